What follows belongs to an exercise in optimizing a design on an open flow for small area, a short achievable clock period and few clock cycles; a production flow would make more cautious choices. The RTL was checked by simulation tests, not by an equivalence proof against the original design. Order is by start time. A run may have started before the one above it ended, and the first run may already hold edits. Some runs may be left out. An edit can pass the tests and still lose a function that they never use. No activity file was given, so power comes from the tool's default toggle rates.

==> design/flow/design.v <==
module gorilla_enc (
    input  wire        clk,
    input  wire        rst,
    input  wire        in_valid,
    output wire        in_ready,
    input  wire [1:0]  in_op,
    input  wire [31:0] in_ts,
    input  wire [63:0] in_val,
    output wire        out_valid,
    input  wire        out_ready,
    output wire [63:0] out_data,
    output wire        out_last,
    output wire [3:0]  out_nbytes
);
    localparam OP_INIT   = 2'd0;
    localparam OP_PUSH   = 2'd1;
    localparam OP_FINISH = 2'd2;
    localparam B_IDLE  = 2'd0;
    localparam B_FRESH = 2'd1;
    localparam B_MANY  = 2'd2;
    localparam B_DONE  = 2'd3;
    localparam S_CMD = 2'd0;
    localparam S_TS  = 2'd1;
    localparam S_VAL = 2'd2;
    localparam S_EOS = 2'd3;
    localparam ACC_W = 160;
    localparam REC_W = 80;
    reg [1:0]  bstate;
    reg [1:0]  seq;
    reg        flushing;
    reg [31:0] t0;
    reg [31:0] tprev;
    reg [31:0] tdprev;
    reg [63:0] vprev;
    reg        win_valid;
    reg [4:0]  win_l;
    reg [5:0]  win_t;
    reg [31:0] cur_ts;
    reg [63:0] cur_val;
    reg [ACC_W-1:0] acc;
    reg [7:0]       cnt;
    wire emit_last = flushing && (cnt <= 8'd64);
    assign out_valid  = flushing || (cnt >= 8'd64);
    assign out_data   = acc[ACC_W-1 -: 64];
    assign out_last   = emit_last;
    assign out_nbytes = emit_last ? cnt[6:3] : 4'd8;
    wire out_fire = out_valid && out_ready;
    assign in_ready = (seq == S_CMD) && !flushing && (cnt < 8'd64);
    wire in_fire = in_valid && in_ready;
    wire can_append = (cnt < 8'd64);
    wire first = (bstate == B_FRESH);
    wire [31:0] tdelta = cur_ts - (first ? t0 : tprev);
    wire [31:0] dod    = tdelta - tdprev;
    wire signed [31:0] dod_s = dod;
    reg [REC_W-1:0] ts_rec;
    reg [6:0]       ts_len;
    always @(*) begin
        if (first) begin
            ts_rec = {66'd0, tdelta[13:0]};
            ts_len = 7'd14;
        end else if (dod == 32'd0) begin
            ts_rec = {REC_W{1'b0}};
            ts_len = 7'd1;
        end else if (dod_s >= -32'sd63 && dod_s <= 32'sd64) begin
            ts_rec = {71'd0, 2'b10, dod[6:0]};
            ts_len = 7'd9;
        end else if (dod_s >= -32'sd255 && dod_s <= 32'sd256) begin
            ts_rec = {68'd0, 3'b110, dod[8:0]};
            ts_len = 7'd12;
        end else if (dod_s >= -32'sd2047 && dod_s <= 32'sd2048) begin
            ts_rec = {64'd0, 4'b1110, dod[11:0]};
            ts_len = 7'd16;
        end else begin
            ts_rec = {44'd0, 4'b1111, dod};
            ts_len = 7'd36;
        end
    end
    wire [63:0] vxor = cur_val ^ vprev;
    reg [6:0] lz;
    reg [6:0] tz;
    integer i;
    always @(*) begin
        lz = 7'd64;
        for (i = 0; i < 64; i = i + 1)
            if (vxor[i]) lz = 7'd63 - i[6:0];
        tz = 7'd64;
        for (i = 63; i >= 0; i = i - 1)
            if (vxor[i]) tz = i[6:0];
    end
    wire [4:0] lz_c = (lz > 7'd31) ? 5'd31 : lz[4:0];
    wire       reuse = win_valid && (lz >= {2'b00, win_l}) && (tz >= {1'b0, win_t});
    wire [6:0] reuse_bits = 7'd64 - {2'b00, win_l} - {1'b0, win_t};
    wire [6:0] sig_bits   = 7'd64 - {2'b00, lz_c} - tz;
    reg [REC_W-1:0] val_rec;
    reg [6:0]       val_len;
    always @(*) begin
        if (first) begin
            val_rec = {16'd0, cur_val};
            val_len = 7'd64;
        end else if (vxor == 64'd0) begin
            val_rec = {REC_W{1'b0}};
            val_len = 7'd1;
        end else if (reuse) begin
            val_rec = ({{(REC_W-2){1'b0}}, 2'b10} << reuse_bits) | ({16'd0, vxor} >> win_t);
            val_len = 7'd2 + reuse_bits;
        end else begin
            val_rec = ({{(REC_W-13){1'b0}}, 2'b11, lz_c, sig_bits[5:0]} << sig_bits) |
                      ({16'd0, vxor} >> tz);
            val_len = 7'd13 + sig_bits;
        end
    end
    reg [REC_W-1:0] rec;
    reg [6:0]       rec_len;
    always @(*) begin
        case (seq)
            S_TS:    begin rec = ts_rec;  rec_len = ts_len;  end
            S_VAL:   begin rec = val_rec; rec_len = val_len; end
            default: begin rec = {{(REC_W-37){1'b0}}, 4'hF, 32'hFFFFFFFF, 1'b0}; rec_len = 7'd37; end
        endcase
    end
    wire [REC_W-1:0] rec_top  = rec << (7'd80 - rec_len);
    wire [ACC_W-1:0] acc_app  = acc | ({rec_top, {(ACC_W-REC_W){1'b0}}} >> cnt);
    wire [7:0]       cnt_app  = cnt + {1'b0, rec_len};
    wire [7:0]       cnt_pad  = (cnt_app + 8'd7) & 8'hF8;
    always @(posedge clk) begin
        if (rst) begin
            bstate    <= B_IDLE;
            seq       <= S_CMD;
            flushing  <= 1'b0;
            cnt       <= 8'd0;
            win_valid <= 1'b0;
        end else begin
            if (out_fire) begin
                if (emit_last) begin
                    acc      <= {ACC_W{1'b0}};
                    cnt      <= 8'd0;
                    flushing <= 1'b0;
                end else begin
                    acc <= acc << 64;
                    cnt <= cnt - 8'd64;
                end
            end
            case (seq)
                S_CMD: if (in_fire) begin
                    case (in_op)
                        OP_INIT: begin
                            acc       <= {in_ts, {(ACC_W-32){1'b0}}};
                            cnt       <= 8'd32;
                            t0        <= in_ts;
                            win_valid <= 1'b0;
                            bstate    <= B_FRESH;
                        end
                        OP_PUSH: if (bstate == B_FRESH || bstate == B_MANY) begin
                            cur_ts  <= in_ts;
                            cur_val <= in_val;
                            seq     <= S_TS;
                        end
                        OP_FINISH: if (bstate == B_FRESH || bstate == B_MANY) begin
                            seq <= S_EOS;
                        end
                        default: ;
                    endcase
                end
                S_TS: if (can_append) begin
                    acc <= acc_app;
                    cnt <= cnt_app;
                    seq <= S_VAL;
                end
                S_VAL: if (can_append) begin
                    acc    <= acc_app;
                    cnt    <= cnt_app;
                    tprev  <= cur_ts;
                    tdprev <= tdelta;
                    vprev  <= cur_val;
                    if (!first && vxor != 64'd0 && !reuse) begin
                        win_valid <= 1'b1;
                        win_l     <= lz_c;
                        win_t     <= tz[5:0];
                    end
                    bstate <= B_MANY;
                    seq    <= S_CMD;
                end
                S_EOS: if (can_append) begin
                    acc      <= acc_app;
                    cnt      <= cnt_pad;
                    flushing <= 1'b1;
                    bstate   <= B_DONE;
                    seq      <= S_CMD;
                end
            endcase
        end
    end
endmodule
==> design/flow/run.sh <==
#!/bin/bash
# synth_recipe.tcl (not shown) runs the flow's synth.tcl, then flattens the netlist and writes it again
# the make line also repeats each setting of config.mk as NAME=value (left out here)
make -C /OpenROAD-flow-scripts/flow DESIGN_CONFIG=/design/flow/config.mk WORK_HOME=/design/flow/orfs CLKGATE_MAP_FILE= SYNTH_SCRIPT=/design/flow/synth_recipe.tcl finish
==> design/flow/config.mk <==
export PLATFORM = sky130hd
export DESIGN_NAME = gorilla_enc
export DESIGN_NICKNAME = gorilla_enc
export VERILOG_FILES = /design/flow/design.v
export SDC_FILE = /design/flow/constraint.sdc
export NUM_CORES = 4
export LEC_CHECK = 0
export CAP_MARGIN = 20
export CORE_MARGIN = 2
export CORE_UTILIZATION = 25
export SLEW_MARGIN = 20
==> design/flow/constraint.sdc <==
create_clock -name core_clock -period 15.0 [get_ports {clk}]
set_input_delay 3.0000 -clock core_clock [delete_from_list [all_inputs] [get_ports {clk}]]
set_output_delay 3.0000 -clock core_clock [all_outputs]
set_load 0.01 [all_outputs]
==> results of run 1 <==
==> layer usage <==
| metal | part of all wire | vias to the layer above | GRT usage |
|---|---|---|---|
| li1 | - | 33700 | - |
| met1 | 0.43 | 43200 | 0.614 |
| met2 | 0.37 | 7295 | 0.558 |
| met3 | 0.16 | 1194 | 0.207 |
| met4 | 0.047 | 60 | 0.162 |
| met5 | 0.00087 | - | 0.00502 |
==> worst paths after layout <==
check                            endpoint  slack (ns)
worst max register to register    acc[11]        0.83
worst max-delay path              acc[11]        0.83
worst min-delay path            tprev[28]        0.46
worst min register to register  tprev[28]        0.46
==> registers in the layout, indices dropped and copies added, names as in the netlist, 2 cells and up <==
name and flops:
acc 160, bstate 2, cnt 8, cur_ts 32
cur_val 64, seq 2, t0 32, tdprev 32
tprev 32, vprev 64, win_l 5, win_t 6
==> kinds of logic (layout without fill, tap and decap cells) <==
logic type	count (synthesis)	count (layout)	synth area share
AO/OA/AOI/OAI	3224	3224	0.372
AND/OR/NAND/NOR	2645	2645	0.200
XOR/XNOR	205	205	0.0299
buffers and inverters	827	2030	0.0576
adder cells (fa/ha/maj)	119	119	0.0248
flip-flops	441	441	0.213
other	0	48	0
multiplexers	412	412	0.102
==> metrics by stage <==
stage	cell area, sq um	hold WS (ns)	setup WS [ns]	std cells
floorplan	61500	0.426	0.280	7873
global placement	77800	0.433	0.960	12200
detailed placement	77900	0.442	1.21	12200
CTS	79900	0.461	1.06	12300
global route	80000	0.470	0.250	12300
finish	80100	0.465	0.828	12300
==> final cells by class <==
class	instances	area, sq um	area share
diodes	48	120	0.00150
clock buffers	66	1500	0.0188
clock inverters	43	571	0.00712
inverters	151	579	0.00723
multi-input cells	6605	45700	0.571
flip-flops and latches	441	13100	0.164
well taps	3220	4030	0.0503
repair buffers	1770	14500	0.181
==> timing repair <==
item / CTS / global route
setup buffers: 0 / 0
hold buffers: 0 / 0
resized for setup: 0 / 1
setup endpoints to repair: 0 / 1
==> cells in the final DEF, fill, tap and decap left out, types with 70 or more instances in the layout <==
master,instances
a211oi_1,188
a21o_1,90
a21oi_1,577
a221oi_1,102
a22oi_1,70
a31oi_1,113
and2_1,88
and3_1,75
buf_4,1533
clkdlybuf4s50_1,172
edfxtp_1,427
ha_1,109
inv_1,125
mux2i_1,181
mux4_2,167
nand2_1,801
nand3_1,249
nand4_1,71
nor2_1,701
nor3_1,270
o211ai_1,252
o21a_1,73
o21ai_0,518
o221ai_1,98
o22ai_1,127
o31ai_1,115
xnor2_1,96
xor2_1,77
==> flow_summary.ini, run 1 <==
[logic_synthesis]
syn_inst = 7873
synthTopCellsByCount = nand2_1 (806), nor2_1 (721), a21oi_1 (587)
syn-cell-area_sq_mm = 0.0615
yosysMostFrequentCell = nand2_1
synth_enable_flop_cells = 427
ys_ff_latch = 441
synth_nets = 8094
ys_async_sr_fraction = 0
synthFlopType = edfxtp_1
synth_cell_types = 125
ys_seq_area_frac = 0.213
synth_area_leaders = edfxtp_1 (21%), mux4_2 (6.1%), nand2_1 (4.9%), a21oi_1 (4.8%), nor2_1 (4.4%)
ys_warn_count = 1
postSynthAreaPerCell_sq_um = 7.81
synth_area_leader_cell = edfxtp_1
synth_top_area_share = 0.208

[clocking]
cts_tree = built
path_clk_slew_ns = 0.07
cts.sinks = 441
root_buffer = clkbuf_16
cts_max_level = 2
cts_made_buffers = 59
clkLatencyLatePin_ns = 0.75
clockBufferDepth = 3

[setup_path]
cp.arrival_ns = 14.66
critPathRequiredTime_ns = 15.49
cpPeakStageDelay_ns = 0.87
worst_setup_path_start_kind = register
cp_num_buf_inv = 8
end_kind = register
crit_top_cell = a21o_1
cp_slowest_cell = o311ai_0
crit_cells = 58
worstSetupPathType = reg -> reg
r2r-start = bstate[1]
reg2regPathDepth = 58
startpoint = bstate[1]
worstPathMaxFanout = 11
path_delay_family = compound AO/OA/AOI/OAI gates

[timing]
slew_headroom = 0.0463
worstMarginPinSlew_ns = 1.43
fin_crit_sh = 0.945
post-route-min-period_ns = 14.17
setup_tns_ns = 0
max_freq_mhz = 70.6
rsz0062_at_grt = false
setup_violations = 0
final.setup_skew_ns = 0.0717
final_hold_viol_count = 0
drv_slew = 0

[outcome]
status = finished clean

[detailed_routing]
remaining_drc_errors = 0
via_per_inst = 6.93
vias = 85500
ant_nets = 0
drt_iter0_markers = 16300
avgRoutedWirePerCell_microns = 46.2
drt-pass1-iter-count = 7
drt_wl_total_microns = 570000

[floorplanning]
initial_core_util = 0.251
pin_count = 173
die_w_microns = 500
die_area_sq_mm = 0.250
core_area_sq_mm = 0.245
rows = 182
die_h_microns = 500

[final_layout]
fin_util = 0.327
drive_gt1_frac = 0.246
area_delta_synth_final_pct = 30.2
finalNetCount = 9249
fillers = 26100

[placement]
dp_hpwl_microns = 459000
place.gp.congestion = 1.12
port_buffers = 172

[global_routing]
grt_max_degree = 93
grt_antenna_before_repair = 91
grt_pass1_wl_microns = 744000
track_usage = 0.435
grt_pass1_vias = 77300
grt-ovfl-total = 0

[min_path]
min-delay-path-class = reg -> reg
holdCritStartpoint = cur_ts[28]
holdPathStages = 0

[run]
drv_cap = 0
Testbench counts, summed over its fixed seeds: cycles 55,052.
Power of run 1 is not shown: the default activity estimate is doubtful for this run.
==> run 2, diff against run 1 <==
==> design/flow/design.v (replaced) <==
module gorilla_enc (
    input  wire        clk,
    input  wire        rst,
    input  wire        in_valid,
    output wire        in_ready,
    input  wire [1:0]  in_op,
    input  wire [31:0] in_ts,
    input  wire [63:0] in_val,
    output wire        out_valid,
    input  wire        out_ready,
    output wire [63:0] out_data,
    output wire        out_last,
    output wire [3:0]  out_nbytes
);
    localparam OP_INIT   = 2'd0;
    localparam OP_PUSH   = 2'd1;
    localparam OP_FINISH = 2'd2;
    localparam B_IDLE  = 2'd0;
    localparam B_FRESH = 2'd1;
    localparam B_MANY  = 2'd2;
    localparam B_DONE  = 2'd3;
    localparam K_NONE   = 2'd0;
    localparam K_INIT   = 2'd1;
    localparam K_PUSH   = 2'd2;
    localparam K_FINISH = 2'd3;
    wire stall;
    assign in_ready = !stall;
    reg        iv;
    reg [1:0]  iop;
    reg [31:0] its;
    reg [63:0] ival;
    always @(posedge clk) begin
        if (rst)
            iv <= 1'b0;
        else if (!stall)
            iv <= in_valid;
        if (!stall) begin
            iop  <= in_op;
            its  <= in_ts;
            ival <= in_val;
        end
    end
    reg [1:0]  bstate;
    reg [31:0] tprev;       
    reg [31:0] tpred;       
    reg [63:0] vprev;       
    reg        win_valid;
    reg [4:0]  win_l;
    reg [5:0]  win_t;
    reg [6:0]  win_len;     
    wire first   = (bstate == B_FRESH);
    wire is_open = (bstate == B_FRESH) || (bstate == B_MANY);
    wire go1     = iv && !stall;
    wire do_init = go1 && (iop == OP_INIT);
    wire do_push = go1 && (iop == OP_PUSH) && is_open;
    wire do_fin  = go1 && (iop == OP_FINISH) && is_open;
    wire [31:0] dod  = its - tpred;
    wire [13:0] td14 = its[13:0] - tprev[13:0];
    wire [31:0] tpred_nx = {its[30:0], 1'b0} - tprev;
    wire dz   = (dod == 32'd0);
    wire d_c1 = (dod[31:7]  == 25'd0 && (!dod[6]  || dod[5:0]  == 6'd0)) ||
                (&dod[31:6]  && dod[5:0]  != 6'd0);
    wire d_c2 = (dod[31:9]  == 23'd0 && (!dod[8]  || dod[7:0]  == 8'd0)) ||
                (&dod[31:8]  && dod[7:0]  != 8'd0);
    wire d_c3 = (dod[31:12] == 20'd0 && (!dod[11] || dod[10:0] == 11'd0)) ||
                (&dod[31:11] && dod[10:0] != 11'd0);
    reg [35:0] ts_rec;      
    reg [5:0]  ts_len;
    always @(*) begin
        if (first) begin
            ts_rec = {td14, 22'd0};
            ts_len = 6'd14;
        end else if (dz) begin
            ts_rec = 36'd0;
            ts_len = 6'd1;
        end else if (d_c1) begin
            ts_rec = {2'b10, dod[6:0], 27'd0};
            ts_len = 6'd9;
        end else if (d_c2) begin
            ts_rec = {3'b110, dod[8:0], 24'd0};
            ts_len = 6'd12;
        end else if (d_c3) begin
            ts_rec = {4'b1110, dod[11:0], 20'd0};
            ts_len = 6'd16;
        end else begin
            ts_rec = {4'b1111, dod};
            ts_len = 6'd36;
        end
    end
    wire [63:0] vx = ival ^ vprev;
    wire [63:0] vx_rev;
    genvar gi;
    generate
        for (gi = 0; gi < 64; gi = gi + 1) begin : g_rev
            assign vx_rev[gi] = vx[63 - gi];
        end
    endgenerate
    function [6:0] clz64;
        input [63:0] v;
        reg   [31:0] a;
        reg   [15:0] b;
        reg   [7:0]  c;
        reg   [3:0]  d;
        reg   [1:0]  e;
        reg          z32, z16, z8, z4, z2, z1;
        begin
            z32 = (v[63:32] == 32'd0);
            a   = z32 ? v[31:0] : v[63:32];
            z16 = (a[31:16] == 16'd0);
            b   = z16 ? a[15:0] : a[31:16];
            z8  = (b[15:8] == 8'd0);
            c   = z8 ? b[7:0] : b[15:8];
            z4  = (c[7:4] == 4'd0);
            d   = z4 ? c[3:0] : c[7:4];
            z2  = (d[3:2] == 2'd0);
            e   = z2 ? d[1:0] : d[3:2];
            z1  = !e[1];
            clz64 = (v == 64'd0) ? 7'd64 : {1'b0, z32, z16, z8, z4, z2, z1};
        end
    endfunction
    wire [6:0] lz = clz64(vx);
    wire [6:0] tz = clz64(vx_rev);
    wire       vz = (vx == 64'd0);
    wire       reuse  = win_valid && (lz >= {2'b00, win_l}) && (tz >= {1'b0, win_t});
    wire [4:0] lz_c   = (lz > 7'd31) ? 5'd31 : lz[4:0];
    wire [6:0] sig    = 7'd64 - {2'b00, lz_c} - tz;
    reg [12:0] pf_rec;      
    reg [3:0]  pf_len;
    reg [6:0]  pl_len;      
    reg [4:0]  l_use;       
    always @(*) begin
        if (first) begin
            pf_rec = 13'd0;
            pf_len = 4'd0;
            pl_len = 7'd64;
            l_use  = 5'd0;
        end else if (vz) begin
            pf_rec = 13'd0;
            pf_len = 4'd1;
            pl_len = 7'd0;
            l_use  = 5'd0;
        end else if (reuse) begin
            pf_rec = {2'b10, 11'd0};
            pf_len = 4'd2;
            pl_len = win_len;
            l_use  = win_l;
        end else begin
            pf_rec = {2'b11, lz_c, sig[5:0]};
            pf_len = 4'd13;
            pl_len = sig;
            l_use  = lz_c;
        end
    end
    reg [48:0] pf_at;       
    always @(*) begin
        case (ts_len)
            6'd1:    pf_at = {1'd0,  pf_rec, 35'd0};
            6'd9:    pf_at = {9'd0,  pf_rec, 27'd0};
            6'd12:   pf_at = {12'd0, pf_rec, 24'd0};
            6'd16:   pf_at = {16'd0, pf_rec, 20'd0};
            6'd36:   pf_at = {36'd0, pf_rec};
            default: pf_at = 49'd0;
        endcase
    end
    wire [48:0] hdr_push = {ts_rec, 13'd0} | pf_at;
    wire [5:0]  hl_push  = ts_len + {2'b00, pf_len};
    wire [6:0]  len_push = {1'b0, hl_push} + pl_len;
    wire [5:0]  rd_push  = hl_push - {1'b0, l_use};
    wire [5:0]  rm_push  = 6'd0 - {1'b0, l_use};
    always @(posedge clk) begin
        if (rst) begin
            bstate <= B_IDLE;
        end else begin
            if (do_init) begin
                bstate    <= B_FRESH;
                tprev     <= its;
                vprev     <= 64'd0;
                win_valid <= 1'b0;
            end
            if (do_push) begin
                bstate <= B_MANY;
                tprev  <= its;
                tpred  <= tpred_nx;
                vprev  <= ival;
                if (!first && !vz && !reuse) begin
                    win_valid <= 1'b1;
                    win_l     <= lz_c;
                    win_t     <= tz[5:0];
                    win_len   <= sig;
                end
            end
            if (do_fin)
                bstate <= B_DONE;
        end
    end
    reg [1:0]  k2;
    reg [48:0] hdr2;
    reg [63:0] x2;
    reg [5:0]  hl2;         
    reg [6:0]  len2;        
    reg [6:0]  pl2;         
    reg [5:0]  rd2;         
    reg [5:0]  rm2;         
    always @(posedge clk) begin
        if (rst)
            k2 <= K_NONE;
        else if (!stall)
            k2 <= do_init ? K_INIT : do_push ? K_PUSH : do_fin ? K_FINISH : K_NONE;
        if (!stall) begin
            hdr2 <= (iop == OP_INIT)   ? {its, 17'd0} :
                    (iop == OP_FINISH) ? {4'hF, 32'hFFFFFFFF, 13'd0} : hdr_push;
            x2   <= vx;
            hl2  <= hl_push;
            len2 <= len_push;
            pl2  <= pl_len;
            rd2  <= rd_push;
            rm2  <= rm_push;
        end
    end
    reg [63:0] acc;         
    reg [5:0]  cnt;
    reg        ph;          
    reg        ov, sv;      
    reg [63:0] o_data, s_data;
    reg        o_last, s_last;
    reg [3:0]  o_nb, s_nb;
    wire k_push = (k2 == K_PUSH);
    wire k_fin  = (k2 == K_FINISH);
    wire k_init = (k2 == K_INIT);
    wire [7:0] span   = {2'b00, cnt} + {1'b0, len2};
    wire       split  = k_push && !ph && span[7];
    wire [6:0] fsum   = {1'b0, cnt} + 7'd44;           
    wire [6:0] fpad   = {fsum[6:3], 3'b000};
    wire       fmore  = fsum[6] && (fsum[5:3] != 3'd0);  
    assign stall = sv || split || (k_fin && !ph && fmore);
    wire hdr_en = !ph && (k_push || k_fin);
    wire pay_en = k_push && (ph || !split);
    wire [6:0] len_e = !k_push ? 7'd0 : ph ? pl2 : split ? {1'b0, hl2} : len2;
    wire [6:0] psum  = {1'b0, cnt} + len_e;
    wire [6:0] q     = {1'b0, cnt} + (ph ? 7'd0 : {1'b0, hl2});
    wire [5:0] ramt  = cnt + (ph ? rm2 : rd2);
    function [63:0] rotr64;
        input [63:0] v;
        input [5:0]  r;
        reg   [63:0] t;
        begin
            t = v;
            if (r[0]) t = {t[0],    t[63:1]};
            if (r[1]) t = {t[1:0],  t[63:2]};
            if (r[2]) t = {t[3:0],  t[63:4]};
            if (r[3]) t = {t[7:0],  t[63:8]};
            if (r[4]) t = {t[15:0], t[63:16]};
            if (r[5]) t = {t[31:0], t[63:32]};
            rotr64 = t;
        end
    endfunction
    wire [63:0] hdr64 = {hdr2, 15'd0};
    wire [63:0] h_rot = hdr_en ? rotr64(hdr64, cnt) : 64'd0;
    wire [63:0] p_rot = pay_en ? rotr64(x2, ramt) : 64'd0;
    wire [63:0] m_h, m_p;
    generate
        for (gi = 0; gi < 64; gi = gi + 1) begin : g_mask
            assign m_h[gi] = ({1'b0, cnt} <= 7'd63 - gi);
            assign m_p[gi] = !q[6] && (q[5:0] <= 6'd63 - gi);
        end
    endgenerate
    wire [63:0] acc_f = acc | (h_rot & m_h) | (p_rot & m_p);
    wire [63:0] acc_r = (h_rot & ~m_h) | (p_rot & ~m_p);
    wire       w_push = !sv && ((k_push && psum[6]) || k_fin);
    wire       w_last = k_fin && (ph || !fmore);
    wire [3:0] w_nb   = ph ? {1'b0, cnt[5:3]} : fpad[6:3];
    always @(posedge clk) begin
        if (rst) begin
            ph <= 1'b0;
        end else if (!sv) begin
            if (k_init) begin
                acc <= {hdr2[48:17], 32'd0};
                cnt <= 6'd32;
                ph  <= 1'b0;
            end else if (k_push) begin
                acc <= psum[6] ? acc_r : acc_f;
                cnt <= psum[5:0];
                ph  <= split;
            end else if (k_fin) begin
                if (!ph && fmore) begin
                    acc <= acc_r;
                    cnt <= fpad[5:0];
                    ph  <= 1'b1;
                end else begin
                    ph  <= 1'b0;
                end
            end
        end
    end
    wire take = ov && out_ready;
    always @(posedge clk) begin
        if (rst) begin
            ov <= 1'b0;
            sv <= 1'b0;
        end else begin
            if (ov && !take) begin
                if (w_push) begin
                    sv     <= 1'b1;
                    s_data <= acc_f;
                    s_last <= w_last;
                    s_nb   <= w_nb;
                end
            end else if (sv) begin
                ov     <= 1'b1;
                sv     <= 1'b0;
                o_data <= s_data;
                o_last <= s_last;
                o_nb   <= s_nb;
            end else begin
                ov     <= w_push;
                o_data <= acc_f;
                o_last <= w_last;
                o_nb   <= w_nb;
            end
        end
    end
    assign out_valid  = ov;
    assign out_data   = o_data;
    assign out_last   = o_last;
    assign out_nbytes = o_nb;
endmodule
==> run 2 against run 1 <==
Compared with the run above:
- first-iteration DRC count down 74%
- clock skew down 0.017 ns
- area after synthesis down 31%
- critical path depth down 24
- cell area down 39%
- core utilization down 3.5 points
- setup slack better by 4.3 ns
- critical endpoint is now len2[6]
- non-clock buffer count down 1519
- global-route usage down 25 points
- synthesized cell count down 47%
- register-to-register slack better by 4.3 ns
- cell count down 48%
==> flow_summary.ini, run 2 <==
[outcome]
status = finished clean

[global_routing]
met2_usage = 0.282
grt_pass1_vias = 32600
track_usage = 0.181
grt_max_degree = 139
grtUsageMet1 = 0.250
grt_use_met3 = 0.0311
grt-ovfl-total = 0
grt_pass1_wl_microns = 233000
grt_antenna_before_repair = 5
busiest_layer = met2

[timing]
drv_slew = 0
fin_crit_sh = 0.661
final.setup_skew_ns = 0.0551
worstMarginPinSlew_ns = 1.13
rsz0062_at_grt = false
slew_headroom = 0.241
setup_tns_ns = 0
max_freq_mhz = 101
post-route-min-period_ns = 9.92
setup_violations = 0
final_hold_viol_count = 0

[detailed_routing]
remaining_drc_errors = 0
avgRoutedWirePerCell_microns = 24.8
via_per_inst = 5.32
drt-pass1-iter-count = 8
ant_nets = 0
drt_iter0_markers = 4328
vias = 34500
drt_wl_total_microns = 160000

[clocking]
cts_setup_buffers = 0
root_buffer = clkbuf_16
clockBufferDepth = 3
cts_tree = built
postCtsResizedCells = 0
path_clk_slew_ns = 0.06
cts_max_level = 3
holdBufCountCts = 0
clkLatencyLatePin_ns = 0.70
cts_made_buffers = 74
cts.sinks = 606

[pwr]
p_total_mw = 5.48
power_leakage_nw = 17.7
ir_drop_v = 0.0000808
p_per_area_mw_per_mm2 = 112

[floorplanning]
die_h_microns = 415
die_w_microns = 415
core_area_sq_mm = 0.167
rows = 150
die_area_sq_mm = 0.172
pin_count = 173
initial_core_util = 0.252

[setup_path]
worstSetupPathType = reg -> reg
path_delay_family = compound AO/OA/AOI/OAI gates
cp.arrival_ns = 10.35
cpPeakStageDelay_ns = 0.98
r2r_setup_slack_ns = 5.08
critPathRequiredTime_ns = 15.43
cp_num_buf_inv = 3
cp_slowest_cell = nor4_1
end_kind = register
crit_top_cell = a21o_1
r2r-start = ival[29]
worstPathMaxFanout = 21
worst_setup_path_start_kind = register
reg2regPathDepth = 34
timing.rr.end = len2[6]

[final_layout]
ff_latch_area_sq_mm = 0.0181
finalNetCount = 4466
multi_input_area_sq_mm = 0.0224
final_common_cell = edfxtp_1
fin_util = 0.292
fillers = 17400
drive_gt1_frac = 0.126
area_delta_synth_final_pct = 15.9
final_cell_mix = edfxtp_1 (598), nor2_1 (438), nand2_1 (361)

[run]
drv_cap = 0

[placement]
port_buffers = 172
dp_hpwl_microns = 122000
place.gp.congestion = 0.997

[logic_synthesis]
ys_seq_area_frac = 0.430
synth_cell_types = 109
postSynthAreaPerCell_sq_um = 10.2
synth_enable_flop_cells = 598
synth_area_leaders = edfxtp_1 (43%), mux4_2 (6.9%), ha_1 (4.2%), nor2_1 (3.9%), mux2i_1 (3.9%)
ys_async_sr_fraction = 0
syn_inst = 4135
yosysMostFrequentCell = edfxtp_1
ys_warn_count = 1
synthFlopType = edfxtp_1
synth_top_area_share = 0.426
synth_nets = 4389
ys_ff_latch = 606
synth_area_leader_cell = edfxtp_1
synthTopCellsByCount = edfxtp_1 (598), nor2_1 (441), nand2_1 (362)
syn-cell-area_sq_mm = 0.0422

[min_path]
min-delay-path-class = reg -> reg
whs_endpoint = bstate[0]
holdCritStartpoint = bstate[0]
holdPathStages = 2
[run 2: kinds of logic (layout without fill, tap and decap cells)]
kind of cell	after synthesis	count (layout)	share of synthesized area
buffers and inverters	465	600	0.0425
AND/OR/NAND/NOR	1227	1227	0.136
flip-flops	606	606	0.430
multiplexers	423	423	0.143
other	0	1	0
AO/OA/AOI/OAI	1093	1093	0.168
adder cells (fa/ha/maj)	152	152	0.0467
XOR/XNOR	169	169	0.0353
[run 2: layout make-up]
cell class              count  area share
clock inverters            49      0.0113
well taps                2204      0.0564
flip-flops and latches    606       0.371
clock buffers              85      0.0387
repair buffers            251      0.0477
multi-input cells        3064       0.459
diodes                      1   0.0000512
inverters                 215      0.0165
[run 2: worst max path at each step]
stage               slack (ns)       from       end  cells after the start
finish                    5.08   ival[29]   len2[6]                     34
global route              4.41   ival[29]   len2[6]                     34
CTS                       5.14   ival[29]   len2[6]                     34
detailed placement        5.17   ival[29]   len2[6]                     34
global placement          5.21  vprev[29]   len2[6]                     34
floorplan                 1.71     cnt[2]  tprev[0]                     13
[run 2: metal layers]
metal | wire, microns | vias to the layer above
li1 | - | 15700
met1 | 70100 | 16900
met2 | 71100 | 1572
met3 | 12300 | 280
met4 | 6960 | 10
met5 | 62 | -
[run 2: through the flow]
| stage | setup slack (ns) | hold slack, ns | instance area (sq um) | cells |
|---|---|---|---|---|
| after detailed placement | 5.17 | 0.470 | 46400 | 6340 |
| final | 5.08 | 0.475 | 48900 | 6475 |
| after floorplan | 1.71 | 0.438 | 42200 | 4135 |
| after global routing | 4.41 | 0.502 | 48900 | 6474 |
| after global placement | 5.21 | 0.448 | 46400 | 6340 |
| after CTS | 5.14 | 0.477 | 48900 | 6474 |
[run 2: report_power, final]
group / switching (mW) / internal, mW
combinational: 0.982 / 0.637
sequential: 0.0797 / 1.94
clock: 0.794 / 1.04
total: 1.86 / 3.62
[run 2: worst register-to-register path: cells and delay by family (launching register included)]
| kind | cells | cell delay (ns) |
|---|---|---|
| flip-flops | 1 | 0.40 |
| AO/OA/AOI/OAI | 16 | 3.42 |
| buffers and inverters | 3 | 1.04 |
| XOR/XNOR | 3 | 0.63 |
| AND/OR/NAND/NOR | 9 | 3.20 |
| adder cells (fa/ha/maj) | 3 | 0.98 |
Testbench counts for the RTL of run 2, summed over its fixed seeds: cycles 16,311.
==> run 3, diff against run 2 <==
==> design/flow/design.v (replaced) <==
module gorilla_enc (
    input  wire        clk,
    input  wire        rst,
    input  wire        in_valid,
    output wire        in_ready,
    input  wire [1:0]  in_op,
    input  wire [31:0] in_ts,
    input  wire [63:0] in_val,
    output wire        out_valid,
    input  wire        out_ready,
    output wire [63:0] out_data,
    output wire        out_last,
    output wire [3:0]  out_nbytes
);
    localparam OP_INIT   = 2'd0;
    localparam OP_PUSH   = 2'd1;
    localparam OP_FINISH = 2'd2;
    localparam B_IDLE  = 2'd0;
    localparam B_FRESH = 2'd1;
    localparam B_MANY  = 2'd2;
    localparam B_DONE  = 2'd3;
    localparam K_NONE   = 2'd0;
    localparam K_INIT   = 2'd1;
    localparam K_PUSH   = 2'd2;
    localparam K_FINISH = 2'd3;
    genvar gi;
    reg  s1v;               
    reg  rdy;               
    wire stall = s1v;
    assign in_ready = rdy;
    reg        iv;
    reg [1:0]  iop;
    reg [31:0] its;
    reg [63:0] ix;          
    reg [1:0]  bstate;
    reg [63:0] vprev;
    wire       is_open = (bstate == B_FRESH) || (bstate == B_MANY);
    wire       first   = (bstate == B_FRESH);
    wire       go1     = iv && !stall;
    wire       do_init = go1 && (iop == OP_INIT);
    wire       do_push = go1 && (iop == OP_PUSH) && is_open;
    wire       do_fin  = go1 && (iop == OP_FINISH) && is_open;
    wire [63:0] vprev_nx = do_init ? 64'd0 : do_push ? (vprev ^ ix) : vprev;
    always @(posedge clk) begin
        if (rst)
            iv <= 1'b0;
        else if (!stall)
            iv <= in_valid;
        if (!stall) begin
            iop <= in_op;
            its <= in_ts;
            ix  <= in_val ^ vprev_nx;
        end
    end
    reg [31:0] tprev;       
    reg [31:0] tpred;       
    wire [31:0] dod      = its - tpred;
    wire [13:0] td14     = its[13:0] - tprev[13:0];
    wire [31:0] tpred_nx = {its[30:0], 1'b0} - tprev;
    wire dz   = (its == tpred);
    wire d_c1 = (dod[31:7]  == 25'd0 && (!dod[6]  || dod[5:0]  == 6'd0)) ||
                (&dod[31:6]  && dod[5:0]  != 6'd0);
    wire d_c2 = (dod[31:9]  == 23'd0 && (!dod[8]  || dod[7:0]  == 8'd0)) ||
                (&dod[31:8]  && dod[7:0]  != 8'd0);
    wire d_c3 = (dod[31:12] == 20'd0 && (!dod[11] || dod[10:0] == 11'd0)) ||
                (&dod[31:11] && dod[10:0] != 11'd0);
    wire [4:0] tcls = dz   ? 5'b00001 :
                      d_c1 ? 5'b00010 :
                      d_c2 ? 5'b00100 :
                      d_c3 ? 5'b01000 : 5'b10000;
    wire [63:0] vx = ix;
    wire [7:0]  bnz;        
    wire [2:0]  blz [0:7];  
    wire [2:0]  btz [0:7];  
    generate
        for (gi = 0; gi < 8; gi = gi + 1) begin : g_byte
            wire [7:0] b = vx[8*gi +: 8];
            assign bnz[gi] = |b;
            assign blz[gi] = b[7] ? 3'd0 : b[6] ? 3'd1 : b[5] ? 3'd2 : b[4] ? 3'd3 :
                             b[3] ? 3'd4 : b[2] ? 3'd5 : b[1] ? 3'd6 : 3'd7;
            assign btz[gi] = b[0] ? 3'd0 : b[1] ? 3'd1 : b[2] ? 3'd2 : b[3] ? 3'd3 :
                             b[4] ? 3'd4 : b[5] ? 3'd5 : b[6] ? 3'd6 : 3'd7;
        end
    endgenerate
    wire [7:0] hsel, lsel;
    generate
        for (gi = 0; gi < 8; gi = gi + 1) begin : g_sel
            if (gi == 7) begin : g_top
                assign hsel[gi] = bnz[gi];
            end else begin : g_nt
                assign hsel[gi] = bnz[gi] && !(|bnz[7:gi+1]);
            end
            if (gi == 0) begin : g_bot
                assign lsel[gi] = bnz[gi];
            end else begin : g_nb
                assign lsel[gi] = bnz[gi] && !(|bnz[gi-1:0]);
            end
        end
    endgenerate
    wire       vz = !(|bnz);
    reg  [5:0] lz6, tz6;    
    integer k;
    always @(*) begin
        lz6 = 6'd0;
        tz6 = 6'd0;
        for (k = 0; k < 8; k = k + 1) begin
            lz6 = lz6 | ({6{hsel[k]}} & {3'd7 - k[2:0], blz[k]});
            tz6 = tz6 | ({6{lsel[k]}} & {k[2:0], btz[k]});
        end
    end
    always @(posedge clk) begin
        if (rst) begin
            bstate <= B_IDLE;
        end else begin
            if (do_init) begin
                bstate <= B_FRESH;
                tprev  <= its;
            end
            if (do_push) begin
                bstate <= B_MANY;
                tprev  <= its;
                tpred  <= tpred_nx;
            end
            if (do_fin)
                bstate <= B_DONE;
        end
        vprev <= vprev_nx;
    end
    reg [1:0]  kb;
    reg        fb;          
    reg [4:0]  tcb;
    reg [31:0] db;          
    reg [63:0] xb;
    reg [5:0]  lzb, tzb;
    reg        vzb;
    always @(posedge clk) begin
        if (rst)
            kb <= K_NONE;
        else if (!stall)
            kb <= do_init ? K_INIT : do_push ? K_PUSH : do_fin ? K_FINISH : K_NONE;
        if (!stall) begin
            fb  <= first;
            tcb <= tcls;
            db  <= (iop == OP_INIT) ? its : first ? {18'd0, td14} : dod;
            xb  <= (iop == OP_PUSH) ? vx : 64'd0;
            lzb <= lz6;
            tzb <= tz6;
            vzb <= vz;
        end
    end
    reg        win_valid;
    reg [4:0]  win_l;
    reg [5:0]  win_t;
    reg [6:0]  win_len;     
    reg [5:0]  pos;         
    wire kb_init = (kb == K_INIT);
    wire kb_push = (kb == K_PUSH);
    wire kb_fin  = (kb == K_FINISH);
    wire reuse = win_valid && (lzb >= {1'b0, win_l}) && (tzb >= win_t);
    wire [4:0] lz_c = lzb[5] ? 5'd31 : lzb[4:0];
    wire [6:0] sig  = 7'd64 - {2'b00, lz_c} - {1'b0, tzb};
    wire t_f = fb;
    wire t_0 = !fb && tcb[0];
    wire t_1 = !fb && tcb[1];
    wire t_2 = !fb && tcb[2];
    wire t_3 = !fb && tcb[3];
    wire t_4 = !fb && tcb[4];
    wire v_f = fb;
    wire v_z = !fb && vzb;
    wire v_r = !fb && !vzb && reuse;
    wire v_n = !fb && !vzb && !reuse;
    wire [35:0] ts_rec = ({36{t_f}} & {db[13:0], 22'd0}) |
                         ({36{t_1}} & {2'b10, db[6:0], 27'd0}) |
                         ({36{t_2}} & {3'b110, db[8:0], 24'd0}) |
                         ({36{t_3}} & {4'b1110, db[11:0], 20'd0}) |
                         ({36{t_4}} & {4'b1111, db});
    wire [5:0]  ts_len = ({6{t_f}} & 6'd14) | ({6{t_0}} & 6'd1) | ({6{t_1}} & 6'd9) |
                         ({6{t_2}} & 6'd12) | ({6{t_3}} & 6'd16) | ({6{t_4}} & 6'd36);
    wire [12:0] pf_rec = ({13{v_r}} & {2'b10, 11'd0}) | ({13{v_n}} & {2'b11, lz_c, sig[5:0]});
    wire [48:0] pf_at = ({49{t_0}} & {1'd0,  pf_rec, 35'd0}) |
                        ({49{t_1}} & {9'd0,  pf_rec, 27'd0}) |
                        ({49{t_2}} & {12'd0, pf_rec, 24'd0}) |
                        ({49{t_3}} & {16'd0, pf_rec, 20'd0}) |
                        ({49{t_4}} & {36'd0, pf_rec});
    wire [48:0] hdr_push = {ts_rec, 13'd0} | pf_at;
    wire [6:0] vlen = ({7{v_f}} & 7'd64) | ({7{v_z}} & 7'd1) |
                      ({7{v_r}} & (win_len + 7'd2)) |
                      ({7{v_n}} & (7'd77 - {2'b00, lz_c} - {1'b0, tzb}));
    wire [5:0] vh   = ({6{v_z}} & 6'd1) | ({6{v_r}} & 6'd2) | ({6{v_n}} & 6'd13);
    wire [5:0] vd   = ({6{v_r}} & (6'd2 - {1'b0, win_l})) |
                      ({6{v_n}} & (6'd13 - {1'b0, lz_c}));
    wire [6:0] len_push = {1'b0, ts_len} + vlen;
    wire [5:0] hl_push  = ts_len + vh;
    wire [5:0] rd_push  = ts_len + vd;
    wire [7:0] sum   = {2'b00, pos} + {1'b0, len_push};
    wire [6:0] q_nx  = {1'b0, pos} + {1'b0, hl_push};
    wire [5:0] ra_nx = pos + rd_push;
    wire [6:0] fsum  = {1'b0, pos} + 7'd44;            
    wire       fmore = fsum[6] && (fsum[5:3] != 3'd0);  
    always @(posedge clk) begin
        if (!stall) begin
            if (kb_init) begin
                win_valid <= 1'b0;
                pos       <= 6'd32;
            end
            if (kb_push) begin
                pos <= sum[5:0];
                if (v_n) begin
                    win_valid <= 1'b1;
                    win_l     <= lz_c;
                    win_t     <= tzb;
                    win_len   <= sig;
                end
            end
        end
    end
    reg [1:0]  k2;
    reg [48:0] hdr2;
    reg [63:0] x2;
    reg [5:0]  cnt2;        
    reg [6:0]  q2;          
    reg [5:0]  ra2;         
    reg [1:0]  c2;          
    reg        l1;          
    reg [3:0]  nb1, nb2;
    always @(posedge clk) begin
        if (rst)
            k2 <= K_NONE;
        else if (!stall)
            k2 <= kb;
        if (!stall) begin
            hdr2 <= kb_init ? {db, 17'd0} :
                    kb_fin  ? {4'hF, 32'hFFFFFFFF, 13'd0} : hdr_push;
            x2   <= xb;
            cnt2 <= pos;
            q2   <= q_nx;
            ra2  <= ra_nx;
            c2   <= kb_fin ? (fmore ? 2'd2 : 2'd1) : kb_push ? sum[7:6] : 2'd0;
            l1   <= kb_fin && !fmore;
            nb1  <= fsum[6:3];
            nb2  <= {1'b0, fsum[5:3]};
        end
    end
    reg [63:0] acc;         
    reg        ov, s2v;     
    reg [63:0] o_data, s1_data, s2_data;
    reg        o_last, s1_last, s2_last;
    reg [3:0]  o_nb, s1_nb, s2_nb;
    wire k_push = (k2 == K_PUSH);
    wire k_fin  = (k2 == K_FINISH);
    wire k_init = (k2 == K_INIT);
    function [63:0] rotr64;
        input [63:0] v;
        input [5:0]  r;
        reg   [63:0] t;
        begin
            t = v;
            if (r[0]) t = {t[0],    t[63:1]};
            if (r[1]) t = {t[1:0],  t[63:2]};
            if (r[2]) t = {t[3:0],  t[63:4]};
            if (r[3]) t = {t[7:0],  t[63:8]};
            if (r[4]) t = {t[15:0], t[63:16]};
            if (r[5]) t = {t[31:0], t[63:32]};
            rotr64 = t;
        end
    endfunction
    wire [63:0] h_rot = rotr64({hdr2, 15'd0}, cnt2);
    wire [63:0] p_rot = rotr64(x2, ra2);
    wire [63:0] m_h, m_p;
    generate
        for (gi = 0; gi < 64; gi = gi + 1) begin : g_mask
            assign m_h[gi] = ({1'b0, cnt2}    <= 7'd63 - gi);
            assign m_p[gi] = ({1'b0, q2[5:0]} <= 7'd63 - gi);
        end
    endgenerate
    wire [63:0] p_lo = p_rot & m_p;       
    wire [63:0] p_hi = p_rot & ~m_p;      
    wire [63:0] w_f  = acc | (h_rot & m_h) | (q2[6] ? 64'd0 : p_lo);
    wire [63:0] w_f1 = (h_rot & ~m_h) | (q2[6] ? p_lo : p_hi);
    wire [63:0] w_f2 = q2[6] ? p_hi : 64'd0;
    wire n1 = !stall && (k_push || k_fin) && (c2 != 2'd0);
    wire n2 = !stall && (k_push || k_fin) && c2[1];
    always @(posedge clk) begin
        if (!stall) begin
            if (k_init)
                acc <= {hdr2[48:17], 32'd0};
            else if (k_push)
                acc <= c2[1] ? w_f2 : c2[0] ? w_f1 : w_f;
        end
    end
    wire take = ov && out_ready;
    reg  s1v_nx;
    always @(*) begin
        if (s1v)
            s1v_nx = !take || s2v;
        else if (ov && !take)
            s1v_nx = n1;
        else
            s1v_nx = n2;
    end
    always @(posedge clk) begin
        if (rst) begin
            ov  <= 1'b0;
            s1v <= 1'b0;
            s2v <= 1'b0;
            rdy <= 1'b1;
        end else begin
            s1v <= s1v_nx;
            rdy <= !s1v_nx;
            if (s1v) begin
                if (take) begin
                    o_data  <= s1_data;
                    o_last  <= s1_last;
                    o_nb    <= s1_nb;
                    s1_data <= s2_data;
                    s1_last <= s2_last;
                    s1_nb   <= s2_nb;
                    s2v     <= 1'b0;
                end
            end else if (ov && !take) begin
                if (n1) begin
                    s1_data <= w_f;
                    s1_last <= l1;
                    s1_nb   <= nb1;
                end
                if (n2) begin
                    s2_data <= w_f1;
                    s2_last <= k_fin;
                    s2_nb   <= nb2;
                    s2v     <= 1'b1;
                end
            end else begin
                ov     <= n1;
                o_data <= w_f;
                o_last <= l1;
                o_nb   <= nb1;
                if (n2) begin
                    s1_data <= w_f1;
                    s1_last <= k_fin;
                    s1_nb   <= nb2;
                end
            end
        end
    end
    assign out_valid  = ov;
    assign out_data   = o_data;
    assign out_last   = o_last;
    assign out_nbytes = o_nb;
endmodule
==> design/flow/flow/run.sh (new file) <==
#!/bin/bash
set -e
cd "$(dirname "$0")/.."
cp config.mk config.mk.orig
echo "export SETUP_SLACK_MARGIN = 10.5" >> config.mk
bash standard.sh > standard_flow.log 2>&1
==> design/flow/standard.sh (new file) <==
#!/bin/bash
# synth_recipe.tcl (not shown) runs the flow's synth.tcl, then flattens the netlist and writes it again
# the make line also repeats each setting of config.mk as NAME=value (left out here)
make -C /OpenROAD-flow-scripts/flow DESIGN_CONFIG=/design/flow/config.mk WORK_HOME=/design/flow/orfs CLKGATE_MAP_FILE= SYNTH_SCRIPT=/design/flow/synth_recipe.tcl "${@:-finish}"
--- a/design/flow/config.mk
+++ b/design/flow/config.mk
@@ -5,7 +5,8 @@
 export SDC_FILE = /design/flow/constraint.sdc
 export NUM_CORES = 4
 export LEC_CHECK = 0
-export CAP_MARGIN = 20
+export CAP_MARGIN = 60
 export CORE_MARGIN = 2
 export CORE_UTILIZATION = 25
-export SLEW_MARGIN = 20
+export SLEW_MARGIN = 60
+export SETUP_SLACK_MARGIN = 10.5
removed: design/flow/run.sh
==> run 3 against run 2 <==
Compared with the run above:
- clock power up 29%
- core utilization up 0.44 points
- sequential share of layout area up 2.1 points
- clock-buffer cell count up 23
- via count up 9.4%
- combinational power down 6%
- cell area up 19%
- sequential cell count up 180
- critical path type is now in -> reg
==> flow_summary.ini, run 3 <==
[detailed_routing]
vias = 37700
avgRoutedWirePerCell_microns = 22.3
drt_iter0_markers = 4139
remaining_drc_errors = 0
ant_nets = 0
drt_wl_total_microns = 166000
drt-pass1-iter-count = 6
via_per_inst = 5.06

[logic_synthesis]
synthTopCellsByCount = edfxtp_1 (711), nor2_1 (464), nand2_1 (457)
synth_cell_types = 97
synth_enable_flop_cells = 711
synth-compound-area-share = 0.137
postSynthAreaPerCell_sq_um = 10.6
synth_xor_area_frac = 0.0540
synth_area_leader_cell = edfxtp_1
ys_seq_area_frac = 0.463
ys_warn_count = 1
synth_nets = 4891
yosysMostFrequentCell = edfxtp_1
ys_ff_latch = 786
ys_async_sr_fraction = 0
synth.mux.area_fraction = 0.140
syn_inst = 4635
synthAdderAreaFrac = 0.0413
yosys.area_share.simple = 0.124
synthFlopType = edfxtp_1
synth_area_leaders = edfxtp_1 (43%), mux4_2 (7.8%), nor2_1 (3.5%), ha_1 (3.5%), nand2_1 (3.5%)
syn-cell-area_sq_mm = 0.0493
synth_comb_area_leader = multiplexers
synth_top_area_share = 0.433

[floorplanning]
rows = 163
die_w_microns = 448
initial_core_util = 0.251
die_area_sq_mm = 0.201
die_h_microns = 448
core_area_sq_mm = 0.197
pin_count = 173

[timing]
final.setup_skew_ns = 0.0762
fin_crit_sh = 0.298
setup_ws_ns = 10.53
post-route-min-period_ns = 4.47
worstMarginPinSlew_ns = 0.699
setup_tns_ns = 0
final_hold_viol_count = 0
drv_slew = 0
rsz0062_at_grt = true
max_freq_mhz = 224
holdWs_ns = 0.416
slew_headroom = 0.529
setup_violations = 0

[setup_path]
startpoint = out_ready
crit_chain = clkdlybuf4s50_1 -> nor2b_4 -> buf_12 -> nand2_4 -> nor4_4 -> buf_4 -> clkbuf_16
worstSetupPathType = in -> reg
cpPeakStageDelay_ns = 0.53
critPathRequiredTime_ns = 15.39
cp_slowest_cell = clkdlybuf4s50_1
cp.arrival_ns = 4.85
worstPathMaxFanout = 29
r2r-start = its[2]
end_kind = register
worst_setup_path_start_kind = input port

[global_routing]
track_usage = 0.160
grt_pass1_vias = 35500
grt_antenna_before_repair = 6
grt_max_degree = 92
grt_pass1_wl_microns = 241000
grt-ovfl-total = 0

[pwr]
p_per_area_mw_per_mm2 = 112
power_leakage_nw = 21.5
p_total_mw = 6.56
ir_drop_v = 0.0000857

[final_layout]
diodes = 0
finalNetCount = 4999
ff_latch_area_sq_mm = 0.0229
area_delta_synth_final_pct = 18.2
fin_util = 0.296
final_cell_mix = edfxtp_1 (711), nand2_1 (453), nor2_1 (444)
fillers = 20100
drive_gt1_frac = 0.149
final_common_cell = edfxtp_1
multi_input_area_sq_mm = 0.0251

[clocking]
cts_tree = built
holdBufCountCts = 0
cts.sinks = 786
clkLatencyLatePin_ns = 0.75
path_clk_slew_ns = 0.06
clockBufferDepth = 3
root_buffer = clkbuf_16
cts_max_level = 3
cts_made_buffers = 91

[placement]
port_buffers = 172
dp_slack_ns = 9.21
dp_hpwl_microns = 124000
place.gp.congestion = 0.965

[min_path]
holdCritStartpoint = xb[29]
min-delay-path-class = reg -> reg

[outcome]
status = finished clean

[run]
drv_cap = 0
## run 3: layer usage
layer	part of all wire	up-vias	GRT usage
met5	0.00024	-	0
met4	0.042	6	0.0593
met3	0.070	287	0.0256
met2	0.45	1499	0.251
met1	0.44	18600	0.221
li1	-	17400	-
## run 3: worst paths after layout
| path | endpoint | slack [ns] | cells past startpoint |
|---|---|---|---|
| setup reg to reg | tcb[2] | 10.65 | 13 |
| hold / removal | x2[29] | 0.42 | 0 |
| setup / recovery | s2_data[33] | 10.53 | 7 |
| hold reg to reg | x2[29] | 0.42 | 0 |
## run 3: logic make-up (layout without fill, tap and decap cells)
kind of cell             count (synthesis)  count (layout)
AO/OA/AOI/OAI                         1053            1053
adder cells (fa/ha/maj)                154             154
multiplexers                           462             462
buffers and inverters                  513             698
flip-flops                             786             786
AND/OR/NAND/NOR                       1363            1363
XOR/XNOR                               304             304
## run 3: layout make-up
type / count / share of cell area
Timing Repair Buffer: 283 / 0.0506
Clock inverter: 62 / 0.0147
Clock buffer: 108 / 0.0405
Tap cell: 2640 / 0.0566
Inverter: 245 / 0.0162
Sequential cell: 786 / 0.392
Multi-Input combinational cell: 3336 / 0.430
## run 3: stage by stage
step,instance area [sq um],instances
after floorplan,49500,4635
after global placement,53900,7239
after detailed placement,54400,7251
after CTS,57700,7432
after global routing,58400,7460
final,58400,7460
## run 3: what timing repair did
action,in CTS,in global routing
setup buffers,10,21
resized for setup,97,32
gates cloned,1,2
setup endpoints to repair,200,132
pin swaps,5,27
## run 3: worst max-delay path: cells and delay by family
kind                   cells  cell delay, ns
AND/OR/NAND/NOR            3            0.63
buffers and inverters      4            1.20
## run 3: where the power goes
part	leakage [nW]	internal [mW]	switching, mW
Clock	1.56	1.39	0.991
Sequential	7.80	2.53	0.120
Combinational	12.2	0.600	0.931
Total	21.5	4.52	2.04
Testbench counts for the RTL of run 3, summed over its fixed seeds: cycles 16,319.
==> run 4, diff against run 3 <==
--- a/design/flow/design.v
+++ b/design/flow/design.v
@@ -24,14 +24,64 @@
     localparam K_PUSH   = 2'd2;
     localparam K_FINISH = 2'd3;
     genvar gi;
-    reg  s1v;               
-    reg  rdy;               
-    wire stall = s1v;
+    function [31:0] add32;
+        input [31:0] a, b;
+        input        ci;
+        reg   [31:0] g, p, gg, pp;
+        integer i, d;
+        begin
+            g  = a & b;
+            p  = a ^ b;
+            gg = g;
+            pp = p;
+            gg[0] = g[0] | (p[0] & ci);
+            for (d = 1; d < 32; d = d * 2)
+                for (i = 31; i >= d; i = i - 1) begin
+                    gg[i] = gg[i] | (pp[i] & gg[i - d]);
+                    pp[i] = pp[i] & pp[i - d];
+                end
+            add32 = p ^ {gg[30:0], ci};
+        end
+    endfunction
+    function [7:0] add8;
+        input [7:0] a, b;
+        input       ci;
+        reg   [7:0] g, p, gg, pp;
+        integer i, d;
+        begin
+            g  = a & b;
+            p  = a ^ b;
+            gg = g;
+            pp = p;
+            gg[0] = g[0] | (p[0] & ci);
+            for (d = 1; d < 8; d = d * 2)
+                for (i = 7; i >= d; i = i - 1) begin
+                    gg[i] = gg[i] | (pp[i] & gg[i - d]);
+                    pp[i] = pp[i] & pp[i - d];
+                end
+            add8 = p ^ {gg[6:0], ci};
+        end
+    endfunction
+    function [7:0] add8x4;
+        input [7:0] a, b, c, d;
+        input       ci;
+        reg   [7:0] s1, c1, s2, c2;
+        begin
+            s1 = a ^ b ^ c;
+            c1 = ((a & b) | (a & c) | (b & c)) << 1;
+            s2 = s1 ^ c1 ^ d;
+            c2 = ((s1 & c1) | (s1 & d) | (c1 & d)) << 1;
+            add8x4 = add8(s2, c2, ci);
+        end
+    endfunction
+    reg  rdy;
+    reg  s1v, ov, dbl;
+    wire stall = s1v || (ov && dbl);
     assign in_ready = rdy;
     reg        iv;
     reg [1:0]  iop;
     reg [31:0] its;
-    reg [63:0] ix;          
+    reg [63:0] ival;
     reg [1:0]  bstate;
     reg [63:0] vprev;
     wire       is_open = (bstate == B_FRESH) || (bstate == B_MANY);
@@ -40,7 +90,6 @@
     wire       do_init = go1 && (iop == OP_INIT);
     wire       do_push = go1 && (iop == OP_PUSH) && is_open;
     wire       do_fin  = go1 && (iop == OP_FINISH) && is_open;
-    wire [63:0] vprev_nx = do_init ? 64'd0 : do_push ? (vprev ^ ix) : vprev;
     always @(posedge clk) begin
         if (rst)
             iv <= 1'b0;
@@ -49,14 +98,15 @@
         if (!stall) begin
             iop <= in_op;
             its <= in_ts;
-            ix  <= in_val ^ vprev_nx;
+            ival <= in_val;
         end
     end
     reg [31:0] tprev;       
     reg [31:0] tpred;       
-    wire [31:0] dod      = its - tpred;
-    wire [13:0] td14     = its[13:0] - tprev[13:0];
-    wire [31:0] tpred_nx = {its[30:0], 1'b0} - tprev;
+    wire [31:0] dod      = add32(its, ~tpred, 1'b1);
+    wire [31:0] td       = add32(its, ~tprev, 1'b1);
+    wire [13:0] td14     = td[13:0];
+    wire [31:0] tpred_nx = add32({its[30:0], 1'b0}, ~tprev, 1'b1);
     wire dz   = (its == tpred);
     wire d_c1 = (dod[31:7]  == 25'd0 && (!dod[6]  || dod[5:0]  == 6'd0)) ||
                 (&dod[31:6]  && dod[5:0]  != 6'd0);
@@ -68,7 +118,7 @@
                       d_c1 ? 5'b00010 :
                       d_c2 ? 5'b00100 :
                       d_c3 ? 5'b01000 : 5'b10000;
-    wire [63:0] vx = ix;
+    wire [63:0] vx = ival ^ vprev;
     wire [7:0]  bnz;        
     wire [2:0]  blz [0:7];  
     wire [2:0]  btz [0:7];  
@@ -108,6 +158,8 @@
             tz6 = tz6 | ({6{lsel[k]}} & {k[2:0], btz[k]});
         end
     end
+    wire [4:0] lz_c6 = lz6[5] ? 5'd31 : lz6[4:0];
+    wire [7:0] sig8a = add8x4(8'd64, ~{3'b000, lz_c6}, ~{2'b00, tz6}, 8'd1, 1'b1);
     always @(posedge clk) begin
         if (rst) begin
             bstate <= B_IDLE;
@@ -124,14 +176,19 @@
             if (do_fin)
                 bstate <= B_DONE;
         end
-        vprev <= vprev_nx;
+        if (do_init)
+            vprev <= 64'd0;
+        else if (do_push)
+            vprev <= ival;
     end
     reg [1:0]  kb;
     reg        fb;          
     reg [4:0]  tcb;
     reg [31:0] db;          
     reg [63:0] xb;
-    reg [5:0]  lzb, tzb;
+    reg [4:0]  lzb;         
+    reg [5:0]  tzb;
+    reg [6:0]  sgb;         
     reg        vzb;
     always @(posedge clk) begin
         if (rst)
@@ -143,7 +200,8 @@
             tcb <= tcls;
             db  <= (iop == OP_INIT) ? its : first ? {18'd0, td14} : dod;
             xb  <= (iop == OP_PUSH) ? vx : 64'd0;
-            lzb <= lz6;
+            lzb <= lz_c6;
+            sgb <= sig8a[6:0];
             tzb <= tz6;
             vzb <= vz;
         end
@@ -156,9 +214,11 @@
     wire kb_init = (kb == K_INIT);
     wire kb_push = (kb == K_PUSH);
     wire kb_fin  = (kb == K_FINISH);
-    wire reuse = win_valid && (lzb >= {1'b0, win_l}) && (tzb >= win_t);
-    wire [4:0] lz_c = lzb[5] ? 5'd31 : lzb[4:0];
-    wire [6:0] sig  = 7'd64 - {2'b00, lz_c} - {1'b0, tzb};
+    wire [7:0] l_ge = add8({3'b000, lzb}, ~{3'b000, win_l}, 1'b1);
+    wire [7:0] t_ge = add8({2'b00, tzb}, ~{2'b00, win_t}, 1'b1);
+    wire reuse = win_valid && !l_ge[7] && !t_ge[7];
+    wire [4:0] lz_c = lzb;
+    wire [6:0] sig  = sgb;
     wire t_f = fb;
     wire t_0 = !fb && tcb[0];
     wire t_1 = !fb && tcb[1];
@@ -183,19 +243,24 @@
                         ({49{t_3}} & {16'd0, pf_rec, 20'd0}) |
                         ({49{t_4}} & {36'd0, pf_rec});
     wire [48:0] hdr_push = {ts_rec, 13'd0} | pf_at;
-    wire [6:0] vlen = ({7{v_f}} & 7'd64) | ({7{v_z}} & 7'd1) |
-                      ({7{v_r}} & (win_len + 7'd2)) |
-                      ({7{v_n}} & (7'd77 - {2'b00, lz_c} - {1'b0, tzb}));
-    wire [5:0] vh   = ({6{v_z}} & 6'd1) | ({6{v_r}} & 6'd2) | ({6{v_n}} & 6'd13);
-    wire [5:0] vd   = ({6{v_r}} & (6'd2 - {1'b0, win_l})) |
-                      ({6{v_n}} & (6'd13 - {1'b0, lz_c}));
-    wire [6:0] len_push = {1'b0, ts_len} + vlen;
-    wire [5:0] hl_push  = ts_len + vh;
-    wire [5:0] rd_push  = ts_len + vd;
-    wire [7:0] sum   = {2'b00, pos} + {1'b0, len_push};
-    wire [6:0] q_nx  = {1'b0, pos} + {1'b0, hl_push};
-    wire [5:0] ra_nx = pos + rd_push;
-    wire [6:0] fsum  = {1'b0, pos} + 7'd44;            
+    wire [7:0] tl = ({8{tcb[0]}} & 8'd1) | ({8{tcb[1]}} & 8'd9) | ({8{tcb[2]}} & 8'd12) |
+                    ({8{tcb[3]}} & 8'd16) | ({8{tcb[4]}} & 8'd36);
+    wire [7:0] p8 = {2'b00, pos};
+    wire [7:0] s_z  = add8x4(p8, tl, 8'd1, 8'd0, 1'b0);
+    wire [7:0] s_r  = add8x4(p8, tl, {1'b0, win_len}, 8'd2, 1'b0);
+    wire [7:0] s_n  = add8x4(p8, tl, {1'b0, sig}, 8'd13, 1'b0);
+    wire [7:0] s_f  = add8(p8, 8'd78, 1'b0);
+    wire [7:0] q_r  = add8x4(p8, tl, 8'd2, 8'd0, 1'b0);
+    wire [7:0] q_n  = add8x4(p8, tl, 8'd13, 8'd0, 1'b0);
+    wire [7:0] q_f  = add8(p8, 8'd14, 1'b0);
+    wire [7:0] r_r  = add8x4(p8, tl, ~{3'b000, win_l}, 8'd2, 1'b1);
+    wire [7:0] r_n  = add8x4(p8, tl, ~{3'b000, lz_c}, 8'd13, 1'b1);
+    wire [7:0] sum   = ({8{v_f}} & s_f) | ({8{v_z}} & s_z) | ({8{v_r}} & s_r) | ({8{v_n}} & s_n);
+    wire [6:0] q_nx  = ({7{v_f}} & q_f[6:0]) | ({7{v_z}} & s_z[6:0]) |
+                       ({7{v_r}} & q_r[6:0]) | ({7{v_n}} & q_n[6:0]);
+    wire [5:0] ra_nx = ({6{v_f}} & q_f[5:0]) | ({6{v_r}} & r_r[5:0]) | ({6{v_n}} & r_n[5:0]);
+    wire [7:0] fs8   = add8({2'b00, pos}, 8'd44, 1'b0);
+    wire [6:0] fsum  = fs8[6:0];                       
     wire       fmore = fsum[6] && (fsum[5:3] != 3'd0);  
     always @(posedge clk) begin
         if (!stall) begin
@@ -223,11 +288,15 @@
     reg [1:0]  c2;          
     reg        l1;          
     reg [3:0]  nb1, nb2;
+    wire [1:0] c_nx = kb_fin ? (fmore ? 2'd2 : 2'd1) : kb_push ? sum[7:6] : 2'd0;
     always @(posedge clk) begin
-        if (rst)
+        if (rst) begin
             k2 <= K_NONE;
-        else if (!stall)
+            c2 <= 2'd0;
+        end else if (!stall) begin
             k2 <= kb;
+            c2 <= c_nx;
+        end
         if (!stall) begin
             hdr2 <= kb_init ? {db, 17'd0} :
                     kb_fin  ? {4'hF, 32'hFFFFFFFF, 13'd0} : hdr_push;
@@ -235,17 +304,15 @@
             cnt2 <= pos;
             q2   <= q_nx;
             ra2  <= ra_nx;
-            c2   <= kb_fin ? (fmore ? 2'd2 : 2'd1) : kb_push ? sum[7:6] : 2'd0;
             l1   <= kb_fin && !fmore;
             nb1  <= fsum[6:3];
             nb2  <= {1'b0, fsum[5:3]};
         end
     end
     reg [63:0] acc;         
-    reg        ov, s2v;     
-    reg [63:0] o_data, s1_data, s2_data;
-    reg        o_last, s1_last, s2_last;
-    reg [3:0]  o_nb, s1_nb, s2_nb;
+    reg [63:0] o_data, s1_data;
+    reg        o_last, s1_last;
+    reg [3:0]  o_nb, s1_nb;
     wire k_push = (k2 == K_PUSH);
     wire k_fin  = (k2 == K_FINISH);
     wire k_init = (k2 == K_INIT);
@@ -266,20 +333,16 @@
     endfunction
     wire [63:0] h_rot = rotr64({hdr2, 15'd0}, cnt2);
     wire [63:0] p_rot = rotr64(x2, ra2);
-    wire [63:0] m_h, m_p;
-    generate
-        for (gi = 0; gi < 64; gi = gi + 1) begin : g_mask
-            assign m_h[gi] = ({1'b0, cnt2}    <= 7'd63 - gi);
-            assign m_p[gi] = ({1'b0, q2[5:0]} <= 7'd63 - gi);
-        end
-    endgenerate
+    wire [63:0] m_h = {64{1'b1}} >> cnt2;
+    wire [63:0] m_p = {64{1'b1}} >> q2[5:0];
     wire [63:0] p_lo = p_rot & m_p;       
     wire [63:0] p_hi = p_rot & ~m_p;      
     wire [63:0] w_f  = acc | (h_rot & m_h) | (q2[6] ? 64'd0 : p_lo);
     wire [63:0] w_f1 = (h_rot & ~m_h) | (q2[6] ? p_lo : p_hi);
     wire [63:0] w_f2 = q2[6] ? p_hi : 64'd0;
-    wire n1 = !stall && (k_push || k_fin) && (c2 != 2'd0);
-    wire n2 = !stall && (k_push || k_fin) && c2[1];
+    wire emits = (k_push || k_fin);
+    wire n1 = !stall && emits && (c2 != 2'd0);
+    wire n2 = !stall && emits && c2[1];
     always @(posedge clk) begin
         if (!stall) begin
             if (k_init)
@@ -289,33 +352,27 @@
         end
     end
     wire take = ov && out_ready;
-    reg  s1v_nx;
-    always @(*) begin
-        if (s1v)
-            s1v_nx = !take || s2v;
-        else if (ov && !take)
-            s1v_nx = n1;
-        else
-            s1v_nx = n2;
-    end
+    wire ov_nx  = s1v || (ov && !take) || n1;
+    wire s1v_nx = s1v ? !take : (ov && !take) ? n1 : n2;
+    wire [1:0] k2_nx  = stall ? k2 : kb;
+    wire [1:0] c2_nx  = stall ? c2 : c_nx;
+    wire       dbl_nx = (k2_nx == K_PUSH || k2_nx == K_FINISH) && c2_nx[1];
     always @(posedge clk) begin
         if (rst) begin
             ov  <= 1'b0;
             s1v <= 1'b0;
-            s2v <= 1'b0;
+            dbl <= 1'b0;
             rdy <= 1'b1;
         end else begin
+            ov  <= ov_nx;
             s1v <= s1v_nx;
-            rdy <= !s1v_nx;
+            dbl <= dbl_nx;
+            rdy <= !(s1v_nx || (ov_nx && dbl_nx));
             if (s1v) begin
                 if (take) begin
-                    o_data  <= s1_data;
-                    o_last  <= s1_last;
-                    o_nb    <= s1_nb;
-                    s1_data <= s2_data;
-                    s1_last <= s2_last;
-                    s1_nb   <= s2_nb;
-                    s2v     <= 1'b0;
+                    o_data <= s1_data;
+                    o_last <= s1_last;
+                    o_nb   <= s1_nb;
                 end
             end else if (ov && !take) begin
                 if (n1) begin
@@ -323,14 +380,7 @@
                     s1_last <= l1;
                     s1_nb   <= nb1;
                 end
-                if (n2) begin
-                    s2_data <= w_f1;
-                    s2_last <= k_fin;
-                    s2_nb   <= nb2;
-                    s2v     <= 1'b1;
-                end
             end else begin
-                ov     <= n1;
                 o_data <= w_f;
                 o_last <= l1;
                 o_nb   <= nb1;
==> run 4 against run 3 <==
Compared with the run above:
- setup slack better by 0.053 ns
- sequential cell count down 62
- via count about the same
- non-clock buffer count up 5
- first-iteration DRC count down 2.9%
==> flow_summary.ini, run 4 <==
[setup_path]
startpoint = o_data[55]
worstPathMaxFanout = 1
path_delay_family = flip-flops
worst_setup_path_start_kind = register
cp.arrival_ns = 1.41
crit_chain = clkdlybuf4s15_1
end_kind = output pin
critPathRequiredTime_ns = 12.00
cp_num_buf_inv = 1
cpPeakStageDelay_ns = 0.43
worstSetupPathType = reg -> out
cp_slowest_cell = edfxtp_1
r2r-start = its[0]

[logic_synthesis]
synthTopCellsByCount = edfxtp_1 (647), nand2_1 (527), nor2_1 (482)
synth_area_leader_cell = edfxtp_1
synth_nets = 4961
synth_cell_types = 96
ys_seq_area_frac = 0.442
synth_top_area_share = 0.410
ys_async_sr_fraction = 0
postSynthAreaPerCell_sq_um = 10.2
yosysMostFrequentCell = edfxtp_1
synth_enable_flop_cells = 647
syn_inst = 4655
ys_ff_latch = 724
synthFlopType = edfxtp_1
syn-cell-area_sq_mm = 0.0474
synth_area_leaders = edfxtp_1 (41%), mux4_2 (7.2%), ha_1 (4.7%), nand2_1 (4.2%), a21oi_1 (4.2%)
ys_warn_count = 1

[placement]
place.gp.congestion = 0.995
port_buffers = 172
dp_hpwl_microns = 123000
dp_slack_ns = 9.37

[final_layout]
fin_util = 0.299
finalNetCount = 5042
final_common_cell = edfxtp_1
area_delta_synth_final_pct = 18.6
drive_gt1_frac = 0.153
final_cell_mix = edfxtp_1 (647), nand2_1 (523), nor2_1 (460)

[timing]
rsz0062_at_grt = true
post-route-min-period_ns = 4.41
final_hold_viol_count = 0
fin_crit_sh = 0.294
worstMarginPinSlew_ns = 0.704
setup_ws_ns = 10.59
final.setup_skew_ns = 0.0680
setup_tns_ns = 0
drv_slew = 0
slew_headroom = 0.526
max_freq_mhz = 227
setup_violations = 0

[detailed_routing]
via_per_inst = 5.16
ant_nets = 0
drt-pass1-iter-count = 7
avgRoutedWirePerCell_microns = 22.7
drt_iter0_markers = 4021
drt_wl_total_microns = 166000
remaining_drc_errors = 0
vias = 37700

[global_routing]
grt_max_degree = 81
track_usage = 0.166
grt_antenna_before_repair = 5
grt_pass1_wl_microns = 242000
grt_pass1_vias = 35900
grt-ovfl-total = 0

[pwr]
switchingPower_mw = 2.17
power_frac_comb = 0.285
ir_drop_v = 0.0000875
p_sw_frac = 0.337
p_total_mw = 6.45
p_int_mw = 4.28
power_leakage_nw = 20.9
pwr-share-clk = 0.328
p_per_area_mw_per_mm2 = 115
seq_power_share = 0.387

[clocking]
cts_tree = built
holdBufCountCts = 0
clockBufferDepth = 3
cts_max_level = 3
cts_made_buffers = 83
clkLatencyLatePin_ns = 0.73
root_buffer = clkbuf_16
cts.sinks = 724
path_clk_slew_ns = 0.06

[min_path]
min-delay-path-class = reg -> reg
holdCritStartpoint = xb[51]

[floorplanning]
die_area_sq_mm = 0.193
die_w_microns = 439
die_h_microns = 439
rows = 159
initial_core_util = 0.252
pin_count = 173
core_area_sq_mm = 0.188

[run]
drv_cap = 0

[outcome]
status = finished clean
==> run 4: changes by cell type after synthesis, sizes merged, moves of 20 or more <==
cell | before | now
and2 | 86 | 30
xnor2 | 148 | 191
o21ai | 300 | 275
mux2i | 167 | 143
clkbuf | 206 | 226
xor2 | 156 | 58
nand2 | 457 | 529
a21oi | 300 | 396
nor3 | 99 | 78
edfxtp | 711 | 647
or3 | 46 | 22
ha | 139 | 179
==> run 4: stage by stage <==
stage | hold WS [ns] | cell area (sq um) | cells
floorplan | 0.400 | 47500 | 4655
global placement | 0.404 | 51800 | 7093
detailed placement | 0.405 | 52400 | 7109
CTS | 0.415 | 55300 | 7272
global route | 0.421 | 56200 | 7300
finish | 0.407 | 56200 | 7303
==> run 4: layout make-up <==
| cell class | count | area, sq um |
|---|---|---|
| clock buffers | 107 | 2250 |
| flip-flops and latches | 724 | 21000 |
| well taps | 2495 | 3120 |
| diodes | 3 | 7.51 |
| clock inverters | 47 | 539 |
| repair buffers | 288 | 2910 |
| fillers | 19300 | 132000 |
| inverters | 243 | 936 |
| multi-input cells | 3396 | 25500 |
==> run 4: worst paths after layout <==
check | depth (start not counted) | to | slack [ns]
worst max-delay path | 1 | out_data[55] | 10.59
worst min-delay path | 0 | x2[51] | 0.41
worst max register to register | 15 | tcb[4] | 10.62
worst min register to register | 0 | x2[51] | 0.41
==> run 4: cells by family after synthesis <==
kind of cell	count (synthesis)	synth area share
buf+inv	536	0.0430
fa+ha+maj	204	0.0578
flops	724	0.442
simple gates	1389	0.129
mux	423	0.133
xor+xnor	249	0.0460
compound gates	1130	0.150
==> run 4: layer usage <==
layer / part of all wire / GRT usage
met5: 0.00026 / 0
met4: 0.050 / 0.0730
met3: 0.080 / 0.0344
met2: 0.43 / 0.249
met1: 0.44 / 0.230
==> run 4: what timing repair did <==
item,in CTS,in global routing
setup buffers,9,20
gates cloned,0,1
hold endpoints to repair,0,0
pin swaps,7,18
gates resized for setup,108,90
setup endpoints to repair,143,80
==> run 4: power groups by stage <==
stage	clock, mW	combinational, mW	sequential, mW
final	2.11	1.84	2.50
after global routing	2.24	1.96	2.50
after CTS	2.16	1.76	2.49
after detailed placement	0	1.75	2.53
after global placement	0	1.69	2.54
after floorplan	0	1.13	2.45
Testbench counts for the RTL of run 4, summed over its fixed seeds: cycles 16,346.
==> run 5, diff against run 4 <==
--- a/design/flow/design.v
+++ b/design/flow/design.v
@@ -260,8 +260,7 @@
                        ({7{v_r}} & q_r[6:0]) | ({7{v_n}} & q_n[6:0]);
     wire [5:0] ra_nx = ({6{v_f}} & q_f[5:0]) | ({6{v_r}} & r_r[5:0]) | ({6{v_n}} & r_n[5:0]);
     wire [7:0] fs8   = add8({2'b00, pos}, 8'd44, 1'b0);
-    wire [6:0] fsum  = fs8[6:0];                       
-    wire       fmore = fsum[6] && (fsum[5:3] != 3'd0);  
+    wire       fmore = fs8[6] && (fs8[5:3] != 3'd0);   
     always @(posedge clk) begin
         if (!stall) begin
             if (kb_init) begin
@@ -286,8 +285,6 @@
     reg [6:0]  q2;          
     reg [5:0]  ra2;         
     reg [1:0]  c2;          
-    reg        l1;          
-    reg [3:0]  nb1, nb2;
     wire [1:0] c_nx = kb_fin ? (fmore ? 2'd2 : 2'd1) : kb_push ? sum[7:6] : 2'd0;
     always @(posedge clk) begin
         if (rst) begin
@@ -304,9 +301,6 @@
             cnt2 <= pos;
             q2   <= q_nx;
             ra2  <= ra_nx;
-            l1   <= kb_fin && !fmore;
-            nb1  <= fsum[6:3];
-            nb2  <= {1'b0, fsum[5:3]};
         end
     end
     reg [63:0] acc;         
@@ -316,6 +310,10 @@
     wire k_push = (k2 == K_PUSH);
     wire k_fin  = (k2 == K_FINISH);
     wire k_init = (k2 == K_INIT);
+    wire [7:0] fp8 = add8({2'b00, cnt2}, 8'd44, 1'b0);
+    wire       l1  = k_fin && !c2[1];     
+    wire [3:0] nb1 = fp8[6:3];
+    wire [3:0] nb2 = {1'b0, fp8[5:3]};
     function [63:0] rotr64;
         input [63:0] v;
         input [5:0]  r;
==> design/flow/flow/run.sh (replaced) <==
#!/bin/bash
set -e
cd "$(dirname "$0")/.."
cp config.mk config.mk.orig
echo "export SETUP_SLACK_MARGIN = 10.6" >> config.mk
bash standard.sh > standard_flow.log 2>&1
==> design/flow/config.mk (replaced) <==
export PLATFORM = sky130hd
export DESIGN_NAME = gorilla_enc
export DESIGN_NICKNAME = gorilla_enc
export VERILOG_FILES = /design/flow/design.v
export SDC_FILE = /design/flow/constraint.sdc
export NUM_CORES = 4
export LEC_CHECK = 0
export CAP_MARGIN = 40
export CORE_MARGIN = 2
export CORE_UTILIZATION = 25
export CTS_CLUSTER_DIAMETER = 80
export CTS_CLUSTER_SIZE = 30
export SLEW_MARGIN = 40
export SETUP_SLACK_MARGIN = 10.6
==> run 5 against run 4 <==
Compared with the run above:
- critical endpoint is now out_valid
- cell area down 1.7%
- setup slack lost 0.031 ns
- cell count is 0.82% lower
- clock power is 8% lower
- core utilization down 0.77 points
- still clean
- global-route usage decreased by 0.40 points
- critical path depth stayed put
- total power fell by 4.2%
- sequential share of layout area rose by 0.38 points
- first-iteration DRC count is 15% higher
- synthesized cell count decreased by 0.37%
==> flow_summary.ini, run 5 <==
[setup_path]
cp_slowest_cell = dfxtp_2
worstPathMaxFanout = 8
cp_num_buf_inv = 1
reg2regPathDepth = 18
path_delay_family = flip-flops
worstSetupPathType = reg -> out
cp.arrival_ns = 1.44
end_kind = output pin
r2r-start = ival[17]
worst_setup_path_start_kind = register
timing.rr.end = sgb[5]
cpPeakStageDelay_ns = 0.51
critPathRequiredTime_ns = 12.00
crit_chain = buf_4
r2r_setup_slack_ns = 10.66

[timing]
fin_crit_sh = 0.296
final.setup_skew_ns = 0.0823
slew_headroom = 0.348
setup_violations = 0
setup_tns_ns = 0
max_freq_mhz = 225
holdWs_ns = 0.424
drv_slew = 0
post-route-min-period_ns = 4.44
final_hold_viol_count = 0
worstMarginPinSlew_ns = 0.978
setup_ws_ns = 10.56
rsz0062_at_grt = true

[logic_synthesis]
postSynthAreaPerCell_sq_um = 10.3
synth_area_leader_cell = edfxtp_1
synth_cell_types = 86
synth_area_leaders = edfxtp_1 (41%), mux4_2 (8.0%), ha_1 (4.8%), nand2_1 (4.0%), a21oi_1 (3.9%)
synth_enable_flop_cells = 642
synth_nets = 4948
syn_inst = 4638
ys_ff_latch = 719
ys_warn_count = 1
syn-cell-area_sq_mm = 0.0476
yosysMostFrequentCell = edfxtp_1
synthTopCellsByCount = edfxtp_1 (642), nand2_1 (510), nor2_1 (439)
ys_async_sr_fraction = 0
synth_top_area_share = 0.405
synthFlopType = edfxtp_1
ys_seq_area_frac = 0.438

[floorplanning]
initial_core_util = 0.251
die_w_microns = 440
core_area_sq_mm = 0.190
die_h_microns = 440
rows = 160
pin_count = 173
die_area_sq_mm = 0.194

[min_path]
min-delay-path-class = reg -> reg
holdPathStages = 0
holdCritStartpoint = xb[3]
whs_endpoint = x2[3]

[pwr]
power_frac_comb = 0.285
p_sw_frac = 0.367
p_total_mw = 6.18
seq_power_share = 0.400
p_int_mw = 3.91
p_per_area_mw_per_mm2 = 112
pwr-share-clk = 0.315
switchingPower_mw = 2.27
power_leakage_nw = 20.5
ir_drop_v = 0.0000969

[global_routing]
grt-ovfl-total = 0
grt_use_met3 = 0.0319
grt_max_degree = 174
busiest_layer = met2
met2_usage = 0.245
grtUsageMet1 = 0.227
grt_antenna_before_repair = 13
track_usage = 0.162
grt_pass1_vias = 35800
grt_pass1_wl_microns = 238000

[final_layout]
fin_util = 0.291
area_delta_synth_final_pct = 16.1
final_common_cell = edfxtp_1
final_cell_count_no_fill = 7243
fillers = 19600
multi_input_area_sq_mm = 0.0254
design_area_sq_mm = 0.0552
ff_latch_area_sq_mm = 0.0208
finalNetCount = 4987
drive_gt1_frac = 0.155
final_cell_mix = edfxtp_1 (642), nand2_1 (502), nor2_1 (423)

[detailed_routing]
ant_nets = 0
vias = 37900
drt-pass1-iter-count = 6
via_per_inst = 5.24
drt_wl_total_microns = 163000
drt_iter0_markers = 4634
remaining_drc_errors = 0
avgRoutedWirePerCell_microns = 22.5

[clocking]
cts_max_level = 2
cts.sinks = 719
clockBufferDepth = 3
root_buffer = clkbuf_16
clkLatencyLatePin_ns = 0.77
cts_made_buffers = 60
path_clk_slew_ns = 0.10
cts_tree = built

[outcome]
status = finished clean

[run]
drv_cap = 0

[placement]
port_buffers = 172
dp_hpwl_microns = 120000
dp_slack_ns = 9.21
dp_cells = 7093
placed_area_sq_mm = 0.0520
place.gp.congestion = 0.990
run 5: metal layers:
| metal | up-vias | wire length (microns) |
|---|---|---|
| li1 | 17300 | - |
| met1 | 18600 | 70200 |
| met2 | 1832 | 70900 |
| met3 | 265 | 15100 |
| met4 | 12 | 6760 |
| met5 | - | 72 |
run 5: cell families after synthesis:
logic type	share of synthesized area
and+or+nand+nor	0.125
xor gates and xnor gates	0.0433
DFF	0.438
adders and majority gates	0.0587
buffers and inverters	0.0433
AOI/OAI and AO/OA	0.156
muxes	0.136
run 5: layout make-up:
class,count,area share
timing repair buffer,265,0.0420
inverter,253,0.0176
clock buffer,61,0.0276
antenna,3,0.000136
multi-input combinational,3378,0.460
clock inverter,53,0.0184
sequential,719,0.377
tap,2511,0.0569
run 5: worst max path at each step:
stage	start	to	slack, ns	cells past startpoint
after global routing	ov	out_valid	10.51	1
after floorplan	out_ready	rdy	9.51	7
after CTS	out_ready	s1_data[22]	10.48	7
final	ov	out_valid	10.56	1
after global placement	out_ready	s1_nb[2]	9.11	6
after detailed placement	out_ready	s1_nb[1]	9.21	6
run 5: repair_timing:
| item | CTS | global route |
|---|---|---|
| hold buffers | 0 | 0 |
| cloned | 1 | 2 |
| setup buffers | 9 | 19 |
| gates resized for setup | 337 | 62 |
| endpoints found under the hold margin | 0 | 0 |
| pin swaps | 6 | 21 |
| endpoints found under the setup margin | 264 | 105 |
run 5: worst register-to-register path, stage by stage, from the launching register on:
cell      delay [ns]
edfxtp_1        0.45
xnor2_2         0.27
nand2_2         0.12
nor2_2          0.10
nand4_1         0.20
nor2_2          0.23
nand3_4         0.16
nor2_4          0.19
nand2_2         0.11
a311o_1         0.30
and4_1          0.23
ha_1            0.33
ha_4            0.28
ha_2            0.28
a21o_1          0.19
a21o_1          0.20
a21o_1          0.18
a21oi_1         0.19
xnor2_1         0.09
run 5: power by group through the flow:
stage / Combinational (mW) / Clock, mW / Sequential (mW)
floorplan: 1.13 / 0 / 2.43
global route: 1.87 / 2.06 / 2.49
detailed placement: 1.69 / 0 / 2.52
global placement: 1.65 / 0 / 2.52
CTS: 1.69 / 2.00 / 2.47
finish: 1.76 / 1.95 / 2.47
Testbench counts for the RTL of run 5, summed over its fixed seeds: cycles 16,346.
==> run 6, diff against run 5 <==
--- a/design/flow/design.v
+++ b/design/flow/design.v
@@ -246,15 +246,20 @@
     wire [7:0] tl = ({8{tcb[0]}} & 8'd1) | ({8{tcb[1]}} & 8'd9) | ({8{tcb[2]}} & 8'd12) |
                     ({8{tcb[3]}} & 8'd16) | ({8{tcb[4]}} & 8'd36);
     wire [7:0] p8 = {2'b00, pos};
-    wire [7:0] s_z  = add8x4(p8, tl, 8'd1, 8'd0, 1'b0);
-    wire [7:0] s_r  = add8x4(p8, tl, {1'b0, win_len}, 8'd2, 1'b0);
-    wire [7:0] s_n  = add8x4(p8, tl, {1'b0, sig}, 8'd13, 1'b0);
+    wire [7:0] pt = add8(p8, tl, 1'b0);                
+    wire [7:0] vl_r = add8({1'b0, win_len}, 8'd2, 1'b0);
+    wire [7:0] vl_n = add8({1'b0, sig}, 8'd13, 1'b0);
+    wire [7:0] vd_r = add8(8'd2, ~{3'b000, win_l}, 1'b1);
+    wire [7:0] vd_n = add8(8'd13, ~{3'b000, lz_c}, 1'b1);
+    wire [7:0] s_z  = add8(pt, 8'd1, 1'b0);
+    wire [7:0] s_r  = add8(pt, vl_r, 1'b0);
+    wire [7:0] s_n  = add8(pt, vl_n, 1'b0);
     wire [7:0] s_f  = add8(p8, 8'd78, 1'b0);
-    wire [7:0] q_r  = add8x4(p8, tl, 8'd2, 8'd0, 1'b0);
-    wire [7:0] q_n  = add8x4(p8, tl, 8'd13, 8'd0, 1'b0);
+    wire [7:0] q_r  = add8(pt, 8'd2, 1'b0);
+    wire [7:0] q_n  = add8(pt, 8'd13, 1'b0);
     wire [7:0] q_f  = add8(p8, 8'd14, 1'b0);
-    wire [7:0] r_r  = add8x4(p8, tl, ~{3'b000, win_l}, 8'd2, 1'b1);
-    wire [7:0] r_n  = add8x4(p8, tl, ~{3'b000, lz_c}, 8'd13, 1'b1);
+    wire [7:0] r_r  = add8(pt, vd_r, 1'b0);
+    wire [7:0] r_n  = add8(pt, vd_n, 1'b0);
     wire [7:0] sum   = ({8{v_f}} & s_f) | ({8{v_z}} & s_z) | ({8{v_r}} & s_r) | ({8{v_n}} & s_n);
     wire [6:0] q_nx  = ({7{v_f}} & q_f[6:0]) | ({7{v_z}} & s_z[6:0]) |
                        ({7{v_r}} & q_r[6:0]) | ({7{v_n}} & q_n[6:0]);
==> run 6 against run 5 <==
Compared with the run above:
- cell area down 2.5%
- highest routed layer unchanged
- sequential share of layout area up 0.97 points
- critical endpoint is now out_data[18]
- register-to-register slack better by 0.02 ns
- still clean
- clock skew down 0.035 ns
- first-iteration DRC count down 8.2%
- setup slack better by 0.098 ns
==> flow_summary.ini, run 6 <==
[logic_synthesis]
postSynthAreaPerCell_sq_um = 10.2
synthFlopType = edfxtp_1
ys_async_sr_fraction = 0
syn_inst = 4566
ys_warn_count = 1
syn-cell-area_sq_mm = 0.0465
synth_cell_types = 93
ys_seq_area_frac = 0.448
synth_nets = 4826
ys_ff_latch = 719
yosysMostFrequentCell = edfxtp_1
synthTopCellsByCount = edfxtp_1 (642), nand2_1 (588), nor2_1 (456)
synth_area_leader_cell = edfxtp_1
synth_area_leaders = edfxtp_1 (41%), mux4_2 (7.7%), nand2_1 (4.7%), a21oi_1 (4.1%), ha_1 (4.1%)
synth_enable_flop_cells = 642
synth_top_area_share = 0.415

[placement]
port_buffers = 172
dp_hpwl_microns = 119000
place.gp.congestion = 1.01

[min_path]
min-delay-path-class = reg -> reg

[setup_path]
reg2regPathDepth = 11
worstSetupPathType = reg -> out
cp_num_buf_inv = 1
worst_setup_path_start_kind = register
path_delay_family = flip-flops
critPathRequiredTime_ns = 12.00
cpPeakStageDelay_ns = 0.38
r2r_setup_slack_ns = 10.68
worstPathMaxFanout = 1
cp_slowest_cell = edfxtp_1
end_kind = output pin
timing.rr.end = o_data[14]
startpoint = o_data[18]
crit_chain = dlygate4sd2_1
r2r-start = cnt2[1]
endpoint = out_data[18]
crit_cells = 1
cp.arrival_ns = 1.35

[timing]
holdWs_ns = 0.429
max_freq_mhz = 230
final_hold_viol_count = 0
setup_violations = 0
slew_headroom = 0.344
final.setup_skew_ns = 0.0475
drv_slew = 0
worstMarginPinSlew_ns = 0.974
setup_tns_ns = 0
post-route-min-period_ns = 4.35
rsz0062_at_grt = false
fin_crit_sh = 0.290

[clocking]
cts_max_level = 2
cts.sinks = 719
cts_tree = built
holdBufCountCts = 0
clkLatencyLatePin_ns = 0.70
cts_made_buffers = 50
path_clk_slew_ns = 0.10
root_buffer = clkbuf_16
clockBufferDepth = 3

[floorplanning]
die_area_sq_mm = 0.189
initial_core_util = 0.251
die_h_microns = 435
core_area_sq_mm = 0.185
die_w_microns = 435
pin_count = 173
rows = 158

[detailed_routing]
drt_iter0_markers = 4253
remaining_drc_errors = 0
via_per_inst = 5.14
drt_wl_total_microns = 160000
avgRoutedWirePerCell_microns = 22.5
vias = 36600
ant_nets = 0
drt-pass1-iter-count = 5

[global_routing]
grt_pass1_vias = 34600
grt_pass1_wl_microns = 236000
grt_max_degree = 119
met2_usage = 0.252
grt_use_met3 = 0.0256
busiest_layer = met2
grt-ovfl-total = 0
track_usage = 0.163
grt_antenna_before_repair = 5
grtUsageMet1 = 0.228

[final_layout]
final_common_cell = edfxtp_1
area_delta_synth_final_pct = 15.9
finalNetCount = 4865
drive_gt1_frac = 0.138
final_cell_mix = edfxtp_1 (642), nand2_1 (580), nor2_1 (440)

[run]
drv_cap = 0

[outcome]
status = finished clean

[pwr]
ir_drop_v = 0.0000898
p_total_mw = 5.61
power_leakage_nw = 19.8
p_per_area_mw_per_mm2 = 104
[run 6: changes by cell type in the layout (fill, tap and decap cells not counted), sizes merged, moves of 20 or more]
cell and delta:
o21bai +20, xnor2 +36, mux2i +26, nand2 +78, buf -56, mux2 -24, dlygate4sd2 +40, ha -32
inv -51
[run 6: power breakdown]
part | internal (mW) | switching (mW)
sequential | 2.32 | 0.144
clock | 0.728 | 0.917
combinational | 0.607 | 0.900
total | 3.65 | 1.96
[run 6: worst min-delay path by stage]
| stage | from | end | slack [ns] | cells after the start |
|---|---|---|---|---|
| after detailed placement | xb[48] | x2[48] | 0.40 | 0 |
| after global routing | xb[9] | x2[9] | 0.43 | 0 |
| final | xb[53] | x2[53] | 0.43 | 0 |
| after CTS | xb[53] | x2[53] | 0.43 | 0 |
| after floorplan | xb[0] | x2[0] | 0.40 | 0 |
| after global placement | xb[39] | x2[39] | 0.40 | 0 |
[run 6: timing repair]
item | 4_1_cts | 5_1_grt
gates resized for setup | 175 | 83
pin swaps | 2 | 18
endpoints found under the setup margin | 209 | 49
setup buffers | 3 | 18
gates cloned | 2 | 0
[run 6: cell families (layout without fill, tap and decap cells)]
| family | Yosys count | in the layout | synth area share |
|---|---|---|---|
| XOR/XNOR | 253 | 253 | 0.0478 |
| other | 0 | 3 | 0 |
| multiplexers | 412 | 412 | 0.134 |
| buffers and inverters | 502 | 581 | 0.0428 |
| AO/OA/AOI/OAI | 1110 | 1110 | 0.152 |
| AND/OR/NAND/NOR | 1412 | 1414 | 0.132 |
| adder cells (fa/ha/maj) | 158 | 158 | 0.0437 |
| flip-flops | 719 | 719 | 0.448 |
[run 6: final cells by class]
type / instances / area [sq um]
antenna: 3 / 7.51
clock buffer: 55 / 1300
sequential: 719 / 20800
fill: 19200 / 131000
clock inverter: 39 / 732
tap: 2480 / 3100
timing repair buffer: 267 / 2540
inverter: 220 / 843
multi-input combinational: 3347 / 24500
[run 6: per-layer routing]
layer	routed length [microns]	vias up	part of all wire
met5	13	-	0.000081
met4	7270	2	0.045
met3	11800	250	0.074
met2	70700	1526	0.44
met1	70300	17900	0.44
li1	-	16900	-
[run 6: metrics by stage]
step	cells	setup slack [ns]	utilization	cell area [sq um]
floorplan	4566	9.61	-	46600
global placement	7004	9.34	0.275	50800
detailed placement	7009	9.34	0.275	50900
CTS	7108	10.45	0.288	53200
global route	7129	10.60	0.291	53900
finish	7130	10.65	0.291	53900
Testbench counts for the RTL of run 6, summed over its fixed seeds: cycles 16,346.
==> run 7, diff against run 6 <==
==> design/flow/flow/run.sh (replaced) <==
#!/bin/bash
set -e
cd "$(dirname "$0")/.."
cp config.mk config.mk.orig
echo "export SETUP_SLACK_MARGIN = 10.6" >> config.mk
echo "export BUFFER_PORTS_ARGS = -buffer_cell sky130_fd_sc_hd__buf_1" >> config.mk
bash standard.sh > standard_flow.log 2>&1
--- a/design/flow/config.mk
+++ b/design/flow/config.mk
@@ -7,8 +7,10 @@
 export LEC_CHECK = 0
 export CAP_MARGIN = 40
 export CORE_MARGIN = 2
-export CORE_UTILIZATION = 25
+export CORE_UTILIZATION = 45
 export CTS_CLUSTER_DIAMETER = 80
 export CTS_CLUSTER_SIZE = 30
+export PLACE_DENSITY = 0.8
 export SLEW_MARGIN = 40
 export SETUP_SLACK_MARGIN = 10.6
+export BUFFER_PORTS_ARGS = -buffer_cell sky130_fd_sc_hd__buf_1
==> run 7 against run 6 <==
Compared with the run above:
- first-iteration DRC count up 18%
- non-clock buffer count increased by 8
- core utilization grew 21 points
- total power down 3.9%
- via count up 2.4%
- largest cell class unchanged
- highest routed layer unchanged
==> flow_summary.ini, run 7 <==
[outcome]
status = finished clean

[timing]
final.setup_skew_ns = 0.0433
worstMarginPinSlew_ns = 0.961
rsz0062_at_grt = true
drv_slew = 0
slew_headroom = 0.353
max_freq_mhz = 229
post-route-min-period_ns = 4.37
setup_tns_ns = 0
final_hold_viol_count = 0
setup_violations = 0
fin_crit_sh = 0.291

[detailed_routing]
avgRoutedWirePerCell_microns = 24.7
via_per_inst = 6.24
ant_nets = 0
vias = 37500
drt_iter0_markers = 5020
drt_wl_total_microns = 148000
drt-pass1-iter-count = 9
remaining_drc_errors = 0

[setup_path]
worstSetupPathType = reg -> reg
worst_setup_path_start_kind = register
crit_top_cell = nor2_4
cp_slowest_cell = edfxtp_1
crit_chain = xnor2_2 -> nand2_2 -> nor2_4 -> nand2_2 -> nor2_4 -> nand2_2 -> nor2_4 -> nand3_2 -> nor2_4 -> nand3_4 -> o32ai_4 -> nor4_2 -> ha_1 -> ha_1 -> ha_1 -> a21o_1 -> a21o_1 -> a21o_1 -> a21oi_2 -> xnor2_1
reg2regPathDepth = 20
timing.rr.end = sgb[5]
cp.arrival_ns = 4.78
r2r-start = ival[2]
startpoint = ival[2]
worstPathMaxFanout = 5
critPathRequiredTime_ns = 15.41
cpPeakStageDelay_ns = 0.45
end_kind = register
r2r_setup_slack_ns = 10.63

[clocking]
holdBufCountCts = 0
clkLatencyLatePin_ns = 0.67
root_buffer = clkbuf_16
cts_made_buffers = 43
cts_max_level = 2
path_clk_slew_ns = 0.11
cts.sinks = 719
clockBufferDepth = 3
cts_tree = built

[logic_synthesis]
ys_ff_latch = 719
ys_warn_count = 1
postSynthAreaPerCell_sq_um = 10.2
synth_nets = 4826
ys_async_sr_fraction = 0
synthFlopType = edfxtp_1
syn-cell-area_sq_mm = 0.0465
synthTopCellsByCount = edfxtp_1 (642), nand2_1 (588), nor2_1 (456)
yosysMostFrequentCell = edfxtp_1
synth_cell_types = 93
syn_inst = 4566
synth_area_leaders = edfxtp_1 (41%), mux4_2 (7.7%), nand2_1 (4.7%), a21oi_1 (4.1%), ha_1 (4.1%)
synth_top_area_share = 0.415
ys_seq_area_frac = 0.448
synth_area_leader_cell = edfxtp_1
synth_enable_flop_cells = 642

[pwr]
power_leakage_nw = 19.0
p_per_area_mw_per_mm2 = 106
ir_drop_v = 0.0000902

[final_layout]
final_cell_mix = edfxtp_1 (642), nand2_1 (578), nor2_1 (439)
final_cell_count_no_fill = 6009
design_area_sq_mm = 0.0510
area_delta_synth_final_pct = 9.70
fillers = 9111
final_common_cell = edfxtp_1
finalNetCount = 4864
drive_gt1_frac = 0.132

[placement]
port_buffers = 172
dp_hpwl_microns = 108000
dp_cells = 5890
placed_area_sq_mm = 0.0484
place.gp.congestion = 1.04

[global_routing]
grt_pass1_wl_microns = 220000
grt_antenna_before_repair = 1
grt-ovfl-total = 0
track_usage = 0.270
grt_max_degree = 121
grt_pass1_vias = 34800

[floorplanning]
die_area_sq_mm = 0.106
die_w_microns = 325
die_h_microns = 325
rows = 117
initial_core_util = 0.455
pin_count = 173
core_area_sq_mm = 0.102

[min_path]
holdCritStartpoint = xb[62]
min-delay-path-class = reg -> reg
whs_endpoint = x2[62]
holdPathStages = 0

[run]
drv_cap = 0
==> run 7: cell counts after synthesis <==
Identical to the previous run, type by type.
==> run 7: report_power, final <==
| part | leakage (nW) | switching, mW | total (mW) | internal, mW |
|---|---|---|---|---|
| Sequential | 7.20 | 0.140 | 2.46 | 2.32 |
| Clock | 0.788 | 0.819 | 1.45 | 0.633 |
| Combinational | 11.1 | 0.903 | 1.48 | 0.582 |
| Total | 19.0 | 1.86 | 5.39 | 3.53 |
==> run 7: critical path, delay by kind of cell (launching register included) <==
| family | cells | cell delay (ns) |
|---|---|---|
| xor+xnor | 2 | 0.32 |
| simple gates | 10 | 1.32 |
| flops | 1 | 0.45 |
| fa+ha+maj | 3 | 0.94 |
| compound gates | 5 | 1.05 |
==> run 7: cell families after synthesis <==
kind of cell / synth area share
xor gates and xnor gates: 0.0478
buffers and inverters: 0.0428
AOI/OAI and AO/OA: 0.152
muxes: 0.134
DFF: 0.448
and+or+nand+nor: 0.132
adders and majority gates: 0.0437
==> run 7: cell type report <==
type                       instances  area, sq um  share of cell area
timing repair buffer             275         1500              0.0293
inverter                         220          847              0.0166
clock buffer                      51         1130              0.0221
sequential                       719        20800               0.408
clock inverter                    29          537              0.0105
tap                             1368         1710              0.0336
antenna                            2         5.00           0.0000981
multi-input combinational       3345        24500               0.479
==> run 7: how the worst max path moves through the flow <==
stage,end,slack [ns],cells past startpoint
after floorplan,s1_data[0],9.61,3
after global placement,rdy,9.08,8
after detailed placement,rdy,9.00,8
after CTS,s1_data[27],10.60,7
after global routing,sgb[5],10.46,18
final,sgb[5],10.63,20
==> run 7: metal layers <==
| metal | track usage | vias to the layer above | part of all wire | wire [microns] |
|---|---|---|---|---|
| li1 | - | 16900 | - | - |
| met1 | 0.374 | 18100 | 0.40 | 59400 |
| met2 | 0.411 | 2224 | 0.44 | 65700 |
| met3 | 0.0444 | 325 | 0.099 | 14700 |
| met4 | 0.135 | 2 | 0.056 | 8370 |
| met5 | 0 | - | 0.000088 | 13 |
==> run 7: metrics by stage <==
step                      power [mW]  hold slack [ns]  setup WS (ns)  utilization
after floorplan                 3.41            0.400           9.61            -
after global placement          3.86            0.402           9.08        0.473
after detailed placement        3.89            0.405           9.00        0.474
after CTS                       5.34            0.422          10.60        0.493
after global routing            5.57            0.435          10.46        0.499
final                           5.39            0.429          10.63        0.499
==> run 7: repair_timing <==
action                                  CTS  global route
gates resized for setup                  48            70
endpoints found under the setup margin  102           118
setup buffers                            11            26
endpoints found under the hold margin     0             0
pin swaps                                 9            21
==> run 8, diff against run 7 <==
--- a/design/flow/design.v
+++ b/design/flow/design.v
@@ -76,6 +76,7 @@
     endfunction
     reg  rdy;
     reg  s1v, ov, dbl;
+    reg  ov_port;           
     wire stall = s1v || (ov && dbl);
     assign in_ready = rdy;
     reg        iv;
@@ -362,12 +363,14 @@
     wire       dbl_nx = (k2_nx == K_PUSH || k2_nx == K_FINISH) && c2_nx[1];
     always @(posedge clk) begin
         if (rst) begin
-            ov  <= 1'b0;
-            s1v <= 1'b0;
-            dbl <= 1'b0;
-            rdy <= 1'b1;
+            ov      <= 1'b0;
+            ov_port <= 1'b0;
+            s1v     <= 1'b0;
+            dbl     <= 1'b0;
+            rdy     <= 1'b1;
         end else begin
-            ov  <= ov_nx;
+            ov      <= ov_nx;
+            ov_port <= s1v || (ov_port && !out_ready) || n1;
             s1v <= s1v_nx;
             dbl <= dbl_nx;
             rdy <= !(s1v_nx || (ov_nx && dbl_nx));
@@ -395,7 +398,7 @@
             end
         end
     end
-    assign out_valid  = ov;
+    assign out_valid  = ov_port;
     assign out_data   = o_data;
     assign out_last   = o_last;
     assign out_nbytes = o_nb;
==> design/flow/flow/run.sh (replaced) <==
#!/bin/bash
set -e
cd "$(dirname "$0")/.."
cp config.mk config.mk.orig
echo "export SETUP_SLACK_MARGIN = 10.7" >> config.mk
echo "export BUFFER_PORTS_ARGS = -buffer_cell sky130_fd_sc_hd__buf_1" >> config.mk
bash standard.sh > standard_flow.log 2>&1
--- a/design/flow/config.mk
+++ b/design/flow/config.mk
@@ -12,5 +12,5 @@
 export CTS_CLUSTER_SIZE = 30
 export PLACE_DENSITY = 0.8
 export SLEW_MARGIN = 40
-export SETUP_SLACK_MARGIN = 10.6
+export SETUP_SLACK_MARGIN = 10.7
 export BUFFER_PORTS_ARGS = -buffer_cell sky130_fd_sc_hd__buf_1
==> run 8 against run 7 <==
Compared with the run above:
- sequential power barely moved
- routed wire length fell by 2.4%
- clock skew rose by 0.016 ns
- core utilization fell by 0.31 points
- hold slack got worse by 0.0077 ns
- sequential share of layout area rose by 0.30 points
- clock-buffer cell count fell by 4
- setup slack improved by 0.020 ns
- register-to-register slack improved by 0.03 ns
- synthesized cell count fell by 0.81%
==> flow_summary.ini, run 8 <==
[logic_synthesis]
synth_xor_area_frac = 0.0497
synth-compound-area-share = 0.152
synth_nets = 4789
syn_inst = 4529
synth_area_leaders = edfxtp_1 (41%), mux4_2 (8.2%), nand2_1 (4.5%), a21oi_1 (4.2%), ha_1 (4.1%)
syn-cell-area_sq_mm = 0.0465
synth_area_leader_cell = edfxtp_1
ys_ff_latch = 720
synthFlopType = edfxtp_1
ys_async_sr_fraction = 0
synth_top_area_share = 0.414
yosysMostFrequentCell = edfxtp_1
synth_cell_types = 108
ys_seq_area_frac = 0.448
synthAdderAreaFrac = 0.0436
synth_enable_flop_cells = 642
synth_comb_area_leader = compound AO/OA/AOI/OAI gates
postSynthAreaPerCell_sq_um = 10.3
yosys.area_share.simple = 0.130
ys_warn_count = 1
synthTopCellsByCount = edfxtp_1 (642), nand2_1 (559), nor2_1 (435)
synth.mux.area_fraction = 0.135

[global_routing]
grt-ovfl-total = 0
grt_max_degree = 179
busiest_layer = met2
track_usage = 0.263
grtUsageMet1 = 0.359
grt_pass1_vias = 34300
grt_pass1_wl_microns = 215000
grt_antenna_before_repair = 11
grt_use_met3 = 0.0599
met2_usage = 0.395

[final_layout]
finalNetCount = 4809
drive_gt1_frac = 0.131
final_common_cell = edfxtp_1
fin_util = 0.496
final_cell_count_no_fill = 5949
final_cell_mix = edfxtp_1 (642), nand2_1 (556), nor2_1 (423)
area_delta_synth_final_pct = 8.90
fillers = 9097

[timing]
setup_tns_ns = 0
worstMarginPinSlew_ns = 0.949
drv_slew = 0
final.setup_skew_ns = 0.0597
rsz0062_at_grt = true
setup_violations = 0
setup_ws_ns = 10.65
post-route-min-period_ns = 4.35
final_hold_viol_count = 0
fin_crit_sh = 0.290
slew_headroom = 0.367
max_freq_mhz = 230

[min_path]
min-delay-path-class = reg -> reg
holdCritStartpoint = xb[49]
holdPathStages = 0
whs_endpoint = x2[49]

[floorplanning]
die_area_sq_mm = 0.106
core_area_sq_mm = 0.102
rows = 117
die_h_microns = 326
pin_count = 173
initial_core_util = 0.455
die_w_microns = 326

[clocking]
cts_tree = built
cts_max_level = 2
clkLatencyLatePin_ns = 0.68
root_buffer = clkbuf_16
cts.sinks = 720
path_clk_slew_ns = 0.11
cts_made_buffers = 40
holdBufCountCts = 0
clockBufferDepth = 3

[outcome]
status = finished clean

[detailed_routing]
vias = 37200
drt_iter0_markers = 5267
remaining_drc_errors = 0
via_per_inst = 6.26
ant_nets = 0
avgRoutedWirePerCell_microns = 24.3
drt_wl_total_microns = 145000
drt-pass1-iter-count = 9

[setup_path]
cp_num_buf_inv = 1
critPathRequiredTime_ns = 12.00
cpPeakStageDelay_ns = 0.49
timing.rr.end = sgb[5]
worst_setup_path_start_kind = register
cp.arrival_ns = 1.35
crit_chain = clkbuf_2
path_delay_family = flip-flops
worstSetupPathType = reg -> out
r2r-start = ival[23]
end_kind = output pin
r2r_setup_slack_ns = 10.66
reg2regPathDepth = 16
cp_slowest_cell = edfxtp_1
worstPathMaxFanout = 1

[pwr]
ir_drop_v = 0.000127
power_leakage_nw = 18.9
p_per_area_mw_per_mm2 = 105

[placement]
dp_hpwl_microns = 103000
port_buffers = 172
place.gp.congestion = 1.06
dp_cells = 5849
dp_slack_ns = 9.49

[run]
drv_cap = 0
[run 8: cell count changes in the layout (fill, tap and decap cells not counted), moves of 11 or more]
| cell | delta |
|---|---|
| a21o_1 | -13 |
| o31ai_1 | -13 |
| mux4_2 | +11 |
| xor2_1 | +21 |
| and3_1 | +14 |
| buf_4 | -22 |
| o21ai_0 | +16 |
| nand2b_1 | +13 |
| xnor2_2 | -15 |
| nor2_1 | -16 |
| nand2_1 | -22 |
| mux2i_1 | -21 |
[run 8: stage by stage]
stage | instance area, sq um | power, mW | hold slack, ns
2_1_floorplan | 46600 | 3.42 | 0.400
3_3_place_gp | 48300 | 3.84 | 0.401
3_5_place_dp | 48400 | 3.89 | 0.405
4_1_cts | 50200 | 5.28 | 0.422
5_1_grt | 50700 | 5.52 | 0.430
6_report | 50700 | 5.34 | 0.421
[run 8: repair_timing]
| action | in CTS | in global routing |
|---|---|---|
| cloned | 1 | 1 |
| pin swaps | 9 | 12 |
| resized for setup | 33 | 75 |
| setup buffers | 7 | 16 |
| endpoints found under the setup margin | 105 | 124 |
[run 8: power breakdown]
part           leakage [nW]  internal [mW]  total, mW  switching, mW
registers              7.21           2.32       2.46          0.138
logic                  10.9          0.584       1.48          0.896
clock network         0.741          0.623       1.40          0.779
total                  18.9           3.53       5.34           1.81
[run 8: worst max-delay path by stage]
stage / startpoint / to / slack (ns) / depth (start not counted)
6_report: o_data[7] / out_data[7] / 10.65 / 1
5_1_grt: ival[1] / sgb[5] / 10.52 / 19
4_1_cts: ival[38] / sgb[6] / 10.62 / 16
3_5_place_dp: out_ready / s1_data[27] / 9.49 / 6
3_3_place_gp: out_ready / s1_data[27] / 9.58 / 6
2_1_floorplan: out_ready / s1_data[0] / 9.47 / 4
[run 8: layout make-up]
type                       count  area [sq um]  share of cell area
multi-input combinational   3319         24400               0.481
clock inverter                26           478             0.00943
timing repair buffer         256          1410              0.0278
clock buffer                  47          1070              0.0211
inverter                     212           812              0.0160
tap                         1368          1710              0.0338
sequential                   720         20800               0.411
antenna                        1          2.50           0.0000494
[run 8: cell families after synthesis]
| kind of cell | count (synthesis) |
|---|---|
| fa+ha+maj | 158 |
| simple gates | 1380 |
| compound gates | 1115 |
| flops | 720 |
| buf+inv | 492 |
| mux | 400 |
| xor+xnor | 264 |
[run 8: layer usage]
layer	share of wire	wire length, microns
met1	0.39	56400
met2	0.44	63200
met3	0.11	16500
met4	0.058	8360
met5	0.00048	69
Testbench counts for the RTL of run 8, summed over its fixed seeds: cycles 16,346.
==> run 9, diff against run 8 <==
--- a/design/flow/design.v
+++ b/design/flow/design.v
@@ -75,9 +75,9 @@
         end
     endfunction
     reg  rdy;
-    reg  s1v, ov, dbl;
-    reg  ov_port;           
-    wire stall = s1v || (ov && dbl);
+    reg  s1v, ov, one, dbl;    
+    reg  ov_port;              
+    wire stall = (s1v && one) || (ov && dbl);
     assign in_ready = rdy;
     reg        iv;
     reg [1:0]  iop;
@@ -199,14 +199,23 @@
         if (!stall) begin
             fb  <= first;
             tcb <= tcls;
-            db  <= (iop == OP_INIT) ? its : first ? {18'd0, td14} : dod;
-            xb  <= (iop == OP_PUSH) ? vx : 64'd0;
             lzb <= lz_c6;
             sgb <= sig8a[6:0];
             tzb <= tz6;
             vzb <= vz;
         end
     end
+    wire go_i = !stall && (iop == OP_INIT);
+    wire go_f = !stall && (iop != OP_INIT) && first;
+    wire go_d = !stall && (iop != OP_INIT) && !first;
+    wire go_x = !stall && (iop == OP_PUSH);
+    wire [31:0] db_nx = ({32{stall}} & db) | ({32{go_i}} & its) |
+                        ({32{go_f}} & {18'd0, td14}) | ({32{go_d}} & dod);
+    wire [63:0] xb_nx = ({64{stall}} & xb) | ({64{go_x}} & vx);
+    always @(posedge clk) begin
+        db <= db_nx;
+        xb <= xb_nx;
+    end
     reg        win_valid;
     reg [4:0]  win_l;
     reg [5:0]  win_t;
@@ -301,14 +310,19 @@
             c2 <= c_nx;
         end
         if (!stall) begin
-            hdr2 <= kb_init ? {db, 17'd0} :
-                    kb_fin  ? {4'hF, 32'hFFFFFFFF, 13'd0} : hdr_push;
             x2   <= xb;
             cnt2 <= pos;
             q2   <= q_nx;
             ra2  <= ra_nx;
         end
     end
+    wire h_i = !stall && kb_init;
+    wire h_f = !stall && kb_fin;
+    wire h_p = !stall && !kb_init && !kb_fin;
+    wire [48:0] hdr2_nx = ({49{stall}} & hdr2) | ({49{h_i}} & {db, 17'd0}) |
+                          ({49{h_f}} & {4'hF, 32'hFFFFFFFF, 13'd0}) | ({49{h_p}} & hdr_push);
+    always @(posedge clk)
+        hdr2 <= hdr2_nx;
     reg [63:0] acc;         
     reg [63:0] o_data, s1_data;
     reg        o_last, s1_last;
@@ -347,57 +361,60 @@
     wire emits = (k_push || k_fin);
     wire n1 = !stall && emits && (c2 != 2'd0);
     wire n2 = !stall && emits && c2[1];
-    always @(posedge clk) begin
-        if (!stall) begin
-            if (k_init)
-                acc <= {hdr2[48:17], 32'd0};
-            else if (k_push)
-                acc <= c2[1] ? w_f2 : c2[0] ? w_f1 : w_f;
-        end
-    end
+    wire a_go   = !stall && (k_init || k_push);
+    wire a_init = a_go && k_init;
+    wire a_f    = a_go && !k_init && (c2 == 2'd0);
+    wire a_f1   = a_go && !k_init && (c2 == 2'd1);
+    wire a_f2   = a_go && !k_init && c2[1];
+    wire [63:0] acc_nx = ({64{!a_go}} & acc) | ({64{a_init}} & {hdr2[48:17], 32'd0}) |
+                         ({64{a_f}} & w_f) | ({64{a_f1}} & w_f1) | ({64{a_f2}} & w_f2);
+    always @(posedge clk)
+        acc <= acc_nx;
     wire take = ov && out_ready;
     wire ov_nx  = s1v || (ov && !take) || n1;
     wire s1v_nx = s1v ? !take : (ov && !take) ? n1 : n2;
     wire [1:0] k2_nx  = stall ? k2 : kb;
     wire [1:0] c2_nx  = stall ? c2 : c_nx;
-    wire       dbl_nx = (k2_nx == K_PUSH || k2_nx == K_FINISH) && c2_nx[1];
+    wire       emit_nx = (k2_nx == K_PUSH || k2_nx == K_FINISH);
+    wire       one_nx = emit_nx && (c2_nx != 2'd0);
+    wire       dbl_nx = emit_nx && c2_nx[1];
     always @(posedge clk) begin
         if (rst) begin
             ov      <= 1'b0;
             ov_port <= 1'b0;
             s1v     <= 1'b0;
+            one     <= 1'b0;
             dbl     <= 1'b0;
             rdy     <= 1'b1;
         end else begin
             ov      <= ov_nx;
             ov_port <= s1v || (ov_port && !out_ready) || n1;
             s1v <= s1v_nx;
+            one <= one_nx;
             dbl <= dbl_nx;
-            rdy <= !(s1v_nx || (ov_nx && dbl_nx));
-            if (s1v) begin
-                if (take) begin
-                    o_data <= s1_data;
-                    o_last <= s1_last;
-                    o_nb   <= s1_nb;
-                end
-            end else if (ov && !take) begin
-                if (n1) begin
-                    s1_data <= w_f;
-                    s1_last <= l1;
-                    s1_nb   <= nb1;
-                end
-            end else begin
-                o_data <= w_f;
-                o_last <= l1;
-                o_nb   <= nb1;
-                if (n2) begin
-                    s1_data <= w_f1;
-                    s1_last <= k_fin;
-                    s1_nb   <= nb2;
-                end
-            end
+            rdy <= !((s1v_nx && one_nx) || (ov_nx && dbl_nx));
         end
     end
+    wire        o_hold = ov && !out_ready;
+    wire        o_sp   = !o_hold && s1v;
+    wire        o_pk   = !o_hold && !s1v;
+    wire [63:0] o_data_nx = ({64{o_hold}} & o_data) | ({64{o_sp}} & s1_data) | ({64{o_pk}} & w_f);
+    wire        o_last_nx = (o_hold & o_last) | (o_sp & s1_last) | (o_pk & l1);
+    wire [3:0]  o_nb_nx   = ({4{o_hold}} & o_nb) | ({4{o_sp}} & s1_nb) | ({4{o_pk}} & nb1);
+    wire        sp_f  = !s1v && o_hold && n1;
+    wire        sp_f1  = !s1v && !o_hold && n2;
+    wire        sp_hld = !sp_f && !sp_f1;
+    wire [63:0] s1_data_nx = ({64{sp_hld}} & s1_data) | ({64{sp_f}} & w_f) | ({64{sp_f1}} & w_f1);
+    wire        s1_last_nx = (sp_hld & s1_last) | (sp_f & l1) | (sp_f1 & k_fin);
+    wire [3:0]  s1_nb_nx   = ({4{sp_hld}} & s1_nb) | ({4{sp_f}} & nb1) | ({4{sp_f1}} & nb2);
+    always @(posedge clk) begin
+        s1_data <= s1_data_nx;
+        s1_last <= s1_last_nx;
+        s1_nb   <= s1_nb_nx;
+        o_data <= o_data_nx;
+        o_last <= o_last_nx;
+        o_nb   <= o_nb_nx;
+    end
     assign out_valid  = ov_port;
     assign out_data   = o_data;
     assign out_last   = o_last;
==> design/flow/flow/run.sh (replaced) <==
#!/bin/bash
set -e
cd "$(dirname "$0")/.."
cp config.mk config.mk.orig
echo "export SETUP_SLACK_MARGIN = 10.75" >> config.mk
echo "export BUFFER_PORTS_ARGS = -buffer_cell sky130_fd_sc_hd__buf_1" >> config.mk
bash standard.sh > standard_flow.log 2>&1
--- a/design/flow/config.mk
+++ b/design/flow/config.mk
@@ -12,5 +12,5 @@
 export CTS_CLUSTER_SIZE = 30
 export PLACE_DENSITY = 0.8
 export SLEW_MARGIN = 40
-export SETUP_SLACK_MARGIN = 10.7
+export SETUP_SLACK_MARGIN = 10.75
 export BUFFER_PORTS_ARGS = -buffer_cell sky130_fd_sc_hd__buf_1
==> run 9 against run 8 <==
Compared with the run above:
- clock-buffer cell count increased by 2
- setup slack improved by 0.13 ns
- critical endpoint is now sgb[5]
- highest routed layer unchanged
- sequential share of layout area decreased by 5.5 points
- critical path type is now reg -> reg
- combinational power increased by 18%
- still clean
- non-clock buffer count increased by 33
- synthesized cell count increased by 8.7%
==> flow_summary.ini, run 9 <==
[detailed_routing]
vias = 39700
avgRoutedWirePerCell_microns = 24.5
via_per_inst = 6.35
drt_iter0_markers = 5271
remaining_drc_errors = 0
drt_wl_total_microns = 153000
ant_nets = 0
drt-pass1-iter-count = 9

[final_layout]
final_cell_mix = nand2_1 (756), dfxtp_1 (425), a21oi_1 (394)
finalNetCount = 5186
drive_gt1_frac = 0.106
fillers = 8918
area_delta_synth_final_pct = 9.39
fin_util = 0.497
final_common_cell = nand2_1
diodes = 0

[timing]
rsz0062_at_grt = true
drv_slew = 0
final.setup_skew_ns = 0.0441
slew_headroom = 0.363
post-route-min-period_ns = 4.21
setup_violations = 0
fin_crit_sh = 0.281
final_hold_viol_count = 0
worstMarginPinSlew_ns = 0.946
max_freq_mhz = 237
setup_tns_ns = 0

[global_routing]
grt_max_degree = 103
grt_pass1_vias = 36300
grt-ovfl-total = 0
grt_antenna_before_repair = 3
grt_pass1_wl_microns = 227000
track_usage = 0.288

[placement]
port_buffers = 172
dp_hpwl_microns = 110000
place.gp.congestion = 1.05

[setup_path]
critPathRequiredTime_ns = 15.38
worst_setup_path_start_kind = register
end_kind = register
cp.arrival_ns = 4.59
worstPathMaxFanout = 3
worstSetupPathType = reg -> reg

[logic_synthesis]
syn_inst = 4923
ys_seq_area_frac = 0.390
syn-cell-area_sq_mm = 0.0446
synth_area_leader_cell = edfxtp_1
synth_top_area_share = 0.199
yosysMostFrequentCell = nand2_1
synthTopCellsByCount = nand2_1 (758), dfxtp_1 (426), a21oi_1 (404)
ys_async_sr_fraction = 0
synth_enable_flop_cells = 295
synth_nets = 5183
synth_cell_types = 99
synth_area_leaders = edfxtp_1 (20%), dfxtp_1 (19%), mux4_2 (7.9%), nand2_1 (6.4%), a21oi_1 (4.5%)
postSynthAreaPerCell_sq_um = 9.06
ys_ff_latch = 721
ys_warn_count = 1
synthFlopType = dfxtp_1

[floorplanning]
rows = 115
core_area_sq_mm = 0.0983
die_area_sq_mm = 0.102
initial_core_util = 0.454
pin_count = 173
die_h_microns = 319
die_w_microns = 319

[clocking]
cts_made_buffers = 41
root_buffer = clkbuf_16
clkLatencyLatePin_ns = 0.65
holdBufCountCts = 0
cts.sinks = 721
path_clk_slew_ns = 0.11
cts_tree = built
clockBufferDepth = 3
cts_max_level = 2

[pwr]
ir_drop_v = 0.0000745
p_per_area_mw_per_mm2 = 115
power_leakage_nw = 18.8

[run]
drv_cap = 0

[min_path]
min-delay-path-class = reg -> reg

[outcome]
status = finished clean
run 9: cell count changes after synthesis, moves of 51 or more:
cell | previous run | this run
mux2_2 | 109 | 16
edfxtp_1 | 642 | 295
mux2i_1 | 121 | 172
nor2_1 | 435 | 381
nand2_1 | 559 | 758
dfxtp_1 | 78 | 426
o21ai_0 | 256 | 374
run 9: kinds of logic after synthesis:
family / Yosys count / share of synthesized area
AND/OR/NAND/NOR: 1540 / 0.150
AO/OA/AOI/OAI: 1355 / 0.195
flip-flops: 721 / 0.390
buffers and inverters: 551 / 0.0485
multiplexers: 345 / 0.122
XOR/XNOR: 253 / 0.0498
adder cells (fa/ha/maj): 158 / 0.0455
run 9: report_power, final:
group,internal (mW),leakage [nW],switching [mW]
Clock,0.586,0.729,0.790
Sequential,2.27,6.61,0.222
Combinational,0.685,11.5,1.06
run 9: per-layer routing:
metal	up-vias	GRT usage	routed length, microns
li1	18000	-	-
met2	2283	0.437	66800
met1	19000	0.395	62000
met3	414	0.0564	15600
met4	6	0.140	8650
met5	-	0	30
run 9: path summary, 6_finish.rpt:
path                            cells past startpoint     from  slack [ns]     end
worst min register to register                      0   xb[12]        0.43  x2[12]
worst min-delay path                                0   xb[12]        0.43  x2[12]
worst max register to register                     17  ival[0]       10.79  sgb[5]
worst max-delay path                               17  ival[0]       10.79  sgb[5]
run 9: stage by stage:
stage	cell area (sq um)	worst slack (ns)	std cells	hold WS, ns	total power, mW
5_1_grt	48800	10.59	6245	0.426	5.84
6_report	48800	10.79	6245	0.426	5.62
2_1_floorplan	44700	10.46	4923	0.408	3.58
3_3_place_gp	46200	9.78	6120	0.412	4.13
4_1_cts	48200	10.72	6212	0.425	5.53
3_5_place_dp	46300	9.73	6125	0.415	4.16
run 9: layout make-up:
cell class	instances	area, sq um	share of cell area
sequential	721	17400	0.356
tap	1287	1610	0.0330
inverter	222	843	0.0173
multi-input combinational	3651	25800	0.529
clock inverter	26	425	0.00872
timing repair buffer	289	1640	0.0336
clock buffer	49	1100	0.0225
run 9: what timing repair did:
action / in CTS / in global routing
pin swaps: 6 / 32
setup endpoints to repair: 80 / 46
setup buffers: 12 / 32
cloned: 0 / 1
resized for setup: 50 / 72
hold endpoints to repair: 0 / 0
run 9: worst max-delay path: stages (launching register included):
cell and delay [ns]:
edfxtp_1 0.45, xnor2_2 0.22, and2_4 0.20, nand3_4 0.06, or3_4 0.43, nor2b_4 0.20, nand3_1 0.18, a211oi_2 0.39
nor3_2 0.09, and3_4 0.21, ha_4 0.24, ha_4 0.27, ha_4 0.19, a21o_1 0.17, a21o_1 0.20, a21o_1 0.17
a21oi_2 0.14, xnor2_1 0.11
Testbench counts for the RTL of run 9, summed over its fixed seeds: cycles 16,225.
==> run 10, diff against run 9 <==
--- a/design/flow/design.v
+++ b/design/flow/design.v
@@ -115,10 +115,7 @@
                 (&dod[31:8]  && dod[7:0]  != 8'd0);
     wire d_c3 = (dod[31:12] == 20'd0 && (!dod[11] || dod[10:0] == 11'd0)) ||
                 (&dod[31:11] && dod[10:0] != 11'd0);
-    wire [4:0] tcls = dz   ? 5'b00001 :
-                      d_c1 ? 5'b00010 :
-                      d_c2 ? 5'b00100 :
-                      d_c3 ? 5'b01000 : 5'b10000;
+    wire [3:0] tcls = {d_c3, d_c2, d_c1, dz};
     wire [63:0] vx = ival ^ vprev;
     wire [7:0]  bnz;        
     wire [2:0]  blz [0:7];  
@@ -160,7 +157,6 @@
         end
     end
     wire [4:0] lz_c6 = lz6[5] ? 5'd31 : lz6[4:0];
-    wire [7:0] sig8a = add8x4(8'd64, ~{3'b000, lz_c6}, ~{2'b00, tz6}, 8'd1, 1'b1);
     always @(posedge clk) begin
         if (rst) begin
             bstate <= B_IDLE;
@@ -184,12 +180,11 @@
     end
     reg [1:0]  kb;
     reg        fb;          
-    reg [4:0]  tcb;
+    reg [3:0]  tcr;         
     reg [31:0] db;          
     reg [63:0] xb;
     reg [4:0]  lzb;         
     reg [5:0]  tzb;
-    reg [6:0]  sgb;         
     reg        vzb;
     always @(posedge clk) begin
         if (rst)
@@ -198,9 +193,8 @@
             kb <= do_init ? K_INIT : do_push ? K_PUSH : do_fin ? K_FINISH : K_NONE;
         if (!stall) begin
             fb  <= first;
-            tcb <= tcls;
+            tcr <= tcls;
             lzb <= lz_c6;
-            sgb <= sig8a[6:0];
             tzb <= tz6;
             vzb <= vz;
         end
@@ -228,8 +222,13 @@
     wire [7:0] t_ge = add8({2'b00, tzb}, ~{2'b00, win_t}, 1'b1);
     wire reuse = win_valid && !l_ge[7] && !t_ge[7];
     wire [4:0] lz_c = lzb;
-    wire [6:0] sig  = sgb;
+    wire [7:0] sig8 = add8x4(8'd64, ~{3'b000, lzb}, ~{2'b00, tzb}, 8'd1, 1'b1);
+    wire [6:0] sig  = sig8[6:0];
     wire t_f = fb;
+    wire [4:0] tcb = tcr[0] ? 5'b00001 :
+                     tcr[1] ? 5'b00010 :
+                     tcr[2] ? 5'b00100 :
+                     tcr[3] ? 5'b01000 : 5'b10000;
     wire t_0 = !fb && tcb[0];
     wire t_1 = !fb && tcb[1];
     wire t_2 = !fb && tcb[2];
@@ -258,7 +257,7 @@
     wire [7:0] p8 = {2'b00, pos};
     wire [7:0] pt = add8(p8, tl, 1'b0);                
     wire [7:0] vl_r = add8({1'b0, win_len}, 8'd2, 1'b0);
-    wire [7:0] vl_n = add8({1'b0, sig}, 8'd13, 1'b0);
+    wire [7:0] vl_n = add8x4(8'd77, ~{3'b000, lzb}, ~{2'b00, tzb}, 8'd1, 1'b1);
     wire [7:0] vd_r = add8(8'd2, ~{3'b000, win_l}, 1'b1);
     wire [7:0] vd_n = add8(8'd13, ~{3'b000, lz_c}, 1'b1);
     wire [7:0] s_z  = add8(pt, 8'd1, 1'b0);
==> run 10 against run 9 <==
Compared with the run above:
- sequential cell count decreased by 8
- routed wire length increased by 2.6%
- highest routed layer unchanged
- cell area decreased by 0.54%
- clock-buffer cell count fell by 1
- critical path depth is 16 lower
- via count grew 0.13%
- non-clock buffer count down 10
- largest power group unchanged
- setup slack got worse by 0.026 ns
- first-iteration DRC count grew 11%
- hold slack improved by 0.0037 ns
- clock skew shrank 0.0067 ns
==> flow_summary.ini, run 10 <==
[final_layout]
final_cell_count_no_fill = 6213
fillers = 8898
finalNetCount = 5164
final_cell_mix = nand2_1 (727), dfxtp_1 (420), nor2_1 (395)
ff_latch_area_sq_mm = 0.0172
diodes = 0
multi_input_area_sq_mm = 0.0257
drive_gt1_frac = 0.100
area_delta_synth_final_pct = 9.50
final_common_cell = nand2_1

[timing]
final_hold_viol_count = 0
max_freq_mhz = 236
setup_tns_ns = 0
slew_headroom = 0.358
post-route-min-period_ns = 4.24
holdWs_ns = 0.429
setup_ws_ns = 10.76
final.setup_skew_ns = 0.0374
fin_crit_sh = 0.283
drv_slew = 0
rsz0062_at_grt = true
setup_violations = 0
worstMarginPinSlew_ns = 0.950

[logic_synthesis]
syn_inst = 4882
synth_enable_flop_cells = 287
yosysMostFrequentCell = nand2_1
ys_warn_count = 1
ys_seq_area_frac = 0.387
syn-cell-area_sq_mm = 0.0443
synth_cell_types = 86
synth_top_area_share = 0.194
synth_area_leader_cell = edfxtp_1
ys_ff_latch = 713
postSynthAreaPerCell_sq_um = 9.08
synthFlopType = dfxtp_1
ys_async_sr_fraction = 0
synthTopCellsByCount = nand2_1 (729), dfxtp_1 (426), nor2_1 (402)
synth_area_leaders = edfxtp_1 (19%), dfxtp_1 (19%), mux4_2 (7.9%), nand2_1 (6.2%), ha_1 (4.6%)
synth_nets = 5154

[global_routing]
grt-ovfl-total = 0
grt_antenna_before_repair = 2
grt_pass1_vias = 36100
grt_pass1_wl_microns = 232000
grt_max_degree = 113
track_usage = 0.298

[floorplanning]
die_area_sq_mm = 0.101
initial_core_util = 0.452
pin_count = 173
die_h_microns = 318
die_w_microns = 318
core_area_sq_mm = 0.0980
rows = 115

[setup_path]
crit_chain = buf_1
startpoint = o_nb[3]
worst_setup_path_start_kind = register
cp_slowest_cell = dfxtp_1
worstSetupPathType = reg -> out
endpoint = out_nbytes[3]
critPathRequiredTime_ns = 12.00
r2r_setup_slack_ns = 10.78
crit_cells = 1
cp_num_buf_inv = 1
end_kind = output pin
timing.rr.end = rdy
r2r-start = lzb[2]
path_delay_family = flip-flops
reg2regPathDepth = 21
cpPeakStageDelay_ns = 0.36
cp.arrival_ns = 1.24
worstPathMaxFanout = 2

[pwr]
power_leakage_nw = 19.3
ir_drop_v = 0.000104
p_per_area_mw_per_mm2 = 115

[detailed_routing]
avgRoutedWirePerCell_microns = 25.3
vias = 39700
remaining_drc_errors = 0
drt-pass1-iter-count = 8
drt_wl_total_microns = 157000
via_per_inst = 6.39
ant_nets = 0
drt_iter0_markers = 5838

[clocking]
cts.sinks = 713
clockBufferDepth = 3
holdBufCountCts = 0
cts_made_buffers = 42
cts_max_level = 2
root_buffer = clkbuf_16
clkLatencyLatePin_ns = 0.69
cts_tree = built
path_clk_slew_ns = 0.11

[placement]
dp_cells = 6104
place.gp.congestion = 1.07
port_buffers = 172
dp_slack_ns = 9.77
dp_hpwl_microns = 116000

[run]
drv_cap = 0

[min_path]
min-delay-path-class = reg -> reg

[outcome]
status = finished clean
==> run 10: changes by cell type after synthesis, moves of 17 or more <==
cell     before  now
nor3_1      109   82
inv_1       216  196
nor2_1      381  402
o21ai_0     374  357
xnor2_1     205  187
nand2_1     758  729
a22oi_1      48   30
==> run 10: worst min path at each step <==
stage | depth (start not counted) | slack [ns] | to | start
after detailed placement | 0 | 0.42 | x2[26] | xb[26]
after floorplan | 0 | 0.41 | x2[0] | xb[0]
final | 0 | 0.43 | x2[14] | xb[14]
after CTS | 0 | 0.44 | x2[14] | xb[14]
after global placement | 0 | 0.41 | x2[2] | xb[2]
after global routing | 0 | 0.44 | x2[14] | xb[14]
==> run 10: what timing repair did <==
item	in CTS	in global routing
setup buffers	9	20
setup endpoints to repair	98	32
cloned	0	2
resized for setup	52	43
pin swaps	1	23
==> run 10: cell type report <==
cell class | instances | share of cell area
clock buffer | 48 | 0.0221
clock inverter | 30 | 0.0120
inverter | 203 | 0.0160
multi-input combinational | 3653 | 0.529
sequential | 713 | 0.353
tap | 1287 | 0.0332
timing repair buffer | 279 | 0.0339
==> run 10: cells by family after synthesis <==
group,count (synthesis),share of synthesized area
and+or+nand+nor,1533,0.149
xor gates and xnor gates,245,0.0484
buffers and inverters,516,0.0441
adders and majority gates,170,0.0492
AOI/OAI and AO/OA,1353,0.198
DFF,713,0.387
muxes,352,0.124
==> run 10: power breakdown <==
group / internal, mW / switching [mW]
registers: 2.23 / 0.189
clock network: 0.608 / 0.823
logic: 0.649 / 1.06
==> run 10: layer usage <==
layer | wire (microns) | part of all wire | vias up | global-route usage
met4 | 9830 | 0.063 | 2 | 0.154
met2 | 68600 | 0.44 | 2284 | 0.455
met5 | 12 | 0.000076 | - | 0
met3 | 15200 | 0.097 | 434 | 0.0520
li1 | - | - | 18000 | -
met1 | 63400 | 0.40 | 19000 | 0.404
==> run 10: stage by stage <==
stage                     utilization  power [mW]  cell area (sq um)
after floorplan                     -        3.46              44400
after global placement          0.470        4.03              46100
after detailed placement        0.472        4.07              46200
after CTS                       0.491        5.49              48100
after global routing            0.495        5.76              48500
final                           0.495        5.56              48500
Testbench counts for the RTL of run 10, summed over its fixed seeds: cycles 16,225.
==> run 11, diff against run 10 <==
--- a/design/flow/design.v
+++ b/design/flow/design.v
@@ -96,11 +96,10 @@
             iv <= 1'b0;
         else if (!stall)
             iv <= in_valid;
-        if (!stall) begin
+        if (!stall)
             iop <= in_op;
-            its <= in_ts;
-            ival <= in_val;
-        end
+        its  <= ({32{stall}} & its)  | ({32{!stall}} & in_ts);
+        ival <= ({64{stall}} & ival) | ({64{!stall}} & in_val);
     end
     reg [31:0] tprev;       
     reg [31:0] tpred;       
@@ -191,13 +190,11 @@
             kb <= K_NONE;
         else if (!stall)
             kb <= do_init ? K_INIT : do_push ? K_PUSH : do_fin ? K_FINISH : K_NONE;
-        if (!stall) begin
-            fb  <= first;
-            tcr <= tcls;
-            lzb <= lz_c6;
-            tzb <= tz6;
-            vzb <= vz;
-        end
+        fb  <= (stall & fb)          | (!stall & first);
+        tcr <= ({4{stall}} & tcr)    | ({4{!stall}} & tcls);
+        lzb <= ({5{stall}} & lzb)    | ({5{!stall}} & lz_c6);
+        tzb <= ({6{stall}} & tzb)    | ({6{!stall}} & tz6);
+        vzb <= (stall & vzb)         | (!stall & vz);
     end
     wire go_i = !stall && (iop == OP_INIT);
     wire go_f = !stall && (iop != OP_INIT) && first;
@@ -308,12 +305,12 @@
             k2 <= kb;
             c2 <= c_nx;
         end
-        if (!stall) begin
-            x2   <= xb;
-            cnt2 <= pos;
-            q2   <= q_nx;
-            ra2  <= ra_nx;
-        end
+        x2   <= ({64{stall}} & x2)   | ({64{!stall}} & xb);
+        cnt2 <= ({6{stall}} & cnt2)  | ({6{!stall}} & pos);
+        q2   <= ({7{stall}} & q2)    | ({7{!stall && v_f}} & q_f[6:0]) | ({7{!stall && v_z}} & s_z[6:0]) |
+                ({7{!stall && v_r}} & q_r[6:0]) | ({7{!stall && v_n}} & q_n[6:0]);
+        ra2  <= ({6{stall}} & ra2)   | ({6{!stall && v_f}} & q_f[5:0]) |
+                ({6{!stall && v_r}} & r_r[5:0]) | ({6{!stall && v_n}} & r_n[5:0]);
     end
     wire h_i = !stall && kb_init;
     wire h_f = !stall && kb_fin;
==> run 11 against run 10 <==
Compared with the run above:
- cell area down 0.71%
- combinational power down 4%
- core utilization down 0.42 points
==> flow_summary.ini, run 11 <==
[timing]
final.setup_skew_ns = 0.0539
max_freq_mhz = 237
setup_tns_ns = 0
post-route-min-period_ns = 4.22
holdWs_ns = 0.438
final_hold_viol_count = 0
drv_slew = 0
rsz0062_at_grt = true
fin_crit_sh = 0.281
setup_violations = 0
slew_headroom = 0.344
setup_ws_ns = 10.78
worstMarginPinSlew_ns = 0.978

[setup_path]
cp_num_buf_inv = 1
reg2regPathDepth = 18
crit_chain = buf_1
cp.arrival_ns = 1.22
worstSetupPathType = reg -> out
path_delay_family = flip-flops
cpPeakStageDelay_ns = 0.38
end_kind = output pin
timing.rr.end = rdy
cp_slowest_cell = dfxtp_1
r2r_setup_slack_ns = 10.90
worst_setup_path_start_kind = register
critPathRequiredTime_ns = 12.00
worstPathMaxFanout = 2

[outcome]
status = finished clean

[global_routing]
grt-ovfl-total = 0
grt_antenna_before_repair = 2
grt_pass1_vias = 35900
grt_max_degree = 97
grt_pass1_wl_microns = 222000
track_usage = 0.280

[detailed_routing]
drt_iter0_markers = 5532
remaining_drc_errors = 0
avgRoutedWirePerCell_microns = 24.2
via_per_inst = 6.36
vias = 38700
drt-pass1-iter-count = 9
ant_nets = 0
drt_wl_total_microns = 147000

[run]
drv_cap = 0

[logic_synthesis]
synth_area_leaders = dfxtp_1 (20%), edfxtp_1 (19%), mux4_2 (8.8%), nand2_1 (5.2%), ha_1 (4.5%)
synthFlopType = dfxtp_1
synth_top_area_share = 0.198
ys_warn_count = 1
ys_async_sr_fraction = 0
synth_nets = 5055
syn-cell-area_sq_mm = 0.0444
synth_area_leader_cell = dfxtp_1
ys_seq_area_frac = 0.383
synth_enable_flop_cells = 274
synthTopCellsByCount = nand2_1 (610), dfxtp_1 (439), a21oi_1 (370)
yosysMostFrequentCell = nand2_1
syn_inst = 4786
ys_ff_latch = 713
postSynthAreaPerCell_sq_um = 9.29
synth_cell_types = 91

[clocking]
clockBufferDepth = 3
root_buffer = clkbuf_16
holdBufCountCts = 0
cts.sinks = 713
path_clk_slew_ns = 0.10
cts_max_level = 2
cts_made_buffers = 42
cts_tree = built
clkLatencyLatePin_ns = 0.70

[floorplanning]
pin_count = 173
initial_core_util = 0.453
die_w_microns = 318
die_h_microns = 318
core_area_sq_mm = 0.0981
die_area_sq_mm = 0.101
rows = 115

[final_layout]
finalNetCount = 5038
final_cell_mix = nand2_1 (607), dfxtp_1 (418), a21oi_1 (365)
final_common_cell = nand2_1
drive_gt1_frac = 0.117
area_delta_synth_final_pct = 8.45

[pwr]
p_total_mw = 5.46
ir_drop_v = 0.000104
power_leakage_nw = 18.5
p_per_area_mw_per_mm2 = 113

[min_path]
min-delay-path-class = reg -> reg
holdPathStages = 0
holdCritStartpoint = xb[52]

[placement]
dp_hpwl_microns = 109000
dp_slack_ns = 9.77
port_buffers = 172
place.gp.congestion = 1.06
run 11: kinds of logic after synthesis:
logic type / after synthesis / share of synthesized area
DFF: 713 / 0.383
xor gates and xnor gates: 257 / 0.0506
and+or+nand+nor: 1360 / 0.134
muxes: 369 / 0.134
buffers and inverters: 535 / 0.0474
AOI/OAI and AO/OA: 1383 / 0.202
adders and majority gates: 169 / 0.0486
run 11: worst max path at each step:
stage	startpoint	to	slack [ns]	cells past startpoint
after floorplan	rst	tprev[0]	10.48	2
after global placement	out_ready	s1_data[5]	9.53	7
after detailed placement	out_ready	s1_data[25]	9.77	8
after CTS	register	rdy	10.67	18
after global routing	register	rdy	10.71	18
final	o_data[36]	out_data[36]	10.78	1
run 11: report_power, final:
part | switching, mW | internal [mW]
Clock | 0.807 | 0.594
Combinational | 0.974 | 0.657
Sequential | 0.198 | 2.23
run 11: stage by stage:
stage	cells	instance area, sq um	util
4_1_cts	6073	47900	0.488
5_1_grt	6089	48200	0.491
2_1_floorplan	4786	44500	-
6_report	6090	48200	0.491
3_5_place_dp	5993	46200	0.471
3_3_place_gp	5986	46000	0.469
run 11: layer usage:
metal  global-route usage  routed length, microns
met5                    0                       0
met4                0.143                    8970
met3               0.0542                   14600
met2                0.430                   64100
met1                0.377                   59500
run 11: layout make-up:
cell class | count | area [sq um]
Tap cell | 1287 | 1610
Timing Repair Buffer | 257 | 1500
Antenna cell | 1 | 2.50
Inverter | 217 | 833
Multi-Input combinational cell | 3538 | 25600
Clock buffer | 49 | 1100
Sequential cell | 713 | 17100
Clock inverter | 28 | 487
Fill cell | 9004 | 49900
run 11: repair_timing:
item / 4_1_cts / 5_1_grt
gates cloned: 0 / 2
endpoints found under the setup margin: 98 / 86
pin swaps: 0 / 7
setup buffers: 3 / 12
resized for setup: 44 / 44
Testbench counts for the RTL of run 11, summed over its fixed seeds: cycles 16,225.

what the ideal ports hide:
The results above use ideal ports. As a check the final layouts listed here were re-extracted and re-timed, cells and wires unchanged.
Step 1 sets driving cells, clkbuf_16 on the clock port and buf_2 on the other inputs (assumed; they add their load-dependent delay and slew).
Step 2 adds t to the input delays and takes it off the output delays; t is the mean of the earliest and latest rising clock arrival at the registers after step 1. Input paths then give back, and output paths get back, about the clock's delay inside the block.
Three values: ideal, step 1, step 2; two values: the first two.
run | shift t [ns] | setup slack, ns | worst setup path at the end | cell pins on the clock port's net
run 1 | 0.822 | 0.828 / 0.828 / 0.828 | register to register | 1
run 2 | 0.744 | 5.079 / 5.079 / 5.079 | register to register | 1
run 3 | 0.790 | 10.534 / 10.504 / 9.760 | input to register | 1
run 4 | 0.766 | 10.587 / 10.514 / 9.969 | input to register | 1
run 5 | 0.805 | 10.556 / 10.483 / 9.901 | input to register | 1
run 6 | 0.748 | 10.654 / 10.581 / 9.870 | input to register | 1
run 7 | 0.718 | 10.633 / 10.633 / 9.975 | input to register | 1
run 8 | 0.720 | 10.653 / 10.582 / 10.095 | input to register | 1
run 9 | 0.702 | 10.788 / 10.728 / 10.174 | input to register | 1
run 10 | 0.738 | 10.762 / 10.693 / 10.114 | input to register | 1
run 11 | 0.734 | 10.779 / 10.712 / 10.219 | input to register | 1
After both steps every run listed still meets setup and hold. The setup slack of run 6, which loses most, moves by -0.073 ns with the drivers and by -0.784 ns with both steps.
